This is an optimization exercise on Yosys and OpenROAD, whose aim is small area, a short achievable clock period and few clock cycles, not a production implementation. In this exercise RTL edits were held to simulation tests only and were not proved equivalent to the original. Order is by start time. A run may have started before the one above it ended, and the first run may already hold edits. Not every run is shown, and edits may drop behaviour that the tests do not exercise.

`flow/run.sh`:
```
#!/bin/bash
# synth_recipe.tcl (not shown) runs the flow's synth.tcl, then flattens the netlist and writes it again
# the make line also repeats each setting of config.mk as NAME=value (left out here)
make -C /OpenROAD-flow-scripts/flow DESIGN_CONFIG=/design/flow/config.mk WORK_HOME=/design/flow/orfs CLKGATE_MAP_FILE= SYNTH_SCRIPT=/design/flow/synth_recipe.tcl finish
```
`flow/config.mk`:
```
export PLATFORM = sky130hd
export DESIGN_NAME = bitpack_stream
export DESIGN_NICKNAME = bitpack_stream
export VERILOG_FILES = /design/flow/design.v
export SDC_FILE = /design/flow/constraint.sdc
export NUM_CORES = 4
export LEC_CHECK = 0
export CAP_MARGIN = 20
export CORE_MARGIN = 2
export CORE_UTILIZATION = 30
export SETUP_SLACK_MARGIN = 0.2
export SLEW_MARGIN = 20
```
`flow/design.v`:
```
module bitpack_stream (
    input  wire        clk,
    input  wire        rst,
    input  wire        cmd_valid,
    input  wire [15:0] cmd_word,
    output wire        cmd_ready,
    input  wire        in_valid,
    input  wire [63:0] in_data,
    output wire        in_ready,
    output wire        out_valid,
    output wire [63:0] out_data,
    input  wire        out_ready,
    output wire        done,
    output reg  [2:0]  done_cause,
    output reg  [6:0]  done_info
);
  localparam [2:0] CAUSE_OK      = 3'd0;
  localparam [2:0] CAUSE_BADBPV  = 3'd1;
  localparam [2:0] CAUSE_RANGE   = 3'd2;
  localparam [2:0] CAUSE_ILLEGAL = 3'd4;
  localparam [1:0] S_IDLE = 2'd0;
  localparam [1:0] S_PACK = 2'd1;
  localparam [1:0] S_UNPK = 2'd2;
  localparam [1:0] S_DONE = 2'd3;
  reg  [1:0]  state;
  reg         w64;         
  reg         pairs;       
  reg  [4:0]  bpv;
  reg  [6:0]  fill;        
  reg  [1:0]  lane;        
  reg  [7:0]  count;       
  reg         rng_err;     
  reg  [6:0]  rng_idx;     
  reg  [63:0] acc [0:3];
  reg         ov_r;
  reg  [63:0] od_r;
  reg  [63:0] cur [0:3];
  reg  [63:0] nxt [0:3];
  reg  [1:0]  have;
  reg  [31:0] pbuf [0:63];
  wire [3:0] c_op   = cmd_word[3:0];
  wire       c_wsel = cmd_word[4];
  wire [2:0] c_za   = cmd_word[7:5];
  wire [7:0] c_bpv  = cmd_word[15:8];
  wire       c_legal  = (c_za == 3'd0) && (c_op == 4'd1 || c_op == 4'd2 || c_op == 4'd3);
  wire       c_bpv_ok = (c_bpv != 8'd0) && (c_bpv < 8'd32);
  wire [6:0]  wbits     = w64 ? 7'd64 : 7'd32;
  wire [1:0]  last_lane = w64 ? 2'd1 : 2'd3;
  wire [63:0] vmask     = (64'd1 << bpv) - 64'd1;
  wire [6:0]  fill_nb   = fill + {2'b00, bpv};
  wire        step_end  = (lane == last_lane);
  wire        pk_take   = (state == S_PACK) && (count != 8'd128) && in_valid && in_ready;
  wire [63:0] pk_x      = in_data & vmask;
  wire        pk_oor    = |(in_data & ~vmask);
  wire [63:0] pk_merged = acc[lane] | (pk_x << fill);
  wire        pk_flush  = (fill_nb >= wbits);
  wire [63:0] pk_word   = w64 ? pk_merged : {32'd0, pk_merged[31:0]};
  wire [63:0] pk_rest   = pk_x >> (wbits - fill);
  wire         up_need_row = !((have == 2'd2) || (have == 2'd1 && fill_nb <= wbits));
  wire         up_load = (state == S_UNPK) && (count != 8'd128) && up_need_row && in_valid;
  wire [127:0] up_win  = w64 ? {nxt[lane], cur[lane]}
                             : {64'd0, nxt[lane][31:0], cur[lane][31:0]};
  wire [127:0] up_shr  = up_win >> fill;
  wire [63:0]  up_val  = up_shr[63:0] & vmask;
  wire         up_ready = (state == S_UNPK) && (count != 8'd128) && !up_need_row;
  wire         up_hold  = pairs && !count[6];    
  wire         up_take  = up_ready && (up_hold || out_ready);
  assign cmd_ready = (state == S_IDLE);
  assign done      = (state == S_DONE);
  assign in_ready  = ((state == S_PACK) && (count != 8'd128) && (!ov_r || out_ready)) ||
                     ((state == S_UNPK) && (count != 8'd128) && up_need_row);
  assign out_valid = (state == S_UNPK) ? (up_ready && !up_hold) : ov_r;
  assign out_data  = (state == S_UNPK) ? (pairs ? {pbuf[count[5:0]], up_val[31:0]} : up_val)
                                       : od_r;
  integer i;
  always @(posedge clk) begin
    if (rst) begin
      state   <= S_IDLE;
      ov_r    <= 1'b0;
      count   <= 8'd0;
      lane    <= 2'd0;
      fill    <= 7'd0;
      have    <= 2'd0;
      rng_err <= 1'b0;
    end else begin
      if (ov_r && out_ready)
        ov_r <= 1'b0;
      case (state)
        S_IDLE: begin
          if (cmd_valid) begin
            w64     <= c_wsel;
            bpv     <= c_bpv[4:0];
            pairs   <= (c_op == 4'd3);
            fill    <= 7'd0;
            lane    <= 2'd0;
            count   <= 8'd0;
            have    <= 2'd0;
            rng_err <= 1'b0;
            rng_idx <= 7'd0;
            for (i = 0; i < 4; i = i + 1)
              acc[i] <= 64'd0;
            if (!c_legal) begin
              done_cause <= CAUSE_ILLEGAL;
              done_info  <= 7'd0;
              state      <= S_DONE;
            end else if (!c_bpv_ok) begin
              done_cause <= CAUSE_BADBPV;
              done_info  <= 7'd0;
              state      <= S_DONE;
            end else if (c_op == 4'd1) begin
              state <= S_PACK;
            end else begin
              state <= S_UNPK;
            end
          end
        end
        S_PACK: begin
          if (pk_take) begin
            if (pk_oor && !rng_err) begin
              rng_err <= 1'b1;
              rng_idx <= count[6:0];
            end
            if (pk_flush) begin
              ov_r       <= 1'b1;
              od_r       <= pk_word;
              acc[lane]  <= pk_rest;
            end else begin
              acc[lane]  <= pk_merged;
            end
            if (step_end) begin
              lane <= 2'd0;
              fill <= pk_flush ? (fill_nb - wbits) : fill_nb;
            end else begin
              lane <= lane + 2'd1;
            end
            count <= count + 8'd1;
          end
          if (count == 8'd128 && !ov_r) begin
            done_cause <= rng_err ? CAUSE_RANGE : CAUSE_OK;
            done_info  <= rng_err ? rng_idx : 7'd0;
            state      <= S_DONE;
          end
        end
        S_UNPK: begin
          if (up_load) begin
            if (have == 2'd0)
              cur[lane] <= in_data;
            else
              nxt[lane] <= in_data;
            if (step_end) begin
              lane <= 2'd0;
              have <= have + 2'd1;
            end else begin
              lane <= lane + 2'd1;
            end
          end else if (up_take) begin
            if (up_hold)
              pbuf[count[5:0]] <= up_val[31:0];
            if (step_end) begin
              lane <= 2'd0;
              if (fill_nb >= wbits) begin
                fill <= fill_nb - wbits;
                for (i = 0; i < 4; i = i + 1)
                  cur[i] <= nxt[i];
                have <= have - 2'd1;
              end else begin
                fill <= fill_nb;
              end
            end else begin
              lane <= lane + 2'd1;
            end
            count <= count + 8'd1;
          end
          if (count == 8'd128) begin
            done_cause <= CAUSE_OK;
            done_info  <= 7'd0;
            state      <= S_DONE;
          end
        end
        S_DONE: begin
          state <= S_IDLE;
        end
      endcase
    end
  end
endmodule
```
`flow/constraint.sdc`:
```
create_clock -name core_clock -period 9.0 [get_ports {clk}]
set_input_delay 1.8000 -clock core_clock [delete_from_list [all_inputs] [get_ports {clk}]]
set_output_delay 1.8000 -clock core_clock [all_outputs]
set_load 0.01 [all_outputs]
```
==> key figures, run 1 <==
Yosys
  – Share of the synthesized area in the top cell type: 63.7%
  – Syn_area_per_cell: 15.4 um2
  – Top FF cell, synth: edfxtp_1
  – Area leader, netlist: edfxtp_1
  – Most common cell in the netlist: edfxtp_1
  – Cell variety after synth: 107
  – Register bit total from synthesis: 2935
  – Syn nets: 8991
  – Seq/Total Area, Yosys: 64.1%
  – Synth area leaders: edfxtp_1, mux4_2, nand2_1
  – Cells after Synth: 8876
  – Post-synth design cell area: 0.137 mm2
  – Most common library cells after synthesis: edfxtp_1, nand2_1, mux4_2, nor2_1, clkbuf_1
  – Yosys warnings: 1
  – Post-synth EDFFs: 2904
  – Synth async-reset ratio: 0%

Placement
  – GP Congestion: 1.01
  – IO Port Bufs: 162
  – Dpl hpwl: 415 mm

Worst setup path
  – Critical Path, Cell by Cell: buf_4 > or4_1 > nor2_1 > inv_1 > ha_1 > buf_4 > or3b_2 > o32a_1 > and2_1 > nor3b_1 > o2bb2ai_4 > mux2_2 > clkdlybuf4s50_1
  – Critical setup path kind: flip-flop to primary output
  – Crit path launch type: flip-flop
  – Critical path arrival: 6.93 ns
  – CP bufs+invs: 4
  – CP endpoint kind: primary output
  – CP required: 7.20 ns
  – CP Launch Point: bpv[4]$_DFFE_PP_
  – Cell family with most CP delay: simple AND/OR/NAND/NOR gates
  – Max stage delay on crit path: 0.85 ns
  – Crit-path most repeated cell: buf_4
  – R2R Path Start: bpv[4]$_DFFE_PP_
  – Highest fanout seen on the critical path: 40
  – Slowest CP cell: or4_1
  – Setup slack, reg-to-reg: 1.13 ns

Clock network
  – Post-CTS setup buffer count: 0
  – CTS clk-pin slew, worst paths: 0.06 ns
  – Skew-Pair Late Insertion Delay: 0.97 ns
  – CTS H-tree depth: 5
  – PostCTS Resize Cnt: 0
  – CTS tree: built
  – CTS root buffer: clkbuf_16
  – Number of CTS-inserted buffers: 303
  – Max Buffers Root-to-Sink: 4
  – Hold buffer count at CTS: 0
  – TritonCTS Sinks: 2935

Die
  – Core area: 0.456 mm2
  – Initial Utilization: 30.1%
  – Cell row count: 248
  – Die width: 680 um
  – IO Pins: 163
  – Die height: 680 um
  – Die area: 0.462 mm2

Global routing
  – Antenna violations before repair: 47
  – Pin count of the biggest net entering global routing: 140
  – Overall Global Routing Usage: 24.6%
  – First-pass GRT wire length: 785 mm
  – Remaining Overflow, GRT: 0
  – Vias in the first global route: 88400

Timing
  – Fmax: 0.115 GHz
  – Skew final: 0.107 ns
  – Slew Viols, Final: 0
  – Fin crit period: 8.73 ns
  – Final Hold Vio Count: 0
  – Slew at the pin with the worst max-slew slack: 1.32 ns
  – # setup viols final: 0
  – Sum Neg Setup Slack: 0 ns
  – Rel. slew slack: 12.0%
  – RSZ-0062 raised after global routing: false
  – Final Cycle Share: 97.0%

Detailed routing
  – Post-route ant nets: 0
  – DR iter-0 viols: 14000
  – Via count: 92000
  – Via-to-Cell Ratio: 5.96
  – WL/cell: 37.8 um
  – Drt total wl: 584 mm
  – DR pass1 iterations: 8
  – DRC errors left: 0

Job
  – Max-cap viol count: 0

Final layout
  – Share of cells above drive strength 1: 22.9%
  – Final net count: 9289
  – Fillers: 43100
  – Area growth, synth to finish: 15.7%

Outcome
  – Status: complete, no violations

Hold path
  – Hold Path Origin: count[7]$_SDFFE_PP0P_
  – Hold WC Path Type: flip-flop to flip-flop
==> stage by stage <==
stage | hold WS [ns] | cell area (um2) | std cells | worst slack, ns | util (%)
2_1_floorplan | 0.475 | 137000 | 8876 | 0.803 | -
3_3_place_gp | 0.494 | 149000 | 14900 | 1.15 | 32.6
3_5_place_dp | 0.515 | 149000 | 14900 | 1.25 | 32.6
4_1_cts | 0.524 | 158000 | 15400 | 0.293 | 34.8
5_1_grt | 0.559 | 158000 | 15400 | 0.327 | 34.8
6_report | 0.528 | 158000 | 15400 | 0.268 | 34.8
==> worst paths after layout <==
check,depth (start not counted),endpoint
worst min register to register,2,count[7]$_SDFFE_PP0P_
worst max register to register,14,acc[1][60]$_SDFFCE_PN0P_
worst max-delay path,13,out_data[10]
worst min-delay path,2,count[7]$_SDFFE_PP0P_
==> cells by family after synthesis <==
group,after synthesis,share of synthesized area [%]
AND/OR/NAND/NOR,2233,7.38
flip-flops,2935,64.1
AO/OA/AOI/OAI,1590,8.07
buffers and inverters,751,2.34
XOR/XNOR,26,0.166
adder cells (fa/ha/maj),30,0.285
multiplexers,1311,17.7
==> sequential cells by signal, indices dropped and copies added, names as in the netlist, named ones only <==
register,flops
acc,256
bpv,5
count,8
cur,256
done_cause,3
done_info,7
fill,7
have,2
lane,2
nxt,256
od_r,64
ov_r,1
pairs,1
pbuf,2048
rng_err,1
rng_idx,7
state,2
w64,1
==> worst min-delay path: stages, from the launching register on <==
cell and delay, ns:
dfxtp_1 0.35, xnor2_1 0.08, nor2_1 0.07
==> final cells by class <==
type                            instances  area [um2]  area share [%]
Sequential cell                      2935       87900            55.5
Multi-Input combinational cell       5190       47400            29.9
Clock buffer                          361        7860            4.96
Tap cell                             6000        7510            4.74
Timing Repair Buffer                  639        5600            3.53
Clock inverter                        182        1750            1.10
Inverter                              105         408           0.257
Antenna cell                           17        42.5          0.0268
==> cell usage in the layout (no fill, tap or decap), types with 37 or more instances in the layout <==
cell type        netlist  layout
a211oi_1              60      58
a21oi_1              248     238
a221oi_1              37      37
a22oi_1               85      85
a31oi_1               63      52
and2_1                67      61
and3_1                37      37
buf_4                 25     446
clkbuf_1             344      55
clkbuf_16              0     306
clkdlybuf4s50_1        0     162
clkinv_1               3      69
clkinv_2               0      48
edfxtp_1            2904    2904
inv_1                 97      96
mux2_2               120     120
mux2i_1              319     315
mux4_2               867     867
nand2_1              936     933
nand3_1              136     135
nand4_1               41      41
nor2_1               580     503
nor2_4                 0      71
nor2b_1               61      60
nor3_1               113     109
nor4_1                72      49
o211ai_1              62      62
o21ai_0              187     184
o221ai_1              38      38
o22ai_1              328     328
==> per-layer routing <==
| metal | global-route usage (%) | vias up | part of all wire (%) |
|---|---|---|---|
| met5 | 0.146 | - | 0.017 |
| met4 | 13.4 | 16 | 6.6 |
| met3 | 4.95 | 1021 | 8.9 |
| met2 | 37.5 | 5425 | 45 |
| met1 | 32.8 | 48800 | 40 |
| li1 | - | 36700 | - |
Testbench counts, summed over its fixed seeds: cycles 37,281.
Power of run 1 is not shown: the default activity estimate is doubtful for this run.
==> run 2, diff against run 1 <==
==> flow/design.v (replaced) <==
module bitpack_stream (
    input  wire        clk,
    input  wire        rst,
    input  wire        cmd_valid,
    input  wire [15:0] cmd_word,
    output wire        cmd_ready,
    input  wire        in_valid,
    input  wire [63:0] in_data,
    output wire        in_ready,
    output wire        out_valid,
    output wire [63:0] out_data,
    input  wire        out_ready,
    output wire        done,
    output reg  [2:0]  done_cause,
    output reg  [6:0]  done_info
);
  localparam [2:0] CAUSE_OK      = 3'd0;
  localparam [2:0] CAUSE_BADBPV  = 3'd1;
  localparam [2:0] CAUSE_RANGE   = 3'd2;
  localparam [2:0] CAUSE_ILLEGAL = 3'd4;
  localparam [1:0] K_ERR = 2'd0;
  localparam [1:0] K_PK  = 2'd1;
  localparam [1:0] K_UP  = 2'd2;
  localparam [1:0] K_UPP = 2'd3;
  wire [3:0] c_op   = cmd_word[3:0];
  wire       c_legal  = (cmd_word[7:5] == 3'd0) && (c_op == 4'd1 || c_op == 4'd2 || c_op == 4'd3);
  wire       c_bpv_ok = (cmd_word[15:8] != 8'd0) && (cmd_word[15:8] < 8'd32);
  reg        q_v;
  reg [1:0]  q_kind;
  reg        q_w64;
  reg [4:0]  q_b;
  reg [2:0]  q_cause;
  reg        e_v;
  reg [1:0]  e_kind;
  reg        e_w64;
  reg [4:0]  e_b;
  reg [2:0]  e_cause;
  assign cmd_ready = !q_v;
  wire cmd_take = cmd_valid && !q_v;
  reg [127:0] ra, rb;          
  reg [7:0]   lcnt;            
  reg [3:0]   rp, wp;          
  reg [7:0]   icnt;            
  reg [1:0]   il;              
  reg [7:0]   dcnt;            
  reg [1:0]   dl;              
  reg [5:0]   fill;            
  reg [5:0]   ph;              
  reg         rng_err;
  reg [6:0]   rng_idx;
  reg         pk_v, sk_v;
  reg [30:0]  pk_x, sk_x;
  reg         pk_o, sk_o;
  reg         ov;
  reg [63:0]  od;
  reg         o_last;
  reg [2:0]   o_cause;
  reg [6:0]   o_info;
  reg         done_r;
  assign out_valid = ov;
  assign out_data  = od;
  assign done      = done_r;
  reg [64*31-1:0] ring;
  wire [30:0] ring_out = ring[63*31 +: 31];
  wire        is_pk  = e_v && (e_kind == K_PK);
  wire        is_up  = e_v && e_kind[1];
  wire        is_upp = e_v && (e_kind == K_UPP);
  wire        is_err = e_v && (e_kind == K_ERR);
  wire [6:0]  wbits  = e_w64 ? 7'd64 : 7'd32;
  wire [1:0]  last_lane = e_w64 ? 2'd1 : 2'd3;
  wire [30:0] vmask  = ~(31'h7fffffff << e_b);
  wire [6:0]  fill_nb = {1'b0, fill} + {2'b00, e_b};
  wire        spans  = fill_nb > wbits;      
  wire        wend   = fill_nb >= wbits;     
  wire [7:0]  nin    = is_pk ? 8'd128 : (e_w64 ? {2'b00, e_b, 1'b0} : {1'b0, e_b, 2'b00});
  wire        o_free = !ov || out_ready;
  wire in_more = (icnt != nin);
  assign in_ready = e_v && in_more &&
                    ((e_kind == K_PK && !sk_v) || (e_kind[1] && lcnt[il*2 +: 2] != 2'd2));
  wire in_take = in_valid && in_ready;
  wire [63:0] in_m = {33'd0, vmask};
  wire        in_oor = |(in_data & ~in_m);
  wire [63:0] a_l64 = ra[dl[0]*64 +: 64];
  wire [63:0] b_l64 = rb[dl[0]*64 +: 64];
  wire        rpl   = rp[dl];
  wire [31:0] c32 = rpl ? rb[dl*32 +: 32] : ra[dl*32 +: 32];
  wire [31:0] n32 = rpl ? ra[dl*32 +: 32] : rb[dl*32 +: 32];
  wire [63:0] c64 = rpl ? b_l64 : a_l64;
  wire [63:0] n64 = rpl ? a_l64 : b_l64;
  wire [127:0] win = e_w64 ? {n64, c64} : {64'd0, n32, c32};
  wire [127:0] win_sh = win >> fill;
  wire [30:0] up_val = win_sh[30:0] & vmask;
  wire        up_have = (lcnt[dl*2 +: 2] != 2'd0) && (!spans || lcnt[dl*2 +: 2] == 2'd2);
  wire        up_hold = is_upp && !dcnt[6];
  wire        ring_ok = (dcnt == 8'd0) || (ph == dcnt[5:0]);
  wire        up_fire = is_up && (dcnt != 8'd128) && up_have &&
                        (is_upp ? (ring_ok && (up_hold || o_free)) : o_free);
  wire [94:0] pk_y  = {64'd0, pk_x} << fill;
  wire [63:0] acc   = (fill == 6'd0) ? 64'd0 : (e_w64 ? a_l64 : {32'd0, ra[dl*32 +: 32]});
  wire [63:0] pk_mg = acc | (e_w64 ? pk_y[63:0] : {32'd0, pk_y[31:0]});
  wire [63:0] pk_rest = e_w64 ? {33'd0, pk_y[94:64]} : {32'd0, pk_y[63:32]};
  wire [63:0] pk_new  = wend ? pk_rest : pk_mg;
  wire        pk_fire = is_pk && pk_v && (!wend || o_free);
  wire        step    = up_fire || pk_fire;
  wire        last_v  = (dcnt == 8'd127);
  wire        err_fire = is_err && !ov;
  wire        e_end   = (step && last_v) || err_fire;
  integer i;
  always @(posedge clk) begin
    if (rst) begin
      q_v     <= 1'b0;
      e_v     <= 1'b0;
      pk_v    <= 1'b0;
      sk_v    <= 1'b0;
      ov      <= 1'b0;
      done_r  <= 1'b0;
      lcnt <= 8'd0;
      rp <= 4'd0;
      wp <= 4'd0;
    end else begin
      if (cmd_take) begin
        q_v   <= 1'b1;
        q_w64 <= cmd_word[4];
        q_b   <= cmd_word[12:8];
        if (!c_legal) begin
          q_kind  <= K_ERR;
          q_cause <= CAUSE_ILLEGAL;
        end else if (!c_bpv_ok) begin
          q_kind  <= K_ERR;
          q_cause <= CAUSE_BADBPV;
        end else begin
          q_kind  <= c_op[1:0];
          q_cause <= CAUSE_OK;
        end
      end
      if (in_take) begin
        icnt <= icnt + 8'd1;
        il   <= (il == last_lane) ? 2'd0 : il + 2'd1;
      end
      if (pk_fire || !pk_v) begin
        if (sk_v) begin
          pk_v <= 1'b1;
          pk_x <= sk_x;
          pk_o <= sk_o;
          sk_v <= 1'b0;
        end else begin
          pk_v <= in_take && is_pk;
          pk_x <= in_data[30:0] & vmask;
          pk_o <= in_oor;
        end
      end else if (in_take && is_pk) begin
        sk_v <= 1'b1;
        sk_x <= in_data[30:0] & vmask;
        sk_o <= in_oor;
      end
      if (in_take && e_kind[1]) begin
        wp[il] <= !wp[il];
        if (e_w64) begin
          if (wp[il]) rb[il[0]*64 +: 64] <= in_data;
          else        ra[il[0]*64 +: 64] <= in_data;
        end else begin
          if (wp[il]) rb[il*32 +: 32] <= in_data[31:0];
          else        ra[il*32 +: 32] <= in_data[31:0];
        end
      end
      for (i = 0; i < 4; i = i + 1)
        lcnt[i*2 +: 2] <= lcnt[i*2 +: 2] + ((in_take && e_kind[1] && il == i) ? 2'd1 : 2'd0)
                           - ((up_fire && wend && dl == i) ? 2'd1 : 2'd0);
      if (up_fire && wend)
        rp[dl] <= !rp[dl];
      if (step) begin
        dcnt <= dcnt + 8'd1;
        if (dl == last_lane) begin
          dl   <= 2'd0;
          fill <= wend ? fill_nb[5:0] - wbits[5:0] : fill_nb[5:0];
        end else begin
          dl <= dl + 2'd1;
        end
      end
      if (pk_fire) begin
        if (e_w64) ra[dl[0]*64 +: 64] <= pk_new;
        else       ra[dl*32 +: 32]    <= pk_new[31:0];
        if (pk_o && !rng_err) begin
          rng_err <= 1'b1;
          rng_idx <= dcnt[6:0];
        end
      end
      ph <= (up_fire && dcnt == 8'd0) ? 6'd1 : ph + 6'd1;
      if (ov && out_ready)
        ov <= 1'b0;
      if ((pk_fire && wend) || (up_fire && !up_hold)) begin
        ov     <= 1'b1;
        od     <= pk_fire ? pk_mg :
                  is_upp  ? {1'b0, ring_out, 1'b0, up_val} : {33'd0, up_val};
        o_last <= last_v;
        if (pk_fire && (rng_err || pk_o)) begin
          o_cause <= CAUSE_RANGE;
          o_info  <= rng_err ? rng_idx : dcnt[6:0];
        end else begin
          o_cause <= CAUSE_OK;
          o_info  <= 7'd0;
        end
      end
      if ((!e_v || e_end) && q_v) begin
        q_v     <= 1'b0;
        e_v     <= 1'b1;
        e_kind  <= q_kind;
        e_w64   <= q_w64;
        e_b     <= q_b;
        e_cause <= q_cause;
        icnt    <= 8'd0;
        il      <= 2'd0;
        dcnt    <= 8'd0;
        dl      <= 2'd0;
        fill    <= 6'd0;
        rng_err <= 1'b0;
        rng_idx <= 7'd0;
      end else if (e_end) begin
        e_v <= 1'b0;
      end
      done_r <= (ov && out_ready && o_last) || err_fire;
      if (err_fire) begin
        done_cause <= e_cause;
        done_info  <= 7'd0;
      end else begin
        done_cause <= o_cause;
        done_info  <= o_info;
      end
    end
  end
  always @(posedge clk)
    ring <= {ring[62*31-1+31:0], (up_fire && up_hold) ? up_val : ring_out};
endmodule
==> run 2 against run 1 <==
Net effect: utilization grew 0.47 points; via count shrank 38%; sequential share of layout area grew 1.3 points; critical path type is now flip-flop to flip-flop; maximum frequency grew 37%; largest cell class unchanged; final cell count shrank 32%.
==> key figures, run 2 <==
Timing
  – Slew Viols, Final: 0 (unchanged)
  – Fin crit period: 6.36 ns (-2.37 ns)
  – Skew final: 0.0894 ns (-0.0173 ns)
  – Slew at the pin with the worst max-slew slack: 1.32 ns (-0.00153 ns)
  – Fmax: 0.157 GHz (+37%)
  – # setup viols final: 0 (unchanged)
  – Final Hold Vio Count: 0 (unchanged)
  – Rel. slew slack: 12.1% (+0.10 points)
  – RSZ-0062 raised after global routing: false
  – Sum Neg Setup Slack: 0 ns (unchanged)
  – Final Cycle Share: 70.6% (-26 points)

Clock network
  – Skew-Pair Late Insertion Delay: 0.90 ns (-0.07 ns)
  – TritonCTS Sinks: 2469 (-16%)
  – CTS root buffer: clkbuf_16
  – PostCTS Resize Cnt: 0 (unchanged)
  – CTS clk-pin slew, worst paths: 0.07 ns (about the same)
  – CTS H-tree depth: 4 (-1)
  – Hold buffer count at CTS: 0 (unchanged)
  – Post-CTS setup buffer count: 0 (unchanged)
  – Max Buffers Root-to-Sink: 3 (-1)
  – CTS tree: built
  – Number of CTS-inserted buffers: 224 (-26%)

Final layout
  – Most frequent cells in the layout: dfxtp_1, nand2_1, edfxtp_1, nor2_1, mux2i_1
  – Share of cells above drive strength 1: 13.5% (-9.5 points)
  – Largest registers: ring: 1984 flops, ra: 128 flops, od: 64 flops
  – Commonest non-fill, non-tap cell in the layout: dfxtp_1
  – Final net count: 6794 (-27%)
  – Largest register FFs: 1984 (-3.1%)
  – Area growth, synth to finish: 17.1%

Yosys
  – Syn nets: 6649 (-26%)
  – Most common library cells after synthesis: dfxtp_1, nand2_1, edfxtp_1, nor2_1
  – Most common cell in the netlist: dfxtp_1
  – Post-synth EDFFs: 463 (-84%)
  – Cell variety after synth: 96 (-10%)
  – Yosys warnings: 1 (unchanged)
  – Share of the synthesized area in the top cell type: 49.3% (-14 points)
  – Syn_area_per_cell: 12.5 um2 (-19%)
  – Synth async-reset ratio: 0% (unchanged)
  – Top FF cell, synth: dfxtp_1
  – Register bit total from synthesis: 2469 (-16%)
  – Area leader, netlist: dfxtp_1
  – Post-synth design cell area: 0.0814 mm2 (-41%)
  – Cells after Synth: 6529 (-26%)
  – Seq/Total Area, Yosys: 66.4% (+2.3 points)
  – Synth area leaders: dfxtp_1, edfxtp_1, mux2i_1

Hold path
  – Hold WC Path Type: flip-flop to flip-flop

Die
  – IO Pins: 163 (unchanged)
  – Die width: 525 um (-23%)
  – Die height: 525 um (-23%)
  – Initial Utilization: 30.1% (+0.034 points)
  – Core area: 0.270 mm2 (-41%)
  – Die area: 0.275 mm2 (-40%)
  – Cell row count: 191 (-23%)

Detailed routing
  – Via count: 56700 (-38%)
  – DR iter-0 viols: 8026 (-43%)
  – WL/cell: 30.8 um (-19%)
  – Drt total wl: 322 mm (-45%)
  – Via-to-Cell Ratio: 5.43 (-8.8%)
  – DR pass1 iterations: 9 (+1)
  – DRC errors left: 0 (unchanged)
  – Post-route ant nets: 0 (unchanged)

Placement
  – Dpl hpwl: 234 mm (-44%)
  – IO Port Bufs: 162 (unchanged)
  – GP Congestion: 1.09 (+8.0%)

Worst setup path
  – Slowest CP cell: a21oi_1
  – Highest fanout seen on the critical path: 51 (+28%)
  – Critical Path, Cell by Cell: buf_4 > clkinv_2 > ha_1 > and4b_1 > o2111a_1 > o21ai_1 > nand2_1 > a21oi_1 > nor2_2 > inv_1 > a21oi_1
  – Crit path launch type: flip-flop
  – Critical path arrival: 6.81 ns (-0.12 ns)
  – Max stage delay on crit path: 0.93 ns (+0.08 ns)
  – Crit-path most repeated cell: a21oi_1
  – Critical setup path kind: flip-flop to flip-flop
  – CP endpoint kind: flip-flop
  – CP required: 9.45 ns (+2.25 ns)

Global routing
  – Pin count of the biggest net entering global routing: 144 (+2.9%)
  – First-pass GRT wire length: 441 mm (-44%)
  – Vias in the first global route: 53100 (-40%)
  – Antenna violations before repair: 35 (-26%)
  – Remaining Overflow, GRT: 0 (unchanged)
  – Overall Global Routing Usage: 22.6% (-2.0 points)

Outcome
  – Status: complete, no violations

Job
  – Max-cap viol count: 0 (unchanged)
## run 2: changes by cell type after synthesis, moves of 117 or more
cell,before,now
o22ai_1,328,128
dfxtp_1,31,2006
nor2_1,580,409
o21ai_0,187,304
edfxtp_1,2904,463
nand2_1,936,492
mux4_2,867,126
## run 2: layout make-up
type	count	area, um2
diodes	8	20.0
well taps	3570	4470
clock inverters	113	1550
fillers	26100	175000
flip-flops and latches	2469	54100
repair buffers	345	3070
clock buffers	306	6400
inverters	65	253
multi-input cells	3569	25500
## run 2: through the flow
step	instance area [um2]	setup WS, ns	hold WS (ns)	std cells	util, %
finish	95300	2.64	0.265	10400	35.3
global route	95300	2.15	0.265	10400	35.2
CTS	95200	2.68	0.260	10400	35.2
detailed placement	87300	2.60	0.312	10000	32.3
global placement	87200	2.71	0.310	10000	32.3
floorplan	81400	1.24	0.310	6529	-
## run 2: critical path, delay by kind of cell, from the launching register on
family / cells / cell delay, ns
adders and majority gates: 1 / 0.64
DFF: 1 / 0.33
and+or+nand+nor: 3 / 1.23
buffers and inverters: 3 / 2.02
AOI/OAI and AO/OA: 4 / 1.62
## run 2: final timing paths
check	start	to	slack (ns)	cells past startpoint
worst min-delay path	ring[1251]$_DFF_P_	ring[1282]$_DFF_P_	0.27	0
worst max register to register	e_w64$_DFFE_PP_	icnt[6]$_SDFFCE_PP0P_	2.64	11
worst max-delay path	e_w64$_DFFE_PP_	icnt[6]$_SDFFCE_PP0P_	2.64	11
worst min register to register	ring[1251]$_DFF_P_	ring[1282]$_DFF_P_	0.27	0
## run 2: cells by family (layout without fill, tap and decap cells)
group / after synthesis / in the layout / share of synthesized area (%)
adder cells (fa/ha/maj): 35 / 35 / 0.547
flip-flops: 2469 / 2469 / 66.4
XOR/XNOR: 38 / 38 / 0.409
AND/OR/NAND/NOR: 1416 / 1416 / 7.96
multiplexers: 587 / 587 / 9.45
AO/OA/AOI/OAI: 1493 / 1493 / 12.5
other: 0 / 8 / 0
buffers and inverters: 491 / 829 / 2.66
## run 2: routing by layer
layer	vias to the layer above	track usage, %	share of wire [%]
met5	-	0	0.088
met4	40	12.1	6.0
met3	766	7.46	11
met2	3572	31.8	41
met1	28300	30.5	42
li1	24000	-	-
Testbench counts for the RTL of run 2, summed over its fixed seeds: cycles 30,984.
Power of run 2 is not shown: the default activity estimate is doubtful for this run.
==> run 3, diff against run 2 <==
--- a/flow/design.v
+++ b/flow/design.v
@@ -45,7 +45,9 @@
   reg [7:0]   dcnt;            
   reg [1:0]   dl;              
   reg [5:0]   fill;            
-  reg [5:0]   ph;              
+  reg [6:0]   fnb;             
+  reg [5:0]   dlt;             
+  reg         dz;              
   reg         rng_err;
   reg [6:0]   rng_idx;
   reg         pk_v, sk_v;
@@ -69,15 +71,15 @@
   wire [6:0]  wbits  = e_w64 ? 7'd64 : 7'd32;
   wire [1:0]  last_lane = e_w64 ? 2'd1 : 2'd3;
   wire [30:0] vmask  = ~(31'h7fffffff << e_b);
-  wire [6:0]  fill_nb = {1'b0, fill} + {2'b00, e_b};
-  wire        spans  = fill_nb > wbits;      
-  wire        wend   = fill_nb >= wbits;     
+  wire        wend   = e_w64 ? fnb[6] : fnb[5];                        
+  wire        spans  = e_w64 ? (fnb[6] && fnb[5:0] != 6'd0)
+                             : (fnb[5] && fnb[4:0] != 5'd0);           
+  wire [5:0]  nfill  = !wend ? fnb[5:0] : (e_w64 ? fnb[5:0] : {1'b0, fnb[4:0]});
   wire [7:0]  nin    = is_pk ? 8'd128 : (e_w64 ? {2'b00, e_b, 1'b0} : {1'b0, e_b, 2'b00});
   wire        o_free = !ov || out_ready;
-  wire in_more = (icnt != nin);
-  assign in_ready = e_v && in_more &&
-                    ((e_kind == K_PK && !sk_v) || (e_kind[1] && lcnt[il*2 +: 2] != 2'd2));
-  wire in_take = in_valid && in_ready;
+  reg  in_rdy;
+  assign in_ready = in_rdy;
+  wire in_take = in_valid && in_rdy;
   wire [63:0] in_m = {33'd0, vmask};
   wire        in_oor = |(in_data & ~in_m);
   wire [63:0] a_l64 = ra[dl[0]*64 +: 64];
@@ -88,11 +90,16 @@
   wire [63:0] c64 = rpl ? b_l64 : a_l64;
   wire [63:0] n64 = rpl ? a_l64 : b_l64;
   wire [127:0] win = e_w64 ? {n64, c64} : {64'd0, n32, c32};
-  wire [127:0] win_sh = win >> fill;
-  wire [30:0] up_val = win_sh[30:0] & vmask;
+  wire [62:0] sh5 = fill[5] ? win[94:32] : win[62:0];
+  wire [46:0] sh4 = fill[4] ? sh5[62:16] : sh5[46:0];
+  wire [38:0] sh3 = fill[3] ? sh4[46:8]  : sh4[38:0];
+  wire [34:0] sh2 = fill[2] ? sh3[38:4]  : sh3[34:0];
+  wire [32:0] sh1 = fill[1] ? sh2[34:2]  : sh2[32:0];
+  wire [30:0] sh0 = fill[0] ? sh1[31:1]  : sh1[30:0];
+  wire [30:0] up_val = sh0 & vmask;
   wire        up_have = (lcnt[dl*2 +: 2] != 2'd0) && (!spans || lcnt[dl*2 +: 2] == 2'd2);
   wire        up_hold = is_upp && !dcnt[6];
-  wire        ring_ok = (dcnt == 8'd0) || (ph == dcnt[5:0]);
+  wire        ring_ok = (dcnt == 8'd0) || dz;
   wire        up_fire = is_up && (dcnt != 8'd128) && up_have &&
                         (is_upp ? (ring_ok && (up_hold || o_free)) : o_free);
   wire [94:0] pk_y  = {64'd0, pk_x} << fill;
@@ -105,6 +112,23 @@
   wire        last_v  = (dcnt == 8'd127);
   wire        err_fire = is_err && !ov;
   wire        e_end   = (step && last_v) || err_fire;
+  wire        e_load  = (!e_v || e_end) && q_v;
+  wire        e_v_n   = e_load || (e_v && !e_end);
+  wire [1:0]  kind_n  = e_load ? q_kind : e_kind;
+  wire [1:0]  il_inc  = (il == last_lane) ? 2'd0 : il + 2'd1;
+  wire [1:0]  il_n    = e_load ? 2'd0 : (in_take ? il_inc : il);
+  wire        more_n  = e_load || (in_take ? (icnt + 8'd1 != nin) : (icnt != nin));
+  wire        sk_v_n  = (pk_fire || !pk_v) ? 1'b0 : (sk_v || (in_take && is_pk));
+  wire [7:0]  lcnt_n;
+  genvar g;
+  generate
+    for (g = 0; g < 4; g = g + 1) begin : g_lcnt
+      assign lcnt_n[g*2 +: 2] = lcnt[g*2 +: 2] + ((in_take && e_kind[1] && il == g) ? 2'd1 : 2'd0)
+                                               - ((up_fire && wend && dl == g) ? 2'd1 : 2'd0);
+    end
+  endgenerate
+  wire        rdy_n   = e_v_n && more_n &&
+                        ((kind_n == K_PK && !sk_v_n) || (kind_n[1] && lcnt_n[il_n*2 +: 2] != 2'd2));
   integer i;
   always @(posedge clk) begin
     if (rst) begin
@@ -114,6 +138,7 @@
       sk_v    <= 1'b0;
       ov      <= 1'b0;
       done_r  <= 1'b0;
+      in_rdy  <= 1'b0;
       lcnt <= 8'd0;
       rp <= 4'd0;
       wp <= 4'd0;
@@ -135,7 +160,7 @@
       end
       if (in_take) begin
         icnt <= icnt + 8'd1;
-        il   <= (il == last_lane) ? 2'd0 : il + 2'd1;
+        il   <= il_inc;
       end
       if (pk_fire || !pk_v) begin
         if (sk_v) begin
@@ -163,16 +188,16 @@
           else        ra[il*32 +: 32] <= in_data[31:0];
         end
       end
-      for (i = 0; i < 4; i = i + 1)
-        lcnt[i*2 +: 2] <= lcnt[i*2 +: 2] + ((in_take && e_kind[1] && il == i) ? 2'd1 : 2'd0)
-                           - ((up_fire && wend && dl == i) ? 2'd1 : 2'd0);
+      lcnt <= lcnt_n;
+      in_rdy <= rdy_n;
       if (up_fire && wend)
         rp[dl] <= !rp[dl];
       if (step) begin
         dcnt <= dcnt + 8'd1;
         if (dl == last_lane) begin
           dl   <= 2'd0;
-          fill <= wend ? fill_nb[5:0] - wbits[5:0] : fill_nb[5:0];
+          fill <= nfill;
+          fnb  <= {1'b0, nfill} + {2'b00, e_b};
         end else begin
           dl <= dl + 2'd1;
         end
@@ -185,7 +210,13 @@
           rng_idx <= dcnt[6:0];
         end
       end
-      ph <= (up_fire && dcnt == 8'd0) ? 6'd1 : ph + 6'd1;
+      if (up_fire && dcnt == 8'd0) begin
+        dlt <= 6'd0;
+        dz  <= 1'b1;
+      end else if (!step) begin
+        dlt <= dlt + 6'd1;
+        dz  <= (dlt == 6'd63);
+      end
       if (ov && out_ready)
         ov <= 1'b0;
       if ((pk_fire && wend) || (up_fire && !up_hold)) begin
@@ -213,6 +244,7 @@
         dcnt    <= 8'd0;
         dl      <= 2'd0;
         fill    <= 6'd0;
+        fnb     <= {2'b00, q_b};
         rng_err <= 1'b0;
         rng_idx <= 7'd0;
       end else if (e_end) begin
--- a/flow/config.mk
+++ b/flow/config.mk
@@ -8,5 +8,5 @@
 export CAP_MARGIN = 20
 export CORE_MARGIN = 2
 export CORE_UTILIZATION = 30
-export SETUP_SLACK_MARGIN = 0.2
+export SETUP_SLACK_MARGIN = 5
 export SLEW_MARGIN = 20
==> run 3 against run 2 <==
Net effect: setup slack improved by 2.1 ns; global-route usage fell by 0.78 points; register-to-register slack improved by 2.1 ns; first-iteration DRC count fell by 22%; non-clock buffer count rose by 93; still clean; highest routed layer unchanged; via count fell by 7.9%.
==> key figures, run 3 <==
Hold path
  – Hold WC Path Type: flip-flop to flip-flop
  – Hold Path Origin: ring[1175]$_DFF_P_

Worst setup path
  – Crit-path most repeated cell: buf_12
  – Critical setup path kind: flip-flop to flip-flop
  – Critical Path, Cell by Cell: buf_6 > buf_12 > mux4_4 > buf_12 > buf_16 > a31oi_1 > o221ai_4 > a211oi_1 > a31oi_2 > mux4_2 > and3_1 > a31oi_4 > mux2i_1
  – Cell family with most CP delay: multiplexers
  – CP required: 9.62 ns (+0.17 ns)
  – Critical path arrival: 4.84 ns (-1.97 ns)
  – R2R Path Start: dl[0]$_SDFFCE_PN0P_
  – CP endpoint kind: flip-flop
  – Max stage delay on crit path: 0.71 ns (-0.22 ns)
  – CP bufs+invs: 4 (+1)
  – Crit path launch type: flip-flop
  – Highest fanout seen on the critical path: 15 (-71%)
  – Slowest CP cell: mux4_4
  – CP Launch Point: dl[0]$_SDFFCE_PN0P_

Die
  – Cell row count: 186 (-2.6%)
  – Die area: 0.262 mm2 (-4.7%)
  – IO Pins: 163 (unchanged)
  – Initial Utilization: 30.2% (+0.063 points)
  – Die height: 512 um (-2.4%)
  – Core area: 0.257 mm2 (-4.9%)
  – Die width: 512 um (-2.4%)

Yosys
  – Syn_area_per_cell: 12.8 um2 (+3.0%)
  – Post-synth EDFFs: 471 (+1.7%)
  – Cells after Synth: 6040 (-7.5%)
  – Yosys warnings: 1 (unchanged)
  – Synth area leaders: dfxtp_1, edfxtp_1, mux2i_1
  – Cell variety after synth: 93 (-3.1%)
  – Syn nets: 6157 (-7.4%)
  – Top FF cell, synth: dfxtp_1
  – Register bit total from synthesis: 2478 (+0.36%)
  – Synth async-reset ratio: 0% (unchanged)
  – Seq/Total Area, Yosys: 70.1% (+3.6 points)
  – Most common cell in the netlist: dfxtp_1
  – Post-synth design cell area: 0.0775 mm2 (-4.7%)
  – Share of the synthesized area in the top cell type: 51.8% (+2.5 points)
  – Area leader, netlist: dfxtp_1
  – Most common library cells after synthesis: dfxtp_1, nand2_1, edfxtp_1, nor2_1, mux2i_1

Clock network
  – Number of CTS-inserted buffers: 224 (unchanged)
  – CTS tree: built
  – Hold buffer count at CTS: 0 (unchanged)
  – Skew-Pair Late Insertion Delay: 0.92 ns (+0.02 ns)
  – TritonCTS Sinks: 2478 (+0.36%)
  – CTS root buffer: clkbuf_16
  – CTS clk-pin slew, worst paths: 0.07 ns (about the same)
  – Max Buffers Root-to-Sink: 3 (unchanged)
  – CTS H-tree depth: 4 (unchanged)

Global routing
  – First-pass GRT wire length: 404 mm (-8.4%)
  – Pin count of the biggest net entering global routing: 97 (-33%)
  – Overall Global Routing Usage: 21.8% (-0.78 points)
  – Vias in the first global route: 49900 (-6.0%)
  – Antenna violations before repair: 23 (-34%)
  – Remaining Overflow, GRT: 0 (unchanged)

Placement
  – IO Port Bufs: 162 (unchanged)
  – Dpl hpwl: 203 mm (-13%)
  – Placement-stage cell area: 0.0833 mm2 (-4.6%)
  – Worst slack at placement: 3.14 ns (+0.537 ns)
  – GP Congestion: 1.04 (-4.5%)

Timing
  – Final Cycle Share: 46.9% (-24 points)
  – Sum Neg Setup Slack: 0 ns (unchanged)
  – Slew Viols, Final: 0 (unchanged)
  – Slew at the pin with the worst max-slew slack: 1.29 ns (-0.0243 ns)
  – RSZ-0062 raised after global routing: true
  – Skew final: 0.0970 ns (+0.00759 ns)
  – Final setup margin: 4.78 ns (+2.14 ns)
  – Fin crit period: 4.22 ns (-2.14 ns)
  – Rel. slew slack: 12.8% (+0.70 points)
  – Final Hold Vio Count: 0 (unchanged)
  – # setup viols final: 0 (unchanged)
  – Fmax: 0.237 GHz (+51%)

Detailed routing
  – Drt total wl: 297 mm (-7.6%)
  – Post-route ant nets: 0 (unchanged)
  – DR pass1 iterations: 6 (-3)
  – Via count: 52300 (-7.9%)
  – WL/cell: 30.0 um (-2.7%)
  – Via-to-Cell Ratio: 5.27 (-2.9%)
  – DR iter-0 viols: 6229 (-22%)
  – DRC errors left: 0 (unchanged)

Final layout
  – Commonest non-fill, non-tap cell in the layout: dfxtp_1
  – Fillers: 24600 (-5.7%)
  – Largest register FFs: 1984 (unchanged)
  – Design area: 0.0946 mm2 (-0.74%)
  – Most frequent cells in the layout: dfxtp_1, nand2_1, edfxtp_1, nor2_1, clkbuf_16
  – Area growth, synth to finish: 22.0%
  – Share of cells above drive strength 1: 17.9% (+4.5 points)
  – Finished Core Util: 36.8% (+1.6 points)
  – Largest registers: ring: 1984 flops, ra: 128 flops, od: 64 flops
  – Final net count: 6439 (-5.2%)

Outcome
  – Status: complete, no violations

Job
  – Max-cap viol count: 0 (unchanged)
run 3: changes by cell type after synthesis, moves of 29 or more:
cell	delta
nand2_1	+48
o21ai_0	-57
a22oi_1	+39
mux2i_1	-42
a221oi_1	-29
a22o_1	+67
mux4_2	-57
a21oi_1	-91
nor2_1	-112
mux2_2	-35
nor2b_1	-60
run 3: metal layers:
metal	GRT usage, %	vias up	wire [um]
li1	-	22400	-
met1	28.2	26100	121000
met2	32.3	2918	125000
met3	4.93	847	26200
met4	15.1	10	24800
met5	0	-	58
run 3: cell type report:
class	count	area (um2)	area share, %
Antenna cell	9	22.5	0.0238
Clock inverter	113	1310	1.38
Timing Repair Buffer	438	4670	4.94
Clock buffer	312	6590	6.96
Tap cell	3384	4230	4.48
Multi-Input combinational cell	3111	23200	24.5
Sequential cell	2478	54300	57.4
Inverter	69	287	0.303
run 3: stage by stage:
stage | hold WS, ns | instances
2_1_floorplan | 0.310 | 6040
3_3_place_gp | 0.310 | 9362
3_5_place_dp | 0.312 | 9366
4_1_cts | 0.268 | 9866
5_1_grt | 0.271 | 9906
6_report | 0.263 | 9914
run 3: cell families (layout without fill, tap and decap cells):
family / Yosys count / count (layout) / synth area share (%)
flip-flops: 2478 / 2478 / 70.1
AO/OA/AOI/OAI: 1342 / 1342 / 12.1
AND/OR/NAND/NOR: 1240 / 1241 / 7.12
buffers and inverters: 454 / 932 / 2.56
multiplexers: 453 / 455 / 7.18
XOR/XNOR: 41 / 41 / 0.463
adder cells (fa/ha/maj): 32 / 32 / 0.526
other: 0 / 9 / 0
run 3: path summary, 6_finish.rpt:
check                       endpoint  slack [ns]  cells after the start
setup reg to reg    od[12]$_DFFE_PP_        4.78                     13
hold / removal    ring[1206]$_DFF_P_        0.26                      0
hold reg to reg   ring[1206]$_DFF_P_        0.26                      0
setup / recovery    od[12]$_DFFE_PP_        4.78                     13
run 3: timing repair:
action,CTS,global route
setup endpoints to repair,444,248
gates resized for setup,276,168
setup buffers,62,30
cloned,13,9
endpoints found under the hold margin,0,0
pin swaps,30,45
Testbench counts for the RTL of run 3, summed over its fixed seeds: cycles 30,984.
Power of run 3 is not shown: the default activity estimate is doubtful for this run.
==> run 4, diff against run 3 <==
--- a/flow/design.v
+++ b/flow/design.v
@@ -82,15 +82,19 @@
   wire in_take = in_valid && in_rdy;
   wire [63:0] in_m = {33'd0, vmask};
   wire        in_oor = |(in_data & ~in_m);
-  wire [63:0] a_l64 = ra[dl[0]*64 +: 64];
-  wire [63:0] b_l64 = rb[dl[0]*64 +: 64];
-  wire        rpl   = rp[dl];
-  wire [31:0] c32 = rpl ? rb[dl*32 +: 32] : ra[dl*32 +: 32];
-  wire [31:0] n32 = rpl ? ra[dl*32 +: 32] : rb[dl*32 +: 32];
-  wire [63:0] c64 = rpl ? b_l64 : a_l64;
-  wire [63:0] n64 = rpl ? a_l64 : b_l64;
-  wire [127:0] win = e_w64 ? {n64, c64} : {64'd0, n32, c32};
-  wire [62:0] sh5 = fill[5] ? win[94:32] : win[62:0];
+  reg  [7:0]  g0sel, g1sel;
+  wire [255:0] chunks = {rb, ra};
+  reg  [31:0] g0, g1;
+  integer k;
+  always @(*) begin
+    g0 = 32'd0;
+    g1 = 32'd0;
+    for (k = 0; k < 8; k = k + 1) begin
+      g0 = g0 | (chunks[k*32 +: 32] & {32{g0sel[k]}});
+      g1 = g1 | (chunks[k*32 +: 32] & {32{g1sel[k]}});
+    end
+  end
+  wire [62:0] sh5 = {g1[30:0], g0};
   wire [46:0] sh4 = fill[4] ? sh5[62:16] : sh5[46:0];
   wire [38:0] sh3 = fill[3] ? sh4[46:8]  : sh4[38:0];
   wire [34:0] sh2 = fill[2] ? sh3[38:4]  : sh3[34:0];
@@ -103,7 +107,12 @@
   wire        up_fire = is_up && (dcnt != 8'd128) && up_have &&
                         (is_upp ? (ring_ok && (up_hold || o_free)) : o_free);
   wire [94:0] pk_y  = {64'd0, pk_x} << fill;
-  wire [63:0] acc   = (fill == 6'd0) ? 64'd0 : (e_w64 ? a_l64 : {32'd0, ra[dl*32 +: 32]});
+  reg  [3:0]  alsel;           
+  reg  [1:0]  ahsel;           
+  wire [31:0] acc_lo = (ra[31:0]  & {32{alsel[0]}}) | (ra[63:32]  & {32{alsel[1]}}) |
+                       (ra[95:64] & {32{alsel[2]}}) | (ra[127:96] & {32{alsel[3]}});
+  wire [31:0] acc_hi = (ra[63:32] & {32{ahsel[0]}}) | (ra[127:96] & {32{ahsel[1]}});
+  wire [63:0] acc   = {acc_hi, acc_lo};
   wire [63:0] pk_mg = acc | (e_w64 ? pk_y[63:0] : {32'd0, pk_y[31:0]});
   wire [63:0] pk_rest = e_w64 ? {33'd0, pk_y[94:64]} : {32'd0, pk_y[63:32]};
   wire [63:0] pk_new  = wend ? pk_rest : pk_mg;
@@ -129,6 +138,14 @@
   endgenerate
   wire        rdy_n   = e_v_n && more_n &&
                         ((kind_n == K_PK && !sk_v_n) || (kind_n[1] && lcnt_n[il_n*2 +: 2] != 2'd2));
+  wire [1:0]  dl_n   = e_load ? 2'd0 : (step ? ((dl == last_lane) ? 2'd0 : dl + 2'd1) : dl);
+  wire [5:0]  fill_n = e_load ? 6'd0 : ((step && dl == last_lane) ? nfill : fill);
+  wire        w64_n  = e_load ? q_w64 : e_w64;
+  wire        rp_n   = rp[dl_n];      
+  wire [2:0]  g0i    = w64_n ? {rp_n, dl_n[0], fill_n[5]} : {rp_n, dl_n};
+  wire [2:0]  g1i    = w64_n ? (fill_n[5] ? {!rp_n, dl_n[0], 1'b0} : {rp_n, dl_n[0], 1'b1})
+                             : {!rp_n, dl_n};
+  wire        fz_n   = (fill_n == 6'd0);
   integer i;
   always @(posedge clk) begin
     if (rst) begin
@@ -189,6 +206,10 @@
         end
       end
       lcnt <= lcnt_n;
+      g0sel <= 8'd1 << g0i;
+      g1sel <= 8'd1 << g1i;
+      alsel <= fz_n ? 4'd0 : (4'd1 << (w64_n ? {dl_n[0], 1'b0} : dl_n));
+      ahsel <= (fz_n || !w64_n) ? 2'd0 : (2'd1 << dl_n[0]);
       in_rdy <= rdy_n;
       if (up_fire && wend)
         rp[dl] <= !rp[dl];
==> run 4 against run 3 <==
Net effect: first-iteration DRC count up 2.3%; die area decreased by 3.2%; still clean on timing, DRC and antenna; flip-flop and latch count grew 22; final cell count fell by 6.2%; setup slack got worse by 0.14 ns; synthesized area fell by 3.2%; via count is 7.3% lower; design area down 5.4%.
==> key figures, run 4 <==
Final layout
  – Most frequent cells in the layout: dfxtp_1, edfxtp_1, a22oi_1, nand2_1, clkbuf_16
  – Finished Core Util: 36.0% (-0.84 points)
  – Commonest non-fill, non-tap cell in the layout: dfxtp_1
  – Final std cells w/o fill: 9300 (-6.2%)
  – Area growth, synth to finish: 19.2%
  – Final net count: 5861 (-9.0%)
  – Largest register FFs: 1984 (unchanged)
  – Largest registers: ring: 1984 flops, ra: 128 flops, od: 64 flops
  – Share of cells above drive strength 1: 14.2% (-3.8 points)

Clock network
  – CTS clk-pin slew, worst paths: 0.06 ns (about the same)
  – TritonCTS Sinks: 2500 (+0.89%)
  – CTS root buffer: clkbuf_16
  – Hold buffer count at CTS: 0 (unchanged)
  – Skew-Pair Late Insertion Delay: 0.91 ns (about the same)
  – CTS H-tree depth: 4 (unchanged)
  – Max Buffers Root-to-Sink: 3 (unchanged)
  – CTS tree: built
  – Number of CTS-inserted buffers: 228 (+1.8%)

Worst setup path
  – R2R Path Start: g0sel[5]$_SDFFCE_PN0N_
  – CP endpoint kind: flip-flop
  – CP required: 9.64 ns (+0.02 ns)
  – Worst r2r dst: od[8]$_DFFE_PP_
  – Critical Path, Cell by Cell: buf_4 > a22oi_1 > nand4_1 > mux4_2 > mux2i_1 > mux2i_1 > mux2i_2 > or3_1 > o21ai_1 > buf_4
  – Setup slack, reg-to-reg: 4.64 ns (-0.14 ns)
  – Highest fanout seen on the critical path: 32 (+17)
  – Critical path arrival: 4.99 ns (+0.15 ns)
  – Critical setup path kind: flip-flop to flip-flop
  – Path depth of the worst reg2reg path: 10 (-3)
  – Crit path launch type: flip-flop
  – Max stage delay on crit path: 0.71 ns (about the same)
  – Slowest CP cell: mux4_2

Yosys
  – Most common library cells after synthesis: dfxtp_1, edfxtp_1, a22oi_1, nand2_1, clkbuf_1
  – Yosys warnings: 1 (unchanged)
  – Top FF cell, synth: dfxtp_1
  – Area leader, netlist: dfxtp_1
  – Syn_area_per_cell: 13.6 um2 (+6.0%)
  – Synth area leaders: dfxtp_1, edfxtp_1, a22oi_1
  – Register bit total from synthesis: 2500 (+0.89%)
  – Syn nets: 5632 (-8.5%)
  – Cells after Synth: 5517 (-8.7%)
  – Most common cell in the netlist: dfxtp_1
  – Post-synth design cell area: 0.0750 mm2 (-3.2%)
  – Cell variety after synth: 86 (-7.5%)
  – Synth async-reset ratio: 0% (unchanged)
  – Post-synth EDFFs: 493 (+4.7%)
  – Seq/Total Area, Yosys: 73.3% (+3.2 points)
  – Share of the synthesized area in the top cell type: 53.5% (+1.7 points)

Hold path
  – Hold WC Path Type: flip-flop to flip-flop
  – Hold Path End: ring[1594]$_DFF_P_
  – Hold path depth: 0 (unchanged)
  – Hold Path Origin: ring[1563]$_DFF_P_

Detailed routing
  – Via-to-Cell Ratio: 5.21 (-1.2%)
  – WL/cell: 27.9 um (-6.8%)
  – Via count: 48400 (-7.3%)
  – DR iter-0 viols: 6374 (+2.3%)
  – DRC errors left: 0 (unchanged)
  – Post-route ant nets: 0 (unchanged)
  – DR pass1 iterations: 10 (+4)
  – Drt total wl: 260 mm (-13%)

Die
  – Initial Utilization: 30.2% (about the same)
  – Die width: 504 um (-1.6%)
  – IO Pins: 163 (unchanged)
  – Die area: 0.254 mm2 (-3.2%)
  – Cell row count: 183 (-1.6%)
  – Core area: 0.249 mm2 (-3.2%)
  – Die height: 504 um (-1.6%)

Timing
  – Fmax: 0.230 GHz (-3.2%)
  – Final Cycle Share: 48.4% (+1.5 points)
  – Rel. slew slack: 16.7% (+3.9 points)
  – Slew at the pin with the worst max-slew slack: 1.24 ns (-0.0573 ns)
  – RSZ-0062 raised after global routing: true
  – Final Hold Vio Count: 0 (unchanged)
  – Slew Viols, Final: 0 (unchanged)
  – # setup viols final: 0 (unchanged)
  – Skew final: 0.101 ns (+0.00445 ns)
  – Sum Neg Setup Slack: 0 ns (unchanged)
  – Fin crit period: 4.36 ns (+0.139 ns)

Placement
  – IO Port Bufs: 162 (unchanged)
  – Dpl hpwl: 172 mm (-15%)
  – Placed Instances: 8807 (-6.0%)
  – GP Congestion: 1.02 (-2.4%)

Global routing
  – Vias in the first global route: 46600 (-6.6%)
  – Pin count of the biggest net entering global routing: 155 (+60%)
  – Remaining Overflow, GRT: 0 (unchanged)
  – Overall Global Routing Usage: 19.8% (-2.0 points)
  – Antenna violations before repair: 38 (+65%)
  – First-pass GRT wire length: 362 mm (-10%)

Outcome
  – Status: complete, no violations

Job
  – Max-cap viol count: 0 (unchanged)
==> run 4: cell types whose count changed after synthesis, sizes merged, moves of 29 or more <==
| cell | change |
|---|---|
| a21oi | -71 |
| mux2i | -123 |
| mux2 | -39 |
| a22oi | +271 |
| nand4 | +51 |
| nand2b | -33 |
| nor2 | -69 |
| nand2 | -168 |
| buf | -66 |
| nand3 | -61 |
| o22ai | -42 |
| o31ai | -29 |
==> run 4: metal layers <==
layer | wire length, um | track usage [%] | up-vias
met5 | 246 | 0.300 | -
met4 | 18400 | 12.3 | 24
li1 | - | - | 20600
met2 | 110000 | 29.1 | 3218
met3 | 31300 | 7.59 | 857
met1 | 100000 | 24.4 | 23700
==> run 4: repair_timing <==
item | CTS | global route
setup endpoints to repair | 323 | 176
pin swaps | 11 | 10
gates resized for setup | 59 | 47
cloned | 2 | 0
setup buffers | 14 | 23
==> run 4: kinds of logic (layout without fill, tap and decap cells) <==
kind of cell | after synthesis | after routing | synth area share [%]
DFF | 2500 | 2500 | 73.3
AOI/OAI and AO/OA | 1305 | 1305 | 12.3
other | 0 | 26 | 0
and+or+nand+nor | 942 | 944 | 5.77
adders and majority gates | 30 | 30 | 0.510
buffers and inverters | 389 | 814 | 2.04
xor gates and xnor gates | 46 | 46 | 0.537
muxes | 305 | 305 | 5.60
==> run 4: cell type report <==
type	instances	area, um2
Inverter	66	262
Timing Repair Buffer	320	2980
Multi-Input combinational cell	2630	19000
Sequential cell	2500	55000
Clock inverter	122	1430
Tap cell	3330	4170
Fill cell	23700	159000
Antenna cell	26	65.1
Clock buffer	306	6540
==> run 4: worst max path at each step <==
stage                     depth (start not counted)                end              startpoint
after CTS                                         5          flip-flop                     rst
after floorplan                                   3          flip-flop                     rst
after global routing                             10   od[45]$_DFFE_PP_   fill[0]$_SDFFCE_PP0P_
after detailed placement                         16  in_rdy$_SDFF_PP0_               out_ready
after global placement                           10   ra[64]$_DFFE_PN_                in_valid
final                                            10    od[8]$_DFFE_PP_  g0sel[5]$_SDFFCE_PN0N_
==> run 4: worst max-delay path, delay by kind of cell (launching register included) <==
family / cells / cell delay [ns]
AO/OA/AOI/OAI: 2 / 0.58
buffers and inverters: 2 / 0.61
flip-flops: 1 / 0.38
multiplexers: 4 / 1.49
AND/OR/NAND/NOR: 2 / 1.00
==> run 4: per-stage QoR <==
stage	area, um2	hold slack [ns]	worst slack [ns]
6_report	89400	0.264	4.64
5_1_grt	89400	0.263	4.82
4_1_cts	89000	0.258	4.86
3_5_place_dp	80700	0.312	3.53
3_3_place_gp	80700	0.310	3.48
2_1_floorplan	75100	0.310	3.55
Testbench counts for the RTL of run 4, summed over its fixed seeds: cycles 30,984.
Power of run 4 is not shown: the default activity estimate is doubtful for this run.
==> run 5, diff against run 4 <==
--- a/flow/design.v
+++ b/flow/design.v
@@ -40,7 +40,7 @@
   reg [127:0] ra, rb;          
   reg [7:0]   lcnt;            
   reg [3:0]   rp, wp;          
-  reg [7:0]   icnt;            
+  reg [7:0]   irem;            
   reg [1:0]   il;              
   reg [7:0]   dcnt;            
   reg [1:0]   dl;              
@@ -51,7 +51,8 @@
   reg         rng_err;
   reg [6:0]   rng_idx;
   reg         pk_v, sk_v;
-  reg [30:0]  pk_x, sk_x;
+  reg [33:0]  pk_x, sk_x;        
+  reg [5:0]   ifill;             
   reg         pk_o, sk_o;
   reg         ov;
   reg [63:0]  od;
@@ -75,7 +76,6 @@
   wire        spans  = e_w64 ? (fnb[6] && fnb[5:0] != 6'd0)
                              : (fnb[5] && fnb[4:0] != 5'd0);           
   wire [5:0]  nfill  = !wend ? fnb[5:0] : (e_w64 ? fnb[5:0] : {1'b0, fnb[4:0]});
-  wire [7:0]  nin    = is_pk ? 8'd128 : (e_w64 ? {2'b00, e_b, 1'b0} : {1'b0, e_b, 2'b00});
   wire        o_free = !ov || out_ready;
   reg  in_rdy;
   assign in_ready = in_rdy;
@@ -106,7 +106,7 @@
   wire        ring_ok = (dcnt == 8'd0) || dz;
   wire        up_fire = is_up && (dcnt != 8'd128) && up_have &&
                         (is_upp ? (ring_ok && (up_hold || o_free)) : o_free);
-  wire [94:0] pk_y  = {64'd0, pk_x} << fill;
+  wire [94:0] pk_y  = {61'd0, pk_x} << {fill[5:2], 2'b00};
   reg  [3:0]  alsel;           
   reg  [1:0]  ahsel;           
   wire [31:0] acc_lo = (ra[31:0]  & {32{alsel[0]}}) | (ra[63:32]  & {32{alsel[1]}}) |
@@ -126,7 +126,9 @@
   wire [1:0]  kind_n  = e_load ? q_kind : e_kind;
   wire [1:0]  il_inc  = (il == last_lane) ? 2'd0 : il + 2'd1;
   wire [1:0]  il_n    = e_load ? 2'd0 : (in_take ? il_inc : il);
-  wire        more_n  = e_load || (in_take ? (icnt + 8'd1 != nin) : (icnt != nin));
+  wire [6:0]  ifill_s = {1'b0, ifill} + {2'b00, e_b};
+  wire [33:0] in_x    = {3'd0, in_data[30:0] & vmask} << ifill[1:0];
+  wire        more_n  = e_load || (in_take ? (irem != 8'd1) : (irem != 8'd0));
   wire        sk_v_n  = (pk_fire || !pk_v) ? 1'b0 : (sk_v || (in_take && is_pk));
   wire [7:0]  lcnt_n;
   genvar g;
@@ -147,6 +149,7 @@
                              : {!rp_n, dl_n};
   wire        fz_n   = (fill_n == 6'd0);
   integer i;
+  wire out_load = (pk_fire && wend) || (up_fire && !up_hold);
   always @(posedge clk) begin
     if (rst) begin
       q_v     <= 1'b0;
@@ -156,129 +159,138 @@
       ov      <= 1'b0;
       done_r  <= 1'b0;
       in_rdy  <= 1'b0;
-      lcnt <= 8'd0;
-      rp <= 4'd0;
-      wp <= 4'd0;
+      lcnt    <= 8'd0;
+      rp      <= 4'd0;
+      wp      <= 4'd0;
     end else begin
-      if (cmd_take) begin
-        q_v   <= 1'b1;
-        q_w64 <= cmd_word[4];
-        q_b   <= cmd_word[12:8];
-        if (!c_legal) begin
-          q_kind  <= K_ERR;
-          q_cause <= CAUSE_ILLEGAL;
-        end else if (!c_bpv_ok) begin
-          q_kind  <= K_ERR;
-          q_cause <= CAUSE_BADBPV;
-        end else begin
-          q_kind  <= c_op[1:0];
-          q_cause <= CAUSE_OK;
-        end
-      end
-      if (in_take) begin
-        icnt <= icnt + 8'd1;
-        il   <= il_inc;
-      end
+      if (cmd_take)
+        q_v <= 1'b1;
+      else if (e_load)
+        q_v <= 1'b0;
+      e_v <= e_v_n;
       if (pk_fire || !pk_v) begin
-        if (sk_v) begin
-          pk_v <= 1'b1;
-          pk_x <= sk_x;
-          pk_o <= sk_o;
-          sk_v <= 1'b0;
-        end else begin
-          pk_v <= in_take && is_pk;
-          pk_x <= in_data[30:0] & vmask;
-          pk_o <= in_oor;
-        end
+        pk_v <= sk_v || (in_take && is_pk);
+        sk_v <= 1'b0;
       end else if (in_take && is_pk) begin
         sk_v <= 1'b1;
-        sk_x <= in_data[30:0] & vmask;
-        sk_o <= in_oor;
-      end
-      if (in_take && e_kind[1]) begin
+      end
+      if (in_take && e_kind[1])
         wp[il] <= !wp[il];
-        if (e_w64) begin
-          if (wp[il]) rb[il[0]*64 +: 64] <= in_data;
-          else        ra[il[0]*64 +: 64] <= in_data;
-        end else begin
-          if (wp[il]) rb[il*32 +: 32] <= in_data[31:0];
-          else        ra[il*32 +: 32] <= in_data[31:0];
-        end
-      end
-      lcnt <= lcnt_n;
-      g0sel <= 8'd1 << g0i;
-      g1sel <= 8'd1 << g1i;
-      alsel <= fz_n ? 4'd0 : (4'd1 << (w64_n ? {dl_n[0], 1'b0} : dl_n));
-      ahsel <= (fz_n || !w64_n) ? 2'd0 : (2'd1 << dl_n[0]);
-      in_rdy <= rdy_n;
       if (up_fire && wend)
         rp[dl] <= !rp[dl];
-      if (step) begin
-        dcnt <= dcnt + 8'd1;
-        if (dl == last_lane) begin
-          dl   <= 2'd0;
-          fill <= nfill;
-          fnb  <= {1'b0, nfill} + {2'b00, e_b};
-        end else begin
-          dl <= dl + 2'd1;
-        end
-      end
-      if (pk_fire) begin
-        if (e_w64) ra[dl[0]*64 +: 64] <= pk_new;
-        else       ra[dl*32 +: 32]    <= pk_new[31:0];
-        if (pk_o && !rng_err) begin
-          rng_err <= 1'b1;
-          rng_idx <= dcnt[6:0];
-        end
-      end
-      if (up_fire && dcnt == 8'd0) begin
-        dlt <= 6'd0;
-        dz  <= 1'b1;
-      end else if (!step) begin
-        dlt <= dlt + 6'd1;
-        dz  <= (dlt == 6'd63);
-      end
-      if (ov && out_ready)
+      lcnt   <= lcnt_n;
+      in_rdy <= rdy_n;
+      if (out_load)
+        ov <= 1'b1;
+      else if (out_ready)
         ov <= 1'b0;
-      if ((pk_fire && wend) || (up_fire && !up_hold)) begin
-        ov     <= 1'b1;
-        od     <= pk_fire ? pk_mg :
-                  is_upp  ? {1'b0, ring_out, 1'b0, up_val} : {33'd0, up_val};
-        o_last <= last_v;
-        if (pk_fire && (rng_err || pk_o)) begin
-          o_cause <= CAUSE_RANGE;
-          o_info  <= rng_err ? rng_idx : dcnt[6:0];
-        end else begin
-          o_cause <= CAUSE_OK;
-          o_info  <= 7'd0;
-        end
-      end
-      if ((!e_v || e_end) && q_v) begin
-        q_v     <= 1'b0;
-        e_v     <= 1'b1;
-        e_kind  <= q_kind;
-        e_w64   <= q_w64;
-        e_b     <= q_b;
-        e_cause <= q_cause;
-        icnt    <= 8'd0;
-        il      <= 2'd0;
-        dcnt    <= 8'd0;
-        dl      <= 2'd0;
-        fill    <= 6'd0;
-        fnb     <= {2'b00, q_b};
-        rng_err <= 1'b0;
-        rng_idx <= 7'd0;
-      end else if (e_end) begin
-        e_v <= 1'b0;
-      end
       done_r <= (ov && out_ready && o_last) || err_fire;
-      if (err_fire) begin
-        done_cause <= e_cause;
-        done_info  <= 7'd0;
-      end else begin
-        done_cause <= o_cause;
-        done_info  <= o_info;
-      end
+    end
+  end
+  always @(posedge clk) begin
+    if (cmd_take) begin
+      q_w64 <= cmd_word[4];
+      q_b   <= cmd_word[12:8];
+      if (!c_legal) begin
+        q_kind  <= K_ERR;
+        q_cause <= CAUSE_ILLEGAL;
+      end else if (!c_bpv_ok) begin
+        q_kind  <= K_ERR;
+        q_cause <= CAUSE_BADBPV;
+      end else begin
+        q_kind  <= c_op[1:0];
+        q_cause <= CAUSE_OK;
+      end
+    end
+    if (in_take) begin
+      irem <= irem - 8'd1;
+      il   <= il_inc;
+      if (il == last_lane)
+        ifill <= e_w64 ? ifill_s[5:0] : {1'b0, ifill_s[4:0]};
+    end
+    if (pk_fire || !pk_v) begin
+      if (sk_v) begin
+        pk_x <= sk_x;
+        pk_o <= sk_o;
+      end else begin
+        pk_x <= in_x;
+        pk_o <= in_oor;
+      end
+    end else if (in_take) begin
+      sk_x <= in_x;
+      sk_o <= in_oor;
+    end
+    if (in_take && e_kind[1]) begin
+      if (e_w64) begin
+        if (wp[il]) rb[il[0]*64 +: 64] <= in_data;
+        else        ra[il[0]*64 +: 64] <= in_data;
+      end else begin
+        if (wp[il]) rb[il*32 +: 32] <= in_data[31:0];
+        else        ra[il*32 +: 32] <= in_data[31:0];
+      end
+    end
+    g0sel <= 8'd1 << g0i;
+    g1sel <= 8'd1 << g1i;
+    alsel <= fz_n ? 4'd0 : (4'd1 << (w64_n ? {dl_n[0], 1'b0} : dl_n));
+    ahsel <= (fz_n || !w64_n) ? 2'd0 : (2'd1 << dl_n[0]);
+    if (step) begin
+      dcnt <= dcnt + 8'd1;
+      if (dl == last_lane) begin
+        dl   <= 2'd0;
+        fill <= nfill;
+        fnb  <= {1'b0, nfill} + {2'b00, e_b};
+      end else begin
+        dl <= dl + 2'd1;
+      end
+    end
+    if (pk_fire) begin
+      if (e_w64) ra[dl[0]*64 +: 64] <= pk_new;
+      else       ra[dl*32 +: 32]    <= pk_new[31:0];
+      if (pk_o && !rng_err) begin
+        rng_err <= 1'b1;
+        rng_idx <= dcnt[6:0];
+      end
+    end
+    if (up_fire && dcnt == 8'd0) begin
+      dlt <= 6'd0;
+      dz  <= 1'b1;
+    end else if (!step) begin
+      dlt <= dlt + 6'd1;
+      dz  <= (dlt == 6'd63);
+    end
+    if (out_load) begin
+      od     <= pk_fire ? pk_mg :
+                is_upp  ? {1'b0, ring_out, 1'b0, up_val} : {33'd0, up_val};
+      o_last <= last_v;
+      if (pk_fire && (rng_err || pk_o)) begin
+        o_cause <= CAUSE_RANGE;
+        o_info  <= rng_err ? rng_idx : dcnt[6:0];
+      end else begin
+        o_cause <= CAUSE_OK;
+        o_info  <= 7'd0;
+      end
+    end
+    if (e_load) begin
+      e_kind  <= q_kind;
+      e_w64   <= q_w64;
+      e_b     <= q_b;
+      e_cause <= q_cause;
+      irem    <= (q_kind == K_PK) ? 8'd128 : (q_w64 ? {2'b00, q_b, 1'b0} : {1'b0, q_b, 2'b00});
+      il      <= 2'd0;
+      ifill   <= 6'd0;
+      dcnt    <= 8'd0;
+      dl      <= 2'd0;
+      fill    <= 6'd0;
+      fnb     <= {2'b00, q_b};
+      rng_err <= 1'b0;
+      rng_idx <= 7'd0;
+    end
+    if (err_fire) begin
+      done_cause <= e_cause;
+      done_info  <= 7'd0;
+    end else begin
+      done_cause <= o_cause;
+      done_info  <= o_info;
     end
   end
   always @(posedge clk)
==> run 5 against run 4 <==
Net effect: still clean on timing, DRC and antenna; hold slack gained 0.0057 ns; clock skew down 0.021 ns; sequential share of layout area up 0.86 points; synthesized cell count fell by 0.94%; final cell count down 3.3%; critical path type unchanged; largest cell class unchanged.
==> key figures, run 5 <==
Placement
  – IO Port Bufs: 162 (unchanged)
  – Dpl hpwl: 150 mm (-13%)
  – GP Congestion: 1.01 (-0.94%)

Yosys
  – Post-synth EDFFs: 301 (-39%)
  – Cell variety after synth: 84 (-2.3%)
  – Synth async-reset ratio: 0% (unchanged)
  – Syn nets: 5580 (-0.92%)
  – Share of the synthesized area in the top cell type: 61.3% (+7.7 points)
  – Area leader, netlist: dfxtp_1
  – Yosys warnings: 1 (unchanged)
  – Syn_area_per_cell: 13.2 um2 (-3.0%)
  – Post-synth design cell area: 0.0721 mm2 (-3.9%)
  – Cells after Synth: 5465 (-0.94%)
  – Synth area leaders: dfxtp_1, edfxtp_1, a22oi_1
  – Seq/Total Area, Yosys: 73.8% (+0.55 points)
  – Most common cell in the netlist: dfxtp_1
  – Most common library cells after synthesis: dfxtp_1, a22oi_1, nand2_1, edfxtp_1, clkbuf_1
  – Register bit total from synthesis: 2508 (+0.32%)
  – Top FF cell, synth: dfxtp_1

Die
  – Cell row count: 179 (-2.2%)
  – Die width: 494 um (-2.0%)
  – IO Pins: 163 (unchanged)
  – Initial Utilization: 30.2% (+0.050 points)
  – Core area: 0.239 mm2 (-4.1%)
  – Die area: 0.244 mm2 (-3.9%)
  – Die height: 494 um (-2.0%)

Clock network
  – Skew-Pair Late Insertion Delay: 0.89 ns (-0.02 ns)
  – CTS clk-pin slew, worst paths: 0.06 ns (about the same)
  – Max Buffers Root-to-Sink: 3 (unchanged)
  – CTS root buffer: clkbuf_16
  – CTS tree: built
  – Hold buffer count at CTS: 0 (unchanged)
  – CTS H-tree depth: 4 (unchanged)
  – TritonCTS Sinks: 2508 (+0.32%)
  – Number of CTS-inserted buffers: 221 (-3.1%)

Worst setup path
  – Max stage delay on crit path: 0.58 ns (-0.13 ns)
  – Crit-path most repeated cell: mux2i_1
  – Critical setup path kind: flip-flop to flip-flop
  – CP required: 9.61 ns (-0.03 ns)
  – Critical path arrival: 4.77 ns (-0.22 ns)
  – Highest fanout seen on the critical path: 17 (-47%)
  – Path depth of the worst reg2reg path: 9 (-1)
  – Crit path launch type: flip-flop
  – CP endpoint kind: flip-flop
  – Slowest CP cell: mux4_2
  – R2R Path Start: g1sel[1]$_SDFF_PP0_
  – Critical Path, Cell by Cell: buf_4 > a22oi_1 > nand4_1 > mux4_2 > mux2i_1 > mux2i_1 > mux2i_1 > nor2_1 > mux2_2
  – Setup slack, reg-to-reg: 4.84 ns (+0.20 ns)
  – Worst r2r dst: od[19]$_DFFE_PP_

Final layout
  – Commonest non-fill, non-tap cell in the layout: dfxtp_1
  – Area growth, synth to finish: 18.5%
  – Largest register FFs: 1984 (unchanged)
  – Fillers: 22700 (-4.3%)
  – Storage cell area: 0.0533 mm2 (-3.1%)
  – Footprint of the multi-input gates: 0.0176 mm2 (-7.5%)
  – Final net count: 5737 (-2.1%)
  – Finished Core Util: 35.8% (-0.14 points)
  – Most frequent cells in the layout: dfxtp_1, a22oi_1, nand2_1, edfxtp_1, clkbuf_16
  – Largest registers: ring: 1984 flops, ra: 128 flops, od: 64 flops
  – Share of cells above drive strength 1: 12.4% (-1.8 points)

Detailed routing
  – Via-to-Cell Ratio: 5.16 (-0.85%)
  – Drt total wl: 236 mm (-9.1%)
  – DRC errors left: 0 (unchanged)
  – DR iter-0 viols: 6349 (-0.39%)
  – WL/cell: 26.3 um (-6.0%)
  – Post-route ant nets: 0 (unchanged)
  – Via count: 46400 (-4.1%)
  – DR pass1 iterations: 8 (-2)

Timing
  – Final Hold Vio Count: 0 (unchanged)
  – RSZ-0062 raised after global routing: true
  – Rel. slew slack: 19.9% (+3.2 points)
  – Skew final: 0.0807 ns (-0.0207 ns)
  – Slew at the pin with the worst max-slew slack: 1.19 ns (-0.0479 ns)
  – Fmax: 0.241 GHz (+4.8%)
  – Slew Viols, Final: 0 (unchanged)
  – # setup viols final: 0 (unchanged)
  – Fin crit period: 4.16 ns (-0.199 ns)
  – Sum Neg Setup Slack: 0 ns (unchanged)
  – Final Cycle Share: 46.2% (-2.2 points)

Global routing
  – Vias in the first global route: 44600 (-4.3%)
  – Antenna violations before repair: 41 (+7.9%)
  – Remaining Overflow, GRT: 0 (unchanged)
  – Pin count of the biggest net entering global routing: 65 (-58%)
  – First-pass GRT wire length: 331 mm (-8.5%)
  – Overall Global Routing Usage: 18.8% (-1.0 points)

Hold path
  – Hold Path Origin: ring[1697]$_DFF_P_
  – Hold path depth: 0 (unchanged)
  – Hold WC Path Type: flip-flop to flip-flop
  – Hold Path End: ring[1728]$_DFF_P_

Outcome
  – Status: complete, no violations

Job
  – Max-cap viol count: 0 (unchanged)
==> run 5: changes by cell type after synthesis, sizes merged, moves of 21 or more <==
cell,previous run,this run
nand2,372,402
a22o,114,82
o21ai,243,194
a21oi,119,157
clkbuf,256,281
a21o,34,12
a2bb2oi,27,6
o22ai,80,107
mux2i,142,165
dfxtp,2007,2207
mux4,83,53
edfxtp,493,301
and2,49,16
==> run 5: worst max-delay path by stage <==
stage	from	to	cells past startpoint
after detailed placement	out_ready	g0sel[6]$_SDFF_PN0_	11
final	g1sel[1]$_SDFF_PP0_	od[19]$_DFFE_PP_	9
after global placement	out_ready	g1sel[1]$_SDFF_PP0_	11
after floorplan	in_valid	flip-flop	4
after global routing	ov$_SDFFE_PP0P_	out_valid	1
after CTS	out_ready	g0sel[4]$_SDFF_PN0_	12
==> run 5: what timing repair did <==
action | in CTS | in global routing
pin swaps | 5 | 9
resized for setup | 26 | 31
cloned | 2 | 0
setup endpoints to repair | 141 | 134
setup buffers | 6 | 4
==> run 5: layout make-up <==
| class | count | share of cell area, % |
|---|---|---|
| Clock buffer | 305 | 7.49 |
| Multi-Input combinational cell | 2537 | 20.6 |
| Clock inverter | 104 | 1.58 |
| Antenna cell | 17 | 0.0498 |
| Tap cell | 3167 | 4.64 |
| Inverter | 87 | 0.389 |
| Timing Repair Buffer | 267 | 2.92 |
| Sequential cell | 2508 | 62.3 |
==> run 5: kinds of logic (layout without fill, tap and decap cells) <==
logic type,count (synthesis),after routing,synth area share (%)
adder cells (fa/ha/maj),32,32,0.559
AO/OA/AOI/OAI,1235,1235,11.9
other,0,17,0
XOR/XNOR,32,32,0.389
multiplexers,295,295,5.16
buffers and inverters,421,763,2.25
flip-flops,2508,2508,73.8
AND/OR/NAND/NOR,942,943,5.94
==> run 5: routing by layer <==
| metal | vias up | global-route usage (%) | wire length (um) |
|---|---|---|---|
| met1 | 22500 | 24.3 | 95600 |
| li1 | 19900 | - | - |
| met5 | - | 0 | 213 |
| met2 | 3121 | 26.4 | 95400 |
| met4 | 34 | 11.6 | 16500 |
| met3 | 930 | 7.05 | 28400 |
==> run 5: critical path: cells and delay by family (launching register included) <==
| family | cells | cell delay, ns |
|---|---|---|
| compound gates | 1 | 0.26 |
| buf+inv | 1 | 0.39 |
| flops | 1 | 0.53 |
| mux | 5 | 2.20 |
| simple gates | 2 | 0.48 |
==> run 5: metrics by stage <==
stage               setup WS [ns]  hold WS (ns)  instance area, um2  instances
floorplan                    4.64         0.310               72100       5465
global placement             3.36         0.310               77300       8551
detailed placement           3.37         0.312               77300       8553
CTS                          5.01         0.274               85200       8970
global route                 5.00         0.276               85400       8981
finish                       4.84         0.270               85500       8992
Testbench counts for the RTL of run 5, summed over its fixed seeds: cycles 30,984.
Power of run 5 is not shown: the default activity estimate is doubtful for this run.
==> run 6, diff against run 5 <==
==> flow/flow/run.sh (new file) <==
#!/bin/bash
# The standard layout (standard.sh), with repair_timing aiming for a larger setup
# margin than config.mk may set. Everything else, synthesis included, is unchanged.
set -euo pipefail
MARGIN=6
sed -e "s/SETUP_SLACK_MARGIN=[0-9.]*/SETUP_SLACK_MARGIN=${MARGIN}/" standard.sh > standard_margin.sh
grep -q "SETUP_SLACK_MARGIN=${MARGIN}" standard_margin.sh
bash standard_margin.sh > standard_margin.log 2>&1
==> flow/standard.sh (new file) <==
#!/bin/bash
# synth_recipe.tcl (not shown) runs the flow's synth.tcl, then flattens the netlist and writes it again
# the make line also repeats each setting of config.mk as NAME=value (left out here)
make -C /OpenROAD-flow-scripts/flow DESIGN_CONFIG=/design/flow/config.mk WORK_HOME=/design/flow/orfs CLKGATE_MAP_FILE= SYNTH_SCRIPT=/design/flow/synth_recipe.tcl "${@:-finish}"
removed: flow/run.sh
==> run 6 against run 5 <==
Net effect: die area unchanged; clock skew shrank 0.0015 ns; largest cell class unchanged; critical endpoint is now out_data[55]; synthesized area did not move; critical path depth fell by 8; first-iteration DRC count barely moved; utilization up 1.8 points; synthesized cell count unchanged.
==> key figures, run 6 <==
Timing
  – Fin crit period: 3.50 ns (-0.659 ns)
  – Slew at the pin with the worst max-slew slack: 1.16 ns (-0.0304 ns)
  – Slew Viols, Final: 0 (unchanged)
  – Rel. slew slack: 22.7% (+2.8 points)
  – Skew final: 0.0792 ns (-0.00146 ns)
  – Fmax: 0.286 GHz (+19%)
  – # setup viols final: 0 (unchanged)
  – RSZ-0062 raised after global routing: true
  – Sum Neg Setup Slack: 0 ns (unchanged)
  – Final Cycle Share: 38.9% (-7.3 points)
  – Final Hold Vio Count: 0 (unchanged)

Final layout
  – Largest registers: ring: 1984 flops, ra: 128 flops, od: 64 flops
  – Share of cells above drive strength 1: 22.8% (+10 points)
  – Largest register FFs: 1984 (unchanged)
  – Commonest non-fill, non-tap cell in the layout: dfxtp_1
  – Final net count: 5923 (+3.2%)
  – Most frequent cells in the layout: dfxtp_1, a22oi_1, nand2_1, edfxtp_1, clkbuf_16
  – Fillers: 22400 (-1.3%)
  – Area growth, synth to finish: 24.6%

Worst setup path
  – Critical Path, Cell by Cell: buf_2
  – Path depth of the worst reg2reg path: 17 (+8)
  – CP Launch Point: od[55]$_DFFE_PP_
  – Worst r2r dst: in_rdy$_SDFF_PP0_
  – Highest fanout seen on the critical path: 1 (-16)
  – CP endpoint kind: primary output
  – Slowest CP cell: edfxtp_1
  – Max stage delay on crit path: 0.61 ns (+0.03 ns)
  – CP bufs+invs: 1 (unchanged)
  – Setup slack, reg-to-reg: 5.70 ns (+0.86 ns)
  – Critical path arrival: 1.70 ns (-3.07 ns)
  – Critical setup path kind: flip-flop to primary output
  – CP required: 7.20 ns (-2.41 ns)
  – Cell family with most CP delay: flip-flops
  – Crit path launch type: flip-flop
  – R2R Path Start: dl[0]$_DFF_P_

Yosys
  – Synth async-reset ratio: 0% (unchanged)
  – Syn nets: 5580 (unchanged)
  – Register bit total from synthesis: 2508 (unchanged)
  – Syn_area_per_cell: 13.2 um2 (unchanged)
  – Yosys warnings: 1 (unchanged)
  – Cell variety after synth: 84 (unchanged)
  – Top FF cell, synth: dfxtp_1
  – Area leader, netlist: dfxtp_1
  – Cells after Synth: 5465 (unchanged)
  – Synth area leaders: dfxtp_1, edfxtp_1, a22oi_1
  – Most common library cells after synthesis: dfxtp_1, a22oi_1, nand2_1, edfxtp_1, clkbuf_1
  – Most common cell in the netlist: dfxtp_1
  – Share of the synthesized area in the top cell type: 61.3% (unchanged)
  – Seq/Total Area, Yosys: 73.8% (unchanged)
  – Post-synth design cell area: 0.0721 mm2 (unchanged)
  – Post-synth EDFFs: 301 (unchanged)

Detailed routing
  – Drt total wl: 245 mm (+3.7%)
  – WL/cell: 26.7 um (+1.7%)
  – DR pass1 iterations: 8 (unchanged)
  – DR iter-0 viols: 6344 (-0.079%)
  – Via count: 47600 (+2.5%)
  – Via-to-Cell Ratio: 5.19 (+0.45%)
  – DRC errors left: 0 (unchanged)
  – Post-route ant nets: 0 (unchanged)

Die
  – IO Pins: 163 (unchanged)
  – Die height: 494 um (unchanged)
  – Die area: 0.244 mm2 (unchanged)
  – Core area: 0.239 mm2 (unchanged)
  – Die width: 494 um (unchanged)
  – Cell row count: 179 (unchanged)
  – Initial Utilization: 30.2% (unchanged)

Clock network
  – Hold buffer count at CTS: 0 (unchanged)
  – Skew-Pair Late Insertion Delay: 0.90 ns (about the same)
  – CTS clk-pin slew, worst paths: 0.06 ns (about the same)
  – CTS root buffer: clkbuf_16
  – TritonCTS Sinks: 2508 (unchanged)
  – CTS H-tree depth: 4 (unchanged)
  – CTS tree: built
  – Number of CTS-inserted buffers: 218 (-1.4%)
  – Max Buffers Root-to-Sink: 3 (unchanged)

Hold path
  – Hold Path Origin: ring[150]$_DFF_P_
  – Hold path depth: 0 (unchanged)
  – Hold WC Path Type: flip-flop to flip-flop
  – Hold Path End: ring[181]$_DFF_P_

Job
  – Max-cap viol count: 0 (unchanged)

Global routing
  – Vias in the first global route: 45300 (+1.4%)
  – First-pass GRT wire length: 338 mm (+2.1%)
  – Pin count of the biggest net entering global routing: 71 (+9.2%)
  – Overall Global Routing Usage: 19.1% (+0.32 points)
  – Antenna violations before repair: 52 (+27%)
  – Remaining Overflow, GRT: 0 (unchanged)

Placement
  – GP Congestion: 0.968 (-3.9%)
  – IO Port Bufs: 162 (unchanged)
  – Dpl hpwl: 149 mm (-1.0%)

Outcome
  – Status: complete, no violations
-- run 6: what timing repair did --
action | in CTS | in global routing
setup buffers | 131 | 58
gates resized for setup | 873 | 268
pin swaps | 81 | 76
endpoints found under the setup margin | 775 | 420
cloned | 21 | 8
-- run 6: worst max path at each step --
stage	to	depth (start not counted)
4_1_cts	out_data[55]	1
3_3_place_gp	g0sel[6]$_SDFF_PN0_	11
6_report	out_data[55]	1
5_1_grt	out_data[53]	1
3_5_place_dp	g0sel[7]$_SDFF_PN0_	11
2_1_floorplan	in_rdy$_SDFF_PP0_	15
-- run 6: cell type report --
type                    count  area, um2  area share [%]
flip-flops and latches   2508      53300            59.3
diodes                     10       25.0          0.0279
repair inverters            2       17.5          0.0195
well taps                3167       3960            4.41
clock buffers             306       6300            7.01
clock inverters           102       1430            1.59
multi-input cells        2549      20100            22.3
inverters                  87        369           0.411
repair buffers            442       4370            4.87
-- run 6: logic make-up after synthesis --
kind of cell             after synthesis  share of synthesized area, %
XOR/XNOR                              32                         0.389
AO/OA/AOI/OAI                       1235                          11.9
AND/OR/NAND/NOR                      942                          5.94
multiplexers                         295                          5.16
flip-flops                          2508                          73.8
adder cells (fa/ha/maj)               32                         0.559
buffers and inverters                421                          2.25
-- run 6: metal layers --
layer	wire [um]	part of all wire, %	global-route usage [%]	vias to the layer above
met5	459	0.19	0	-
met2	98400	40	26.8	3213
met3	30600	13	7.87	1002
met4	19200	7.8	12.0	64
met1	96300	39	24.3	23000
li1	-	-	-	20300
-- run 6: per-stage QoR --
step                cells  hold WS, ns  setup slack [ns]  utilization (%)  area [um2]
CTS                  9097        0.270              5.45             36.9       88100
floorplan            5465        0.310              5.01                -       73200
finish               9173        0.280              5.50             37.7       89800
global placement     8537        0.310              3.21             32.6       77800
detailed placement   8537        0.312              3.16             32.6       77800
global route         9166        0.282              5.50             37.7       89800
Power of run 6 is not shown: the default activity estimate is doubtful for this run.
==> run 7, diff against run 6 <==
--- a/flow/config.mk
+++ b/flow/config.mk
@@ -7,6 +7,9 @@
 export LEC_CHECK = 0
 export CAP_MARGIN = 20
 export CORE_MARGIN = 2
-export CORE_UTILIZATION = 30
+export CORE_UTILIZATION = 55
+export CTS_BUF_LIST = sky130_fd_sc_hd__clkbuf_16
+export CTS_CLUSTER_DIAMETER = 80
+export CTS_CLUSTER_SIZE = 24
 export SETUP_SLACK_MARGIN = 5
 export SLEW_MARGIN = 20
==> run 7 against run 6 <==
Net effect: clock-buffer cell count fell by 174; first-iteration DRC count rose by 16%; critical endpoint is now g0sel[5]$_SDFF_PN0_; utilization rose by 28 points; largest cell class unchanged; clock skew fell by 0.041 ns; final cell count fell by 18%; sequential share of layout area rose by 3.5 points; synthesized area did not move; global-route usage rose by 13 points; synthesized cell count did not move; still clean.
==> key figures, run 7 <==
Outcome
  – Status: complete, no violations

Yosys
  – Most common library cells after synthesis: dfxtp_1, a22oi_1, nand2_1, edfxtp_1, clkbuf_1
  – Most common cell in the netlist: dfxtp_1
  – Compound-Gate Fraction of Synth Area: 11.9% (unchanged)
  – Post-synthesis xor/xnor area fraction: 0.389% (unchanged)
  – Largest family of logic cells by synthesized area: compound AO/OA/AOI/OAI gates
  – Register bit total from synthesis: 2508 (unchanged)
  – Yosys warnings: 1 (unchanged)
  – Mux cell area share after synthesis: 5.16% (unchanged)
  – Cells after Synth: 5465 (unchanged)
  – Cell variety after synth: 84 (unchanged)
  – Post-synth EDFFs: 301 (unchanged)
  – Area leader, netlist: dfxtp_1
  – Synth async-reset ratio: 0% (unchanged)
  – Seq/Total Area, Yosys: 73.8% (unchanged)
  – Synth area leaders: dfxtp_1, edfxtp_1, a22oi_1
  – Share of the synthesized area in the top cell type: 61.3% (unchanged)
  – Top FF cell, synth: dfxtp_1
  – Post-synth design cell area: 0.0721 mm2 (unchanged)
  – Simple-gate share of the synthesized area: 5.94% (unchanged)
  – Adder-Cell Fraction of Synth Area: 0.559% (unchanged)
  – Syn_area_per_cell: 13.2 um2 (unchanged)
  – Syn nets: 5580 (unchanged)

Timing
  – Rel. slew slack: 26.2% (+3.5 points)
  – # setup viols final: 0 (unchanged)
  – RSZ-0062 raised after global routing: true
  – Slew Viols, Final: 0 (unchanged)
  – Fin crit period: 3.61 ns (+0.108 ns)
  – Final Hold Vio Count: 0 (unchanged)
  – Fmax: 0.277 GHz (-3.0%)
  – Slew at the pin with the worst max-slew slack: 1.11 ns (-0.0526 ns)
  – Final Cycle Share: 40.1% (+1.2 points)
  – Min Hold Slack: 0.320 ns (+0.0395 ns)
  – Sum Neg Setup Slack: 0 ns (unchanged)
  – Skew final: 0.0378 ns (-0.0415 ns)

Final layout
  – Final net count: 5848 (-1.3%)
  – Most frequent cells in the layout: dfxtp_1, a22oi_1, nand2_1, edfxtp_1, nor2_1
  – Final std cells w/o fill: 7537 (-18%)
  – Commonest non-fill, non-tap cell in the layout: dfxtp_1
  – Share of cells above drive strength 1: 20.5% (-2.3 points)
  – Area growth, synth to finish: 17.7%
  – Largest registers: ring: 1984 flops, ra: 128 flops, od: 64 flops
  – Largest register FFs: 1984 (unchanged)
  – Design area: 0.0849 mm2 (-5.5%)

Worst setup path
  – CP endpoint kind: flip-flop
  – Critical setup path kind: input pin to flip-flop
  – CP required: 9.73 ns (+2.53 ns)
  – Crit path launch type: input pin
  – Cell family with most CP delay: buffers and inverters
  – Critical Path, Cell by Cell: buf_8 > nand2b_4 > buf_4 > buf_6 > o211ai_1 > clkbuf_16 > nand2_4 > a21oi_4 > or2_4 > inv_16 > nor3_4 > mux2i_4 > buf_12 > buf_16 > and3_1
  – Worst r2r dst: in_rdy$_SDFF_PP0_
  – Max stage delay on crit path: 0.37 ns (-0.24 ns)
  – Highest fanout seen on the critical path: 7 (+6)
  – CP bufs+invs: 7 (+6)
  – Path depth of the worst reg2reg path: 16 (-1)
  – R2R Path Start: dl[0]$_DFF_P_
  – Setup slack, reg-to-reg: 5.57 ns (-0.13 ns)
  – Slowest CP cell: mux2i_4
  – Critical path arrival: 4.34 ns (+2.64 ns)

Clock network
  – TritonCTS Sinks: 2508 (unchanged)
  – Max Buffers Root-to-Sink: 3 (unchanged)
  – CTS H-tree depth: 4 (unchanged)
  – CTS clk-pin slew, worst paths: 0.10 ns (+0.04 ns)
  – Number of CTS-inserted buffers: 130 (-40%)
  – CTS tree: built
  – Skew-Pair Late Insertion Delay: 0.82 ns (-0.08 ns)
  – Hold buffer count at CTS: 0 (unchanged)
  – CTS root buffer: clkbuf_16

Die
  – IO Pins: 163 (unchanged)
  – Die width: 366 um (-26%)
  – Initial Utilization: 55.5% (+25 points)
  – Die area: 0.134 mm2 (-45%)
  – Core area: 0.130 mm2 (-46%)
  – Die height: 366 um (-26%)
  – Cell row count: 132 (-26%)

Global routing
  – Vias in the first global route: 44100 (-2.6%)
  – First-pass GRT wire length: 315 mm (-6.7%)
  – Overall Global Routing Usage: 32.5% (+13 points)
  – Remaining Overflow, GRT: 0 (unchanged)
  – Pin count of the biggest net entering global routing: 68 (-4.2%)
  – Antenna violations before repair: 17 (-67%)

Job
  – Max-cap viol count: 0 (unchanged)

Detailed routing
  – DR pass1 iterations: 13 (+5)
  – DR iter-0 viols: 7335 (+16%)
  – DRC errors left: 0 (unchanged)
  – Post-route ant nets: 0 (unchanged)
  – Via count: 47100 (-1.0%)
  – WL/cell: 29.9 um (+12%)
  – Via-to-Cell Ratio: 6.25 (+20%)
  – Drt total wl: 225 mm (-8.1%)

Placement
  – Dpl hpwl: 130 mm (-12%)
  – GP Congestion: 1.06 (+9.7%)
  – IO Port Bufs: 162 (unchanged)
  – Placement-stage cell area: 0.0760 mm2 (-2.3%)
  – Placed Instances: 7110 (-17%)

Hold path
  – Hold path depth: 0 (unchanged)
  – Hold Path End: ring[535]$_DFF_P_
  – Hold Path Origin: ring[504]$_DFF_P_
  – Hold WC Path Type: flip-flop to flip-flop
## run 7: cell counts after synthesis
No cell type changed its count.
## run 7: area by class of cell
class	count	area (um2)
antenna	10	25.0
clock buffer	132	3300
clock inverter	52	616
fill	9685	44900
inverter	87	367
multi-input combinational	2545	20300
sequential	2508	53300
tap	1742	2180
timing repair buffer	459	4810
timing repair inverter	2	17.5
## run 7: how the worst max path moves through the flow
| stage | from | to | slack [ns] | cells after the start |
|---|---|---|---|---|
| 2_1_floorplan | out_ready | in_rdy$_SDFF_PP0_ | 5.01 | 15 |
| 3_3_place_gp | out_ready | g1sel[5]$_SDFF_PN0_ | 3.28 | 11 |
| 3_5_place_dp | out_ready | g1sel[3]$_SDFF_PP0_ | 3.25 | 11 |
| 4_1_cts | out_ready | in_rdy$_SDFF_PP0_ | 5.56 | 17 |
| 5_1_grt | out_ready | g0sel[5]$_SDFF_PN0_ | 5.39 | 15 |
| 6_report | out_ready | g0sel[5]$_SDFF_PN0_ | 5.39 | 15 |
## run 7: cells by family after synthesis
| kind of cell | count (synthesis) |
|---|---|
| compound gates | 1235 |
| buf+inv | 421 |
| mux | 295 |
| xor+xnor | 32 |
| simple gates | 942 |
| fa+ha+maj | 32 |
| flops | 2508 |
## run 7: worst register-to-register path: stages, from the launching register on
cell     delay (ns)
dfxtp_4        0.39
buf_12         0.16
mux4_2         0.60
or2_4          0.31
nand4_1        0.20
nor3_4         0.09
and2_1         0.19
ha_1           0.26
inv_1          0.04
ha_1           0.18
xor2_1         0.17
xnor2_1        0.20
nor2_1         0.06
a21oi_1        0.15
nand4_1        0.11
o311a_1        0.15
a21oi_2        0.11
## run 7: routing by layer
layer	routed length, um	vias to the layer above	global-route usage (%)
met2	85600	3572	43.0
met3	32700	1113	14.3
met5	42	-	0
met4	20000	8	22.0
met1	86700	22400	42.7
li1	-	20000	-
## run 7: repair_timing
| action | CTS | global route |
|---|---|---|
| hold endpoints to repair | 0 | 0 |
| setup buffers | 129 | 69 |
| pin swaps | 89 | 83 |
| setup endpoints to repair | 798 | 448 |
| cloned | 24 | 10 |
| resized for setup | 818 | 325 |
## run 7: per-stage QoR
stage | util (%) | worst slack, ns
4_1_cts | 63.6 | 5.56
3_3_place_gp | 58.6 | 3.28
6_report | 65.4 | 5.39
5_1_grt | 65.4 | 5.39
3_5_place_dp | 58.6 | 3.25
2_1_floorplan | - | 5.01
Power of run 7 is not shown: the default activity estimate is doubtful for this run.
==> run 8, diff against run 7 <==
--- a/flow/config.mk
+++ b/flow/config.mk
@@ -7,9 +7,9 @@
 export LEC_CHECK = 0
 export CAP_MARGIN = 20
 export CORE_MARGIN = 2
-export CORE_UTILIZATION = 55
+export CORE_UTILIZATION = 30
 export CTS_BUF_LIST = sky130_fd_sc_hd__clkbuf_16
-export CTS_CLUSTER_DIAMETER = 80
-export CTS_CLUSTER_SIZE = 24
+export CTS_CLUSTER_DIAMETER = 60
+export CTS_CLUSTER_SIZE = 20
 export SETUP_SLACK_MARGIN = 5
 export SLEW_MARGIN = 20
==> run 8 against run 7 <==
Net effect: utilization decreased by 29 points; highest routed layer unchanged; die area grew 82%; maximum frequency up 1.3%; non-clock buffer count fell by 14; largest cell class unchanged; final cell count grew 20%; via count decreased by 0.21%; synthesized cell count unchanged.
==> key figures, run 8 <==
Yosys
  – Register bit total from synthesis: 2508 (unchanged)
  – Cells after Synth: 5465 (unchanged)
  – Synth area leaders: dfxtp_1, edfxtp_1, a22oi_1
  – Syn_area_per_cell: 13.2 um2 (unchanged)
  – Syn nets: 5580 (unchanged)
  – Post-synthesis xor/xnor area fraction: 0.389% (unchanged)
  – Area leader, netlist: dfxtp_1
  – Mux cell area share after synthesis: 5.16% (unchanged)
  – Seq/Total Area, Yosys: 73.8% (unchanged)
  – Simple-gate share of the synthesized area: 5.94% (unchanged)
  – Synth async-reset ratio: 0% (unchanged)
  – Largest family of logic cells by synthesized area: compound AO/OA/AOI/OAI gates
  – Share of the synthesized area in the top cell type: 61.3% (unchanged)
  – Yosys warnings: 1 (unchanged)
  – Top FF cell, synth: dfxtp_1
  – Compound-Gate Fraction of Synth Area: 11.9% (unchanged)
  – Most common library cells after synthesis: dfxtp_1, a22oi_1, nand2_1, edfxtp_1, clkbuf_1
  – Post-synth EDFFs: 301 (unchanged)
  – Most common cell in the netlist: dfxtp_1
  – Post-synth design cell area: 0.0721 mm2 (unchanged)
  – Cell variety after synth: 84 (unchanged)
  – Adder-Cell Fraction of Synth Area: 0.559% (unchanged)

Hold path
  – Hold path depth: 0 (unchanged)
  – Hold Path End: ring[1848]$_DFF_P_
  – Hold Path Origin: ring[1817]$_DFF_P_
  – Hold WC Path Type: flip-flop to flip-flop

Detailed routing
  – DR pass1 iterations: 10 (-3)
  – Drt total wl: 242 mm (+7.5%)
  – WL met3: 29.8 mm (-9.0%)
  – WL met1: 95.6 mm (+10%)
  – DR iter-0 viols: 6418 (-13%)
  – WL/cell: 26.8 um (-10%)
  – Post-route ant nets: 0 (unchanged)
  – Met2 wire length: 96.6 mm (+13%)
  – Max layer used: met5
  – DRC errors left: 0 (unchanged)
  – Via-to-Cell Ratio: 5.21 (-17%)
  – Via count: 47000 (-0.21%)

Timing
  – Final Hold Vio Count: 0 (unchanged)
  – Slew at the pin with the worst max-slew slack: 1.13 ns (+0.0245 ns)
  – Final Cycle Share: 39.6% (-0.51 points)
  – Skew final: 0.0796 ns (+0.0419 ns)
  – Sum Neg Setup Slack: 0 ns (unchanged)
  – Fmax: 0.281 GHz (+1.3%)
  – Fin crit period: 3.56 ns (-0.0463 ns)
  – Slew Viols, Final: 0 (unchanged)
  – RSZ-0062 raised after global routing: true
  – Rel. slew slack: 24.4% (-1.7 points)
  – # setup viols final: 0 (unchanged)

Global routing
  – Overall Global Routing Usage: 19.1% (-13 points)
  – Remaining Overflow, GRT: 0 (unchanged)
  – First-pass GRT wire length: 336 mm (+6.7%)
  – Antenna violations before repair: 51 (+34)
  – Vias in the first global route: 44700 (+1.3%)
  – Pin count of the biggest net entering global routing: 71 (+4.4%)

Worst setup path
  – Highest fanout seen on the critical path: 1 (-6)
  – Critical Path, Cell by Cell: buf_2
  – CP bufs+invs: 1 (-6)
  – R2R Path Start: g1sel[1]$_SDFF_PP0_
  – Max stage delay on crit path: 0.66 ns (+0.29 ns)
  – CP required: 7.20 ns (-2.53 ns)
  – Worst r2r dst: od[25]$_DFFE_PP_
  – Setup slack, reg-to-reg: 5.68 ns (+0.11 ns)
  – Critical setup path kind: flip-flop to primary output
  – Path depth of the worst reg2reg path: 13 (-3)
  – Critical path arrival: 1.76 ns (-2.58 ns)
  – Crit path launch type: flip-flop
  – Cell family with most CP delay: flip-flops
  – CP endpoint kind: primary output
  – Slowest CP cell: edfxtp_1

Die
  – IO Pins: 163 (unchanged)
  – Die height: 494 um (+35%)
  – Die area: 0.244 mm2 (+82%)
  – Die width: 494 um (+35%)
  – Initial Utilization: 30.2% (-25 points)
  – Core area: 0.239 mm2 (+84%)
  – Cell row count: 179 (+36%)

Final layout
  – Area growth, synth to finish: 21.8%
  – Largest registers: ring: 1984 flops, ra: 128 flops, od: 64 flops
  – Largest register FFs: 1984 (unchanged)
  – Final net count: 5873 (+0.43%)
  – Share of cells above drive strength 1: 21.6% (+1.1 points)
  – Commonest non-fill, non-tap cell in the layout: dfxtp_1
  – Most frequent cells in the layout: dfxtp_1, a22oi_1, nand2_1, edfxtp_1, nor2_1

Placement
  – IO Port Bufs: 162 (unchanged)
  – GP Congestion: 0.968 (-8.8%)
  – Dpl hpwl: 149 mm (+14%)

Clock network
  – Max Buffers Root-to-Sink: 3 (unchanged)
  – CTS tree: built
  – CTS root buffer: clkbuf_16
  – CTS H-tree depth: 4 (unchanged)
  – CTS clk-pin slew, worst paths: 0.08 ns (-0.02 ns)
  – Number of CTS-inserted buffers: 169 (+30%)
  – Skew-Pair Late Insertion Delay: 0.89 ns (+0.07 ns)
  – TritonCTS Sinks: 2508 (unchanged)
  – Hold buffer count at CTS: 0 (unchanged)

Outcome
  – Status: complete, no violations

Job
  – Max-cap viol count: 0 (unchanged)
==> run 8: per-layer routing <==
metal  vias up  track usage [%]
met5         -                0
met4        62             12.1
met3       988             7.70
met2      3090             26.7
met1     22700             24.4
li1      20100                -
==> run 8: through the flow <==
stage	hold slack [ns]	utilization [%]	std cells	area (um2)	worst slack, ns
after global routing	0.308	36.8	9025	87800	5.42
final	0.301	36.8	9027	87800	5.44
after floorplan	0.310	-	5465	73200	5.01
after CTS	0.305	36.0	8967	85900	5.45
after detailed placement	0.312	32.6	8537	77800	3.16
after global placement	0.310	32.6	8537	77800	3.21
==> run 8: worst max-delay path by stage <==
| stage | slack, ns | to | depth (start not counted) | startpoint |
|---|---|---|---|---|
| floorplan | 5.01 | in_rdy$_SDFF_PP0_ | 15 | out_ready |
| finish | 5.44 | out_data[55] | 1 | od[55]$_DFFE_PP_ |
| CTS | 5.45 | out_data[55] | 1 | od[55]$_DFFE_PP_ |
| detailed placement | 3.16 | g0sel[7]$_SDFF_PN0_ | 11 | out_ready |
| global route | 5.42 | out_data[55] | 1 | od[55]$_DFFE_PP_ |
| global placement | 3.21 | g0sel[6]$_SDFF_PN0_ | 11 | out_ready |
==> run 8: repair_timing <==
item / CTS / global route
setup buffers: 140 / 47
resized for setup: 901 / 318
pin swaps: 85 / 71
endpoints found under the setup margin: 779 / 432
gates cloned: 22 / 8
==> run 8: cell type report <==
type | instances | area (um2)
Antenna cell | 5 | 12.5
Clock buffer | 171 | 4280
Clock inverter | 97 | 1040
Fill cell | 22600 | 151000
Inverter | 87 | 375
Multi-Input combinational cell | 2545 | 20200
Sequential cell | 2508 | 53300
Tap cell | 3167 | 3960
Timing Repair Buffer | 445 | 4580
Timing Repair inverter | 2 | 17.5
==> run 8: logic make-up (layout without fill, tap and decap cells) <==
group,count (synthesis),count (layout)
buffers and inverters,421,802
adders and majority gates,32,32
AOI/OAI and AO/OA,1235,1235
xor gates and xnor gates,32,32
other,0,5
muxes,295,295
DFF,2508,2508
and+or+nand+nor,942,951
Power of run 8 is not shown: the default activity estimate is doubtful for this run.

separate check: timing with driven ports:
No port has a modelled driver above. Below, the same layouts with a new extraction and two added sets of constraints.
Step 1, drivers: a clkbuf_16 drives clk and a buf_2 each remaining input, both assumed.
Step 2 adds t to the input delays and takes it off the output delays; t is the mean of the earliest and latest rising clock arrival at the registers after step 1. Input paths then give back, and output paths get back, about the clock's delay inside the block.
Three values: ideal, step 1, step 2; two values: the first two.
run | t, ns | setup slack, ns | worst setup path at the end | clock arrival spread, ns | worst slew at a driven data input, ns
run 1 | 1.014 | 0.268 / 0.170 / 1.129 | register to register | 0.107 / 0.107 | 0.17
run 2 | 0.950 | 2.643 / 2.643 / 2.526 | input to register | 0.096 / 0.096 | 0.11
run 3 | 0.961 | 4.782 / 4.782 / 4.080 | input to register | 0.103 / 0.103 | 0.16
run 4 | 0.965 | 4.643 / 4.643 / 4.094 | input to register | 0.104 / 0.104 | 0.22
run 5 | 0.941 | 4.843 / 4.843 / 4.120 | input to register | 0.082 / 0.083 | 0.24
run 6 | 0.953 | 5.501 / 5.407 / 4.706 | input to register | 0.080 / 0.080 | 0.16
run 7 | 0.880 | 5.393 / 5.433 / 4.553 | input to register | 0.039 / 0.040 | 0.14
run 8 | 0.934 | 5.440 / 5.351 / 4.675 | input to register | 0.081 / 0.082 | 0.14
After both steps every run listed still meets setup and hold. The setup slack of run 7, which loses most, moves by +0.040 ns with the drivers and by -0.840 ns with both steps.
